What follows belongs to an exercise in optimizing a design on an open flow for small area and a short achievable clock period; a production flow would make more cautious choices. At most, simulation tests tie the RTL to the original design; equivalence was not proved. The runs stand in the order in which they began. Some may have run side by side, so a run need not build on the results above it, and the first need not be the original design. Not every run is shown, and edits may drop behaviour that the tests do not exercise. The RTL of run 1 was laid out without a check of its function. Power and IR drop assume default switching activity.

==> config.mk <==
export PLATFORM = sky130hd
export DESIGN_NAME = fp_scaler
export DESIGN_NICKNAME = fp_scaler
export VERILOG_FILES = /design/flow/design.v
export SDC_FILE = /design/flow/constraint.sdc
export NUM_CORES = 4
export LEC_CHECK = 0
export CAP_MARGIN = 20
export CORE_MARGIN = 2
export CORE_UTILIZATION = 40
export SLEW_MARGIN = 20
==> constraint.sdc <==
create_clock -name core_clock -period 7.0 [get_ports {clk}]
set_input_delay 1.4000 -clock core_clock [delete_from_list [all_inputs] [get_ports {clk}]]
set_output_delay 1.4000 -clock core_clock [all_outputs]
set_load 0.01 [all_outputs]
==> design.v <==
module fp_exponent_adder (
    input  wire        is_sub,
    input  wire [7:0]  e,
    input  wire [31:0] k0_sub,
    input  wire [31:0] n,
    output wire [31:0] ksum
);
    wire [31:0] k0 = is_sub ? k0_sub : {24'd0, e};
    assign ksum = k0 + n;
endmodule
module subnormal_normalizer (
    input  wire [22:0] m,         
    output wire [22:0] nfw,       
    output wire [31:0] k0_sub,    
    input  wire        s,
    input  wire [22:0] fw,        
    input  wire [31:0] t,         
    output wire [31:0] y_sub,
    output wire [4:0]  f_sub
);
    reg [4:0] p;
    integer i;
    always @(*) begin
        p = 5'd0;
        for (i = 0; i < 23; i = i + 1)
            if (m[i]) p = i[4:0];
    end
    wire [4:0]  lsh     = 5'd23 - p;
    wire [23:0] m_shift = {1'b0, m} << lsh;
    assign nfw    = m_shift[22:0];
    assign k0_sub = {27'd0, p} - 32'd22;
    wire [23:0] sig = {1'b1, fw};
    wire [31:0] sh  = 32'd1 - t;           
    wire [47:0] wide = {sig, 24'd0} >> sh[4:0];
    wire [23:0] q      = wide[47:24];
    wire        rbit   = wide[23];
    wire        sticky = |wide[22:0];
    wire        up     = rbit & (sticky | q[0]);
    wire [23:0] qr     = q + {23'd0, up};
    assign y_sub = {s, 7'd0, qr};
    assign f_sub = (rbit | sticky) ? 5'b00011 : 5'b00000;
endmodule
module overflow_underflow_detector (
    input  wire        is_zero,
    input  wire        is_nonfin,
    input  wire        is_sub,
    input  wire [31:0] n,
    input  wire [31:0] ksum,
    output reg  [2:0]  sel
);
    localparam signed [31:0] K_MAX = 32'sd254;
    localparam signed [31:0] K_MIN = -32'sd22;
    localparam signed [31:0] N_LO  = -32'sd50000;
    localparam signed [31:0] N_HI  = 32'sd50000;
    localparam [2:0] P1  = 3'b000, P2  = 3'b001, P3U = 3'b010, P5 = 3'b011,
                     P6  = 3'b100, P7O = 3'b101, P7U = 3'b110, P8 = 3'b111;
    wire early_uf = is_sub && ($signed(n) < N_LO);
    wire above    = $signed(ksum) > K_MAX;
    wire pos      = $signed(ksum) > 0;
    wire below    = $signed(ksum) < K_MIN;
    wire n_big    = $signed(n) > N_HI;
    always @(*) begin
        if (is_zero)       sel = P1;
        else if (is_nonfin) sel = P2;
        else if (early_uf) sel = P3U;
        else if (above)    sel = P5;
        else if (pos)      sel = P6;
        else if (below)    sel = n_big ? P7O : P7U;
        else               sel = P8;
    end
endmodule
module fp_scaler_core (
    input  wire [31:0] x,
    input  wire [31:0] n,
    output reg  [31:0] y,
    output reg  [4:0]  fflags
);
    wire        s = x[31];
    wire [7:0]  e = x[30:23];
    wire [22:0] m = x[22:0];
    wire is_zero   = (x[30:0] == 31'd0);
    wire is_nonfin = (e == 8'hFF);
    wire is_sub    = (e == 8'h00) && (m != 23'd0);
    wire [22:0] nfw;
    wire [31:0] k0_sub;
    wire [31:0] ksum;
    wire [31:0] y_sub;
    wire [4:0]  f_sub;
    wire [2:0]  sel;
    wire [22:0] fw = is_sub ? nfw : m;
    subnormal_normalizer u_norm (
        .m(m), .nfw(nfw), .k0_sub(k0_sub),
        .s(s), .fw(fw), .t(ksum), .y_sub(y_sub), .f_sub(f_sub)
    );
    fp_exponent_adder u_add (
        .is_sub(is_sub), .e(e), .k0_sub(k0_sub), .n(n), .ksum(ksum)
    );
    overflow_underflow_detector u_det (
        .is_zero(is_zero), .is_nonfin(is_nonfin), .is_sub(is_sub),
        .n(n), .ksum(ksum), .sel(sel)
    );
    always @(*) begin
        case (sel)
            3'b000: begin y = x; fflags = 5'b00000; end                       
            3'b001: begin                                                     
                if (m == 23'd0) begin y = x; fflags = 5'b00000; end
                else begin
                    y = x | 32'h0040_0000;
                    fflags = m[22] ? 5'b00000 : 5'b10000;
                end
            end
            3'b010: begin y = {s, 31'd0};          fflags = 5'b00011; end   
            3'b011: begin y = {s, 8'hFF, 23'd0};   fflags = 5'b00101; end   
            3'b100: begin y = {s, ksum[7:0], fw};  fflags = 5'b00000; end   
            3'b101: begin y = {s, 8'hFF, 23'd0};   fflags = 5'b00101; end   
            3'b110: begin y = {s, 31'd0};          fflags = 5'b00011; end   
            default: begin y = y_sub;              fflags = f_sub;    end   
        endcase
    end
endmodule
module fp_scaler (
    input  wire        clk,
    input  wire        rst,        
    input  wire        in_valid,
    input  wire [31:0] x,
    input  wire [31:0] n,
    output reg         out_valid,
    output reg  [31:0] y,
    output reg  [4:0]  fflags
);
    reg        v_q;
    reg [31:0] x_q, n_q;
    wire [31:0] y_c;
    wire [4:0]  f_c;
    fp_scaler_core u_core (.x(x_q), .n(n_q), .y(y_c), .fflags(f_c));
    always @(posedge clk) begin
        if (rst) begin
            v_q       <= 1'b0;
            out_valid <= 1'b0;
        end else begin
            v_q       <= in_valid;
            out_valid <= v_q;
        end
    end
    always @(posedge clk) begin
        if (in_valid) begin
            x_q <= x;
            n_q <= n;
        end
        if (v_q) begin
            y      <= y_c;
            fflags <= f_c;
        end
    end
endmodule
==> run.sh <==
#!/bin/bash
# synth_recipe.tcl (not shown) runs the flow's synth.tcl, then flattens the netlist and writes it again
# the make line also repeats each setting of config.mk as NAME=value (left out here)
make -C /OpenROAD-flow-scripts/flow DESIGN_CONFIG=/design/flow/config.mk WORK_HOME=/design/flow/orfs CLKGATE_MAP_FILE= SYNTH_SCRIPT=/design/flow/synth_recipe.tcl finish
==> results.txt, run 1 <==
# TYPE chip_impl_metric gauge
chip_impl_info{name="status",value="no timing/DRC/antenna violations"} 1
chip_impl_metric{name="vias",unit=""} 12800
chip_impl_metric{name="insertion_delay_to_the_later_sink_of_the_worst_skew_pair",unit="ps"} 370
chip_impl_info{name="setup.worst_path.start_class",value="flop"} 1
chip_impl_info{name="crit_path_end_kind",value="flop"} 1
chip_impl_metric{name="drt-initial-drc-count",unit=""} 1808
chip_impl_metric{name="numPlacedInstances",unit=""} 1923
chip_impl_metric{name="dp_hpwl",unit="mm"} 41.1
chip_impl_metric{name="initial_core_utilization",unit="%"} 40.7
chip_impl_metric{name="maxCapViolations",unit=""} 0
chip_impl_info{name="final_common_cell",value="buf_4"} 1
chip_impl_metric{name="area.growth.synth_to_final",unit="%"} 22.4
chip_impl_info{name="final_cell_mix",value="buf_4 (151), nand2_1 (144), nor2_1 (115), clkdlybuf4s50_1 (102), edfxtp_1 (100)"} 1
chip_impl_metric{name="h-tree-depth",unit=""} 3
chip_impl_metric{name="synth_enable_flop_cells",unit=""} 100
chip_impl_metric{name="power_per_cell_area",unit="mW/mm²"} 253
chip_impl_metric{name="firstDrtPassIters",unit=""} 6
chip_impl_metric{name="fin_skew",unit="ps"} 13.2
chip_impl_metric{name="finalPower",unit="mW"} 3.49
chip_impl_metric{name="top_level_ports",unit=""} 105
chip_impl_metric{name="max_freq",unit="GHz"} 0.151
chip_impl_metric{name="syn_area",unit="mm²"} 0.0113
chip_impl_metric{name="filler_cell_count",unit=""} 2765
chip_impl_metric{name="cts_hold_buf",unit=""} 0
chip_impl_metric{name="postSynthRegisterBits",unit=""} 102
chip_impl_metric{name="final_layout_size_suffix_gt1_share",unit="%"} 17.2
chip_impl_metric{name="via_per_inst",unit=""} 6.59
chip_impl_info{name="worst_path_max_delay_cell",value="or4b_4"} 1
chip_impl_metric{name="clkSlewWorstSetupHoldPaths",unit="ps"} 90
chip_impl_metric{name="period_minus_slack",unit="ps"} 6630
chip_impl_metric{name="timing_hold_violations_final",unit=""} 0
chip_impl_metric{name="worst_ep_required_time",unit="ps"} 7070
chip_impl_metric{name="die_w",unit="µm"} 172
chip_impl_metric{name="global_route.usage.total",unit="%"} 34.7
chip_impl_metric{name="final-setup-viol-count",unit=""} 0
chip_impl_metric{name="critPathArrivalTime",unit="ps"} 6700
chip_impl_metric{name="grt_remaining_overflow",unit=""} 0
chip_impl_metric{name="postRouteWirelength",unit="mm"} 51.7
chip_impl_metric{name="worst_slew_pin_slew",unit="ps"} 965
chip_impl_metric{name="design.die.area",unit="mm²"} 0.0296
chip_impl_metric{name="setup_total_negative_slack",unit="ps"} 0
chip_impl_metric{name="cts_made_buffers",unit=""} 9
chip_impl_metric{name="synth-seq-area-share",unit="%"} 26.9
chip_impl_metric{name="timing.max_slew.rel_slack",unit="%"} 35.0
chip_impl_metric{name="grt_antenna_before_repair",unit=""} 0
chip_impl_metric{name="crit_path_max_incr_delay",unit="ps"} 570
chip_impl_metric{name="post_drt_wl_per_cell",unit="µm"} 26.6
chip_impl_metric{name="worst_hold_slack",unit="ps"} 430
chip_impl_info{name="worstHoldPathType",value="reg2reg"} 1
chip_impl_info{name="cp_cell_sequence",value="buf_4, nor3b_1, or4b_4, a21o_1, a21oi_4, a21o_1, ha_1, fa_1, ha_1, clkinv_1, buf_4, mux4_2, o221ai_1, nand2_1, a2bb2oi_1, nor2_1, ha_1, nor3b_1, buf_4, nand4_1, xnor2_1, buf_4, o221ai_1"} 1
chip_impl_metric{name="timing.reg2reg.setup_slack",unit="ps"} 370
chip_impl_metric{name="ir_drop",unit="µV"} 117
chip_impl_metric{name="cts_max_path_buffers",unit=""} 2
chip_impl_info{name="cp_common_cell",value="buf_4"} 1
chip_impl_metric{name="antenna_diode_count",unit=""} 0
chip_impl_metric{name="maximum_number_of_pins_on_one_net_before_global_route_repair",unit=""} 66
chip_impl_metric{name="clock_sink_count",unit=""} 102
chip_impl_metric{name="ys_warn_count",unit=""} 4
chip_impl_metric{name="worstPathMaxFanout",unit=""} 9
chip_impl_info{name="synthFlopType",value="edfxtp_1"} 1
chip_impl_metric{name="async_flop_share",unit="%"} 0
chip_impl_metric{name="die_y",unit="µm"} 172
chip_impl_metric{name="netlist-cell-type-count",unit=""} 106
chip_impl_metric{name="total_leakage_power",unit="nW"} 4.78
chip_impl_metric{name="final-max-slew-violation-count",unit=""} 0
chip_impl_metric{name="multi_input_comb_area",unit="mm²"} 0.00773
chip_impl_metric{name="syn_avg_cell_area",unit="µm²"} 8.10
chip_impl_metric{name="finalNetCount",unit=""} 1648
chip_impl_metric{name="register_cell_area_after_layout",unit="mm²"} 0.00304
chip_impl_metric{name="route.antenna.remaining_nets",unit=""} 0
chip_impl_metric{name="cells_after_synth",unit=""} 1395
chip_impl_metric{name="routabilityCongestion",unit=""} 1.07
chip_impl_metric{name="final_cycle_utilization_of_the_critical_path",unit="%"} 94.7
chip_impl_info{name="tritoncts",value="built"} 1
chip_impl_metric{name="io_buffer_count",unit=""} 103
chip_impl_info{name="critical_path_class",value="reg2reg"} 1
chip_impl_metric{name="design.core.area",unit="mm²"} 0.0278
chip_impl_metric{name="grt_pass1_wl",unit="mm"} 76.1
chip_impl_metric{name="drc",unit=""} 0
chip_impl_metric{name="std_cell_rows",unit=""} 61
chip_impl_info{name="cts.root.buffer_cell",value="clkbuf_16"} 1
chip_impl_metric{name="number_of_global_route_vias_before_repair",unit=""} 11800
chip_impl_metric{name="final_cells",unit=""} 1945
cell families (layout without fill, tap and decap cells):
logic type / count (synthesis) / in the layout / share of synthesized area (%)
AO/OA/AOI/OAI: 499 / 499 / 32.7
XOR/XNOR: 56 / 56 / 4.34
adder cells (fa/ha/maj): 19 / 19 / 2.17
buffers and inverters: 127 / 299 / 4.93
flip-flops: 102 / 102 / 26.9
multiplexers: 25 / 25 / 2.57
other: 1 / 1 / 0.0332
AND/OR/NAND/NOR: 566 / 566 / 26.3
synth_stat cells, types with 31 or more instances:
master / n / area [µm²]
nand2_1: 144 / 541
nor2_1: 116 / 435
edfxtp_1: 100 / 3000
a21oi_1: 80 / 400
o21ai_0: 74 / 370
nor3_1: 62 / 310
clkbuf_1: 54 / 203
nand3_1: 43 / 215
o21ai_1: 36 / 180
nor4_1: 35 / 219
nand4_1: 33 / 206
xnor2_1: 31 / 272
area by class of cell:
cell class / instances / area share [%]
Tap cell: 378 / 3.42
Multi-Input combinational cell: 1166 / 55.9
Clock inverter: 7 / 0.624
Clock buffer: 9 / 1.63
Sequential cell: 102 / 22.0
Timing Repair Buffer: 254 / 15.6
Inverter: 29 / 0.787
flip-flops by register name, summed over array words and instances (netlist names):
| register | count |
|---|---|
| n_q | 32 |
| x_q | 32 |
| y | 32 |
| fflags | 4 |
| out_valid | 1 |
| v_q | 1 |
where the power goes:
group | leakage, nW | switching [mW] | internal [mW]
Sequential | 0.956 | 0.0763 | 0.721
Combinational | 3.67 | 1.36 | 0.804
Clock | 0.151 | 0.273 | 0.257
Total | 4.78 | 1.71 | 1.78
worst max-delay path, delay by kind of cell (launching register included):
kind / cells / cell delay, ps
XOR/XNOR: 1 / 160
multiplexers: 1 / 320
AO/OA/AOI/OAI: 6 / 1600
flip-flops: 1 / 500
buffers and inverters: 5 / 1240
adder cells (fa/ha/maj): 4 / 1260
AND/OR/NAND/NOR: 6 / 1230
metrics by stage:
step / cell area [µm²] / utilization, % / setup WS [ps]
floorplan: 11300 / - / 177
global placement: 13400 / 48.4 / 346
detailed placement: 13400 / 48.4 / 214
CTS: 13800 / 49.5 / 185
global route: 13800 / 49.8 / -31.7
finish: 13800 / 49.8 / 374
worst paths after layout:
path | end | from | depth (start not counted)
worst max-delay path | y[14] | x_q[8] | 23
worst min-delay path | y[31] | x_q[31] | 0
worst max register to register | y[14] | x_q[8] | 23
worst min register to register | y[31] | x_q[31] | 0
timing repair:
item,in CTS,in global routing
resized for setup,0,8
setup buffers,0,6
endpoints found under the setup margin,0,33
per-layer routing:
layer  vias to the layer above  GRT usage [%]  part of all wire (%)
met2                       756           53.3                    43
met3                       156           6.16                   9.7
li1                       5813              -                     -
met1                      6083           47.5                    42
met4                         0           16.1                   5.3
met5                         -              0                     0
==> inputs of run 2 (changes only) <==
==> design.v (replaced) <==
module fp_exponent_adder (
    input  wire [10:0] a,
    input  wire [10:0] b,
    input  wire        cin,
    output wire [10:0] s
);
    wire [11:0] g0 = {a & b, cin};
    wire [11:0] p0 = {a ^ b, 1'b0};
    wire [11:0] g1, p1, g2, p2, g3, p3, g4, p4;
    genvar i;
    generate
        for (i = 0; i < 12; i = i + 1) begin : l1
            if (i % 2 == 1) begin : c
                assign g1[i] = g0[i] | (p0[i] & g0[i - 1]);
                assign p1[i] = p0[i] & p0[i - 1];
            end else begin : k
                assign g1[i] = g0[i];
                assign p1[i] = p0[i];
            end
        end
        for (i = 0; i < 12; i = i + 1) begin : l2
            if (i % 4 >= 2) begin : c
                assign g2[i] = g1[i] | (p1[i] & g1[i - (i % 4) + 1]);
                assign p2[i] = p1[i] & p1[i - (i % 4) + 1];
            end else begin : k
                assign g2[i] = g1[i];
                assign p2[i] = p1[i];
            end
        end
        for (i = 0; i < 12; i = i + 1) begin : l3
            if (i % 8 >= 4) begin : c
                assign g3[i] = g2[i] | (p2[i] & g2[i - (i % 8) + 3]);
                assign p3[i] = p2[i] & p2[i - (i % 8) + 3];
            end else begin : k
                assign g3[i] = g2[i];
                assign p3[i] = p2[i];
            end
        end
        for (i = 0; i < 12; i = i + 1) begin : l4
            if (i % 16 >= 8) begin : c
                assign g4[i] = g3[i] | (p3[i] & g3[7]);
            end else begin : k
                assign g4[i] = g3[i];
            end
        end
    endgenerate
    assign s = p0[11:1] ^ g4[10:0];
endmodule
module subnormal_normalizer (
    input  wire [22:0] m,
    output wire [4:0]  lz23
);
    wire [31:0] w = {m, 9'h1FF};
    wire [15:0] v1;
    wire [15:0] c1;
    wire [7:0]  v2;
    wire [15:0] c2;
    wire [3:0]  v3;
    wire [11:0] c3;
    wire [1:0]  v4;
    wire [7:0]  c4;
    genvar i;
    generate
        for (i = 0; i < 16; i = i + 1) begin : g1
            assign v1[i] = w[2*i+1] | w[2*i];
            assign c1[i] = ~w[2*i+1];
        end
        for (i = 0; i < 8; i = i + 1) begin : g2
            assign v2[i] = v1[2*i+1] | v1[2*i];
            assign c2[2*i+1 -: 2] = v1[2*i+1] ? {1'b0, c1[2*i+1]} : {1'b1, c1[2*i]};
        end
        for (i = 0; i < 4; i = i + 1) begin : g3
            assign v3[i] = v2[2*i+1] | v2[2*i];
            assign c3[3*i+2 -: 3] = v2[2*i+1] ? {1'b0, c2[4*i+3 -: 2]} : {1'b1, c2[4*i+1 -: 2]};
        end
        for (i = 0; i < 2; i = i + 1) begin : g4
            assign v4[i] = v3[2*i+1] | v3[2*i];
            assign c4[4*i+3 -: 4] = v3[2*i+1] ? {1'b0, c3[6*i+5 -: 3]} : {1'b1, c3[6*i+2 -: 3]};
        end
    endgenerate
    assign lz23 = v4[1] ? {1'b0, c4[7:4]} : {1'b1, c4[3:0]};
endmodule
module overflow_underflow_detector (
    input  wire [23:0] a,
    input  wire [4:0]  amt,
    output wire [23:0] z,
    output wire        sticky
);
    wire [23:0] s4 = amt[4] ? {16'd0, a[23:16]}  : a;
    wire        k4 = amt[4] & (|a[15:0]);
    wire [23:0] s3 = amt[3] ? {8'd0, s4[23:8]}   : s4;
    wire        k3 = amt[3] & (|s4[7:0]);
    wire [23:0] s2 = amt[2] ? {4'd0, s3[23:4]}   : s3;
    wire        k2 = amt[2] & (|s3[3:0]);
    wire [23:0] s1 = amt[1] ? {2'd0, s2[23:2]}   : s2;
    wire        k1 = amt[1] & (|s2[1:0]);
    assign      z  = amt[0] ? {1'd0, s1[23:1]}   : s1;
    wire        k0 = amt[0] & s1[0];
    assign sticky = k4 | k3 | k2 | k1 | k0;
endmodule
module fp_scaler_core (
    input  wire        clk,
    input  wire [31:0] x,
    input  wire [31:0] n,
    output reg  [31:0] y,
    output reg  [4:0]  fflags
);
    genvar gi;
    wire [7:0]  e1 = x[30:23];
    wire [22:0] m1 = x[22:0];
    wire        h1 = |e1;
    wire [4:0]  lz23;
    subnormal_normalizer u_lz (.m(m1), .lz23(lz23));
    wire        n_small = (n[31:9] == {23{n[31]}});
    wire [7:0]  em1 = e1 - 8'd1;
    reg         s_a, h_a, nonfin_a, bp_a, bn_a;
    reg  [22:0] m_a;
    reg  [7:0]  kk_a;      
    reg  [9:0]  n_a;
    always @(posedge clk) begin
        s_a      <= x[31];
        m_a      <= m1;
        h_a      <= h1;
        nonfin_a <= &e1;
        kk_a     <= h1 ? em1 : {3'b111, ~lz23};
        n_a      <= n[9:0];
        bp_a     <= ~n[31] & ~n_small;
        bn_a     <=  n[31] & ~n_small;
    end
    wire [10:0] u;
    fp_exponent_adder u_add (.a({~h_a, ~h_a, ~h_a, kk_a}), .b({n_a[9], n_a}),
                             .cin(1'b0), .s(u));
    wire t_pos   = ~u[10];
    wire t_over  = ~u[10] & (u[9] | u[8] | (&u[7:1]));                     
    wire t_under =  u[10] & ~((&u[9:5]) & (u[4] | (u[3] & (|u[2:0]))));   
    wire [4:0] lz;
    assign lz[0] = kk_a[0];
    assign lz[1] = kk_a[1] ^ kk_a[0];
    assign lz[2] = kk_a[2] ^ (kk_a[1] | kk_a[0]);
    assign lz[3] = kk_a[3] ^ (kk_a[2] | kk_a[1] | kk_a[0]);
    assign lz[4] = kk_a[4] ^ (kk_a[3] | kk_a[2] | kk_a[1] | kk_a[0]);
    wire        m_nz    = |m_a;
    wire        is_zero = ~h_a & ~m_nz;
    wire        of2 = ~is_zero & ~nonfin_a & (bp_a | (~bn_a & t_over));
    wire        uf2 = ~is_zero & ~nonfin_a & ~of2 & (bn_a | t_under);
    wire        special = is_zero | nonfin_a | of2 | uf2;
    wire        dir_left = nonfin_a | (h_a ? t_pos : ~n_a[9]);
    wire [4:0]  amt = nonfin_a ? 5'd0 :
                      h_a ? (t_pos ? 5'd0 : ~u[4:0])
                          : (n_a[9] ? ~n_a[4:0] : (t_pos ? lz : n_a[4:0]));
    wire [23:0] V = {h_a, m_a};
    wire [23:0] Vr;
    generate for (gi = 0; gi < 24; gi = gi + 1) begin : g_rev
        assign Vr[gi] = V[23 - gi];
    end endgenerate
    reg         s_b, left_b, right_b, nanq_b, nv_b, of_b, uf_b, ff_b, et_b;
    reg  [23:0] si_b;
    reg  [4:0]  amt_b;
    reg  [7:0]  u_b;
    always @(posedge clk) begin
        s_b     <= s_a;
        si_b    <= dir_left ? Vr : V;
        amt_b   <= amt;
        left_b  <= nonfin_a | (~special & dir_left);
        right_b <= ~special & ~dir_left;
        ff_b    <= nonfin_a | of2;
        et_b    <= ~special & dir_left & t_pos;
        u_b     <= u[7:0];
        nanq_b  <= nonfin_a & m_nz;
        nv_b    <= nonfin_a & m_nz & ~m_a[22];
        of_b    <= of2;
        uf_b    <= uf2;
    end
    wire [23:0] z;
    wire        sticky;
    overflow_underflow_detector u_sh (.a(si_b), .amt(amt_b), .z(z), .sticky(sticky));
    wire [22:0] vl;
    generate for (gi = 0; gi < 23; gi = gi + 1) begin : g_rev2
        assign vl[gi] = z[23 - gi];
    end endgenerate
    wire [22:0] q    = z[23:1];
    wire        rbit = z[0];
    wire        nx   = rbit | sticky;
    wire        up   = rbit & (sticky | q[0]);
    wire [23:0] ones;
    assign ones[0] = 1'b1;
    generate for (gi = 1; gi < 24; gi = gi + 1) begin : g_inc
        assign ones[gi] = &q[gi - 1:0];
    end endgenerate
    wire [23:0] qr = {1'b0, q} ^ ({24{up}} & ones);
    wire        rnx = right_b & nx;
    always @(posedge clk) begin
        y[31]    <= s_b;
        y[30:23] <= ({8{ff_b}} | ({8{et_b}} & (u_b + 8'd1))) | {7'd0, right_b & qr[23]};
        y[22:0]  <= left_b  ? {vl[22] | nanq_b, vl[21:0]} :
                    right_b ? qr[22:0] : 23'd0;
        fflags   <= {nv_b, 1'b0, of_b, uf_b | rnx, of_b | uf_b | rnx};
    end
endmodule
module fp_scaler (
    input  wire        clk,
    input  wire        rst,        
    input  wire        in_valid,
    input  wire [31:0] x,
    input  wire [31:0] n,
    output reg         out_valid,
    output wire [31:0] y,
    output wire [4:0]  fflags
);
    reg v_a, v_b;
    fp_scaler_core u_core (.clk(clk), .x(x), .n(n), .y(y), .fflags(fflags));
    always @(posedge clk) begin
        if (rst) begin
            v_a       <= 1'b0;
            v_b       <= 1'b0;
            out_valid <= 1'b0;
        end else begin
            v_a       <= in_valid;
            v_b       <= v_a;
            out_valid <= v_b;
        end
    end
endmodule
--- a/config.mk
+++ b/config.mk
@@ -7,2 +7,3 @@
 export LEC_CHECK = 0
+export ABC_AREA = 1
 export CAP_MARGIN = 20
==> run 2 against run 1 <==
Via count fell by 49%. Sequential power up 8.9%. Routed wire length is 68% lower. Critical path type unchanged.
==> results.txt, run 2 <==
# TYPE chip_impl_metric gauge
chip_impl_metric{name="area.growth.synth_to_final",unit="%"} 25.5
chip_impl_metric{name="power_per_cell_area",unit="mW/mm²"} 290
chip_impl_metric{name="routabilityCongestion",unit=""} 0.928
chip_impl_metric{name="timing.reg2reg.setup_slack",unit="ps"} 3840
chip_impl_info{name="crit_path_end_kind",value="flop"} 1
chip_impl_metric{name="insertion_delay_to_the_later_sink_of_the_worst_skew_pair",unit="ps"} 410
chip_impl_metric{name="std_cell_rows",unit=""} 48
chip_impl_metric{name="final-setup-viol-count",unit=""} 0
chip_impl_metric{name="cts_hold_buf",unit=""} 0
chip_impl_metric{name="post-place-ws",unit="ps"} 3690
chip_impl_metric{name="groute.layer.met3.usage",unit="%"} 3.59
chip_impl_metric{name="final-max-slew-violation-count",unit=""} 0
chip_impl_metric{name="finish.utilization",unit="%"} 50.7
chip_impl_metric{name="die_y",unit="µm"} 136
chip_impl_info{name="min-delay-start",value="u_core.s_b"} 1
chip_impl_metric{name="crit_path_max_incr_delay",unit="ps"} 820
chip_impl_info{name="worst_path_max_delay_cell",value="dfxtp_1"} 1
chip_impl_metric{name="period_minus_slack",unit="ps"} 3160
chip_impl_metric{name="timing.max_slew.rel_slack",unit="%"} 44.1
chip_impl_metric{name="grt_antenna_before_repair",unit=""} 0
chip_impl_metric{name="number_of_global_route_vias_before_repair",unit=""} 5900
chip_impl_metric{name="die_w",unit="µm"} 136
chip_impl_metric{name="post_cts.repair.setup_buffers",unit=""} 0
chip_impl_info{name="critical_path_class",value="reg2reg"} 1
chip_impl_metric{name="design.die.area",unit="mm²"} 0.0184
chip_impl_metric{name="netlist.area_leader.share",unit="%"} 37.9
chip_impl_metric{name="clkSlewWorstSetupHoldPaths",unit="ps"} 60
chip_impl_info{name="cp_cell_sequence",value="inv_2, nand3_1, nand3_1, nand3_1, nand3_1, nand2_2, nor2_1, nor2_2, ha_1, nand2_1, nand3_1, o21ai_0"} 1
chip_impl_info{name="worstHoldPathType",value="reg2reg"} 1
chip_impl_info{name="yosysMostFrequentCell",value="nand2_1"} 1
chip_impl_info{name="synth_top_cell_by_area",value="dfxtp_1"} 1
chip_impl_metric{name="worst_slew_pin_slew",unit="ps"} 837
chip_impl_metric{name="final_layout_size_suffix_gt1_share",unit="%"} 8.35
chip_impl_metric{name="final.setup.worst_slack",unit="ps"} 3840
chip_impl_metric{name="syn_avg_cell_area",unit="µm²"} 6.91
chip_impl_metric{name="setup_total_negative_slack",unit="ps"} 0
chip_impl_metric{name="post_drt_wl_per_cell",unit="µm"} 12.6
chip_impl_info{name="largest_register",value="u_core.y"} 1
chip_impl_metric{name="worstPathMaxFanout",unit=""} 22
chip_impl_info{name="cp_common_cell",value="nand3_1"} 1
chip_impl_info{name="setup.worst_path.start_class",value="flop"} 1
chip_impl_metric{name="postSynthRegisterBits",unit=""} 131
chip_impl_metric{name="ys_warn_count",unit=""} 2
chip_impl_metric{name="maxCapViolations",unit=""} 0
chip_impl_metric{name="worst_hold_path.num_cells",unit=""} 0
chip_impl_info{name="grt-busiest-layer",value="met2"} 1
chip_impl_metric{name="route.antenna.remaining_nets",unit=""} 0
chip_impl_metric{name="vias",unit=""} 6543
chip_impl_info{name="synthFlopType",value="dfxtp_1"} 1
chip_impl_metric{name="met1_usage",unit="%"} 25.8
chip_impl_info{name="worst_r2r_endpoint",value="u_core.y[1]"} 1
chip_impl_metric{name="h-tree-depth",unit=""} 4
chip_impl_metric{name="design.core.area",unit="mm²"} 0.0171
chip_impl_metric{name="top_level_ports",unit=""} 105
chip_impl_info{name="netlist_top_cells_area",value="dfxtp_1 (38%), nand2_1 (15%), nand3_1 (10%)"} 1
chip_impl_info{name="final_common_cell",value="nand2_1"} 1
chip_impl_metric{name="worst_r2r_path_depth",unit=""} 12
chip_impl_metric{name="global_route.usage.total",unit="%"} 18.9
chip_impl_metric{name="netlist-cell-type-count",unit=""} 50
chip_impl_info{name="tritoncts",value="built"} 1
chip_impl_metric{name="drt-initial-drc-count",unit=""} 373
chip_impl_metric{name="synth-seq-area-share",unit="%"} 37.9
chip_impl_metric{name="filler_cell_count",unit=""} 1747
chip_impl_metric{name="syn_area",unit="mm²"} 0.00692
chip_impl_metric{name="io_buffer_count",unit=""} 103
chip_impl_metric{name="finalNetCount",unit=""} 1175
chip_impl_metric{name="synth_enable_flop_cells",unit=""} 0
chip_impl_metric{name="final_cycle_utilization_of_the_critical_path",unit="%"} 45.1
chip_impl_metric{name="critPathArrivalTime",unit="ps"} 3430
chip_impl_metric{name="timing_hold_violations_final",unit=""} 0
chip_impl_metric{name="grt_pass1_wl",unit="mm"} 27.8
chip_impl_metric{name="firstDrtPassIters",unit=""} 5
chip_impl_metric{name="antenna_diode_count",unit=""} 0
chip_impl_metric{name="via_per_inst",unit=""} 4.93
chip_impl_metric{name="async_flop_share",unit="%"} 0
chip_impl_metric{name="drc",unit=""} 0
chip_impl_metric{name="initial_core_utilization",unit="%"} 40.4
chip_impl_info{name="status",value="no timing/DRC/antenna violations"} 1
chip_impl_info{name="final_cell_mix",value="nand2_1 (279), nand3_1 (142), dfxtp_1 (131), clkdlybuf4s50_1 (103), inv_1 (99)"} 1
chip_impl_metric{name="global_route.usage.met2",unit="%"} 29.3
chip_impl_metric{name="clock_sink_count",unit=""} 131
chip_impl_metric{name="postRouteWirelength",unit="mm"} 16.7
chip_impl_info{name="r2r-start",value="u_core.amt_b[3]"} 1
chip_impl_metric{name="ir_drop",unit="µV"} 171
chip_impl_metric{name="cells_after_synth",unit=""} 1001
chip_impl_metric{name="dp_hpwl",unit="mm"} 12.9
chip_impl_metric{name="total_leakage_power",unit="nW"} 4.01
chip_impl_metric{name="cts_made_buffers",unit=""} 17
chip_impl_info{name="synth_common_cells",value="nand2_1 (279), nand3_1 (142), dfxtp_1 (131)"} 1
chip_impl_metric{name="cts_max_path_buffers",unit=""} 2
chip_impl_metric{name="worst_ep_required_time",unit="ps"} 7270
chip_impl_info{name="largestRegisters",value="u_core.y x32, u_core.si_b x24, u_core.m_a x23"} 1
chip_impl_metric{name="cts.repair.resized",unit=""} 0
chip_impl_info{name="destination_of_the_worst_hold_path",value="u_core.y[31]"} 1
chip_impl_metric{name="largest_register_ffs",unit=""} 32
chip_impl_metric{name="max_freq",unit="GHz"} 0.317
chip_impl_metric{name="maximum_number_of_pins_on_one_net_before_global_route_repair",unit=""} 44
chip_impl_metric{name="grt_remaining_overflow",unit=""} 0
chip_impl_info{name="cts.root.buffer_cell",value="clkbuf_16"} 1
chip_impl_info{name="grt_setup_unrepaired",value="false"} 1
chip_impl_metric{name="fin_skew",unit="ps"} 9.10
run 2: cell types whose count changed after synthesis, sizes merged, moves of 34 or more:
| cell | previous run | this run |
|---|---|---|
| nand3 | 44 | 152 |
| a21oi | 92 | 25 |
| o21ai | 113 | 60 |
| dfxtp | 2 | 131 |
| inv | 27 | 103 |
| nand2 | 144 | 308 |
| nor4 | 43 | 9 |
| nor3 | 68 | 15 |
| clkbuf | 54 | 10 |
| nor2 | 118 | 78 |
| edfxtp | 100 | 0 |
run 2: where the power goes:
part,internal [mW],switching (mW),total (mW)
clock network,0.666,0.326,0.992
logic,0.242,0.413,0.655
registers,0.813,0.0552,0.868
run 2: metal layers:
metal / wire length, µm / vias to the layer above / share of wire, %
li1: - / 3440 / -
met2: 7450 / 195 / 45
met3: 822 / 28 / 4.9
met5: 0 / - / 0
met4: 310 / 0 / 1.9
met1: 8130 / 2880 / 49
run 2: cells by family (layout without fill, tap and decap cells):
| logic type | Yosys count | in the layout | share of synthesized area [%] |
|---|---|---|---|
| simple gates | 590 | 590 | 39.1 |
| buf+inv | 140 | 241 | 9.22 |
| flops | 131 | 131 | 37.9 |
| compound gates | 110 | 110 | 8.75 |
| fa+ha+maj | 18 | 18 | 3.58 |
| xor+xnor | 11 | 11 | 1.39 |
| other cells | 1 | 1 | 0.0542 |
run 2: through the flow:
stage	instances	area, µm²	power, mW	hold slack [ps]
6_report	1327	8690	2.51	326
5_1_grt	1327	8690	2.66	335
4_1_cts	1327	8690	2.53	330
3_5_place_dp	1296	8030	1.53	316
3_3_place_gp	1296	8030	1.53	312
2_1_floorplan	1001	6920	1.36	310
run 2: worst max-delay path by stage:
stage | endpoint | start | cells past startpoint
floorplan | u_core.kk_a[0] | x[23] | 9
global placement | u_core.kk_a[0] | x[23] | 10
detailed placement | u_core.kk_a[0] | x[23] | 10
CTS | u_core.y[1] | u_core.amt_b[3] | 12
global route | u_core.y[1] | u_core.amt_b[3] | 12
finish | u_core.y[1] | u_core.amt_b[3] | 12
run 2: area by class of cell:
type                            count  area [µm²]  area share (%)
Tap cell                          225         282            3.24
Timing Repair Buffer              107        1060            12.2
Inverter                          103         399            4.60
Clock buffer                       18         429            4.94
Sequential cell                   131        2620            30.2
Multi-Input combinational cell    730        3660            42.1
Clock inverter                     13         231            2.66
run 2: worst max-delay path, delay by kind of cell, from the launching register on:
kind | cells | cell delay (ps)
buffers and inverters | 1 | 380
flip-flops | 1 | 820
AO/OA/AOI/OAI | 1 | 100
adder cells (fa/ha/maj) | 1 | 270
AND/OR/NAND/NOR | 9 | 1450
==> inputs of run 3 (changes only) <==
==> flow/run.sh (new file) <==
#!/bin/bash
set -e
cd "$(dirname "$0")/.."
echo "export BUFFER_PORTS_ARGS = -buffer_cell sky130_fd_sc_hd__buf_1" >> config.mk
export BUFFER_PORTS_ARGS="-buffer_cell sky130_fd_sc_hd__buf_1"
bash standard.sh > standard.log 2>&1
==> standard.sh (new file) <==
#!/bin/bash
# synth_recipe.tcl (not shown) runs the flow's synth.tcl, then flattens the netlist and writes it again
# the make line also repeats each setting of config.mk as NAME=value (left out here)
make -C /OpenROAD-flow-scripts/flow DESIGN_CONFIG=/design/flow/config.mk WORK_HOME=/design/flow/orfs CLKGATE_MAP_FILE= SYNTH_SCRIPT=/design/flow/synth_recipe.tcl "${@:-finish}"
--- a/config.mk
+++ b/config.mk
@@ -11,2 +11,5 @@
 export CORE_UTILIZATION = 40
+export CTS_BUF_LIST = sky130_fd_sc_hd__clkbuf_8
+export SETUP_SLACK_MARGIN = 4.5
 export SLEW_MARGIN = 20
+export BUFFER_PORTS_ARGS = -buffer_cell sky130_fd_sc_hd__buf_1
removed: run.sh
==> run 3 against run 2 <==
Still clean on timing, DRC and antenna. Die area is the same. Global-route usage is essentially flat. Register-to-register slack gained 710 ps. Clock skew grew 14 ps. Combinational power grew about 10%. Critical endpoint is now u_core.right_b. Largest power group is now sequential cells.
==> results.txt, run 3 <==
# TYPE chip_impl_metric gauge
chip_impl_metric{name="filler_cell_count",unit=""} 1753
chip_impl_metric{name="power_per_cell_area",unit="mW/mm²"} 266
chip_impl_metric{name="ys_warn_count",unit=""} 2
chip_impl_metric{name="netlist.area_leader.share",unit="%"} 37.9
chip_impl_metric{name="via_per_inst",unit=""} 4.93
chip_impl_metric{name="firstDrtPassIters",unit=""} 5
chip_impl_info{name="setup.worst_path.start_class",value="flop"} 1
chip_impl_metric{name="maxCapViolations",unit=""} 0
chip_impl_metric{name="grt_remaining_overflow",unit=""} 0
chip_impl_info{name="synth_top_cell_by_area",value="dfxtp_1"} 1
chip_impl_metric{name="worst_hold_path.num_cells",unit=""} 0
chip_impl_info{name="cts.root.buffer_cell",value="clkbuf_8"} 1
chip_impl_metric{name="fin_skew",unit="ps"} 22.9
chip_impl_metric{name="ir_drop",unit="µV"} 139
chip_impl_metric{name="final_cycle_utilization_of_the_critical_path",unit="%"} 34.9
chip_impl_metric{name="power_frac_seq",unit="%"} 38.6
chip_impl_metric{name="drc",unit=""} 0
chip_impl_metric{name="final-max-slew-violation-count",unit=""} 0
chip_impl_metric{name="worst_ep_required_time",unit="ps"} 7390
chip_impl_info{name="worstSetupEndpoint",value="u_core.right_b"} 1
chip_impl_metric{name="p_int",unit="mW"} 1.42
chip_impl_metric{name="synth_enable_flop_cells",unit=""} 0
chip_impl_metric{name="insertion_delay_to_the_later_sink_of_the_worst_skew_pair",unit="ps"} 460
chip_impl_metric{name="cts_max_path_buffers",unit=""} 2
chip_impl_metric{name="number_of_global_route_vias_before_repair",unit=""} 5784
chip_impl_metric{name="design.die.area",unit="mm²"} 0.0184
chip_impl_metric{name="antenna_diode_count",unit=""} 0
chip_impl_metric{name="io_buffer_count",unit=""} 103
chip_impl_metric{name="syn_area",unit="mm²"} 0.00692
chip_impl_metric{name="post_drt_wl_per_cell",unit="µm"} 12.9
chip_impl_metric{name="final-setup-viol-count",unit=""} 0
chip_impl_metric{name="combPwrFrac",unit="%"} 32.0
chip_impl_metric{name="synth-seq-area-share",unit="%"} 37.9
chip_impl_metric{name="timing.reg2reg.setup_slack",unit="ps"} 4550
chip_impl_info{name="final_cell_mix",value="nand2_1 (269), nand3_1 (135), dfxtp_1 (121), buf_1 (102), inv_1 (89)"} 1
chip_impl_metric{name="setup_total_negative_slack",unit="ps"} 0
chip_impl_metric{name="timing.max_slew.rel_slack",unit="%"} 54.3
chip_impl_info{name="status",value="no timing/DRC/antenna violations"} 1
chip_impl_info{name="crit_path_end_kind",value="flop"} 1
chip_impl_metric{name="period_minus_slack",unit="ps"} 2450
chip_impl_metric{name="netlist-cell-type-count",unit=""} 50
chip_impl_info{name="synthFlopType",value="dfxtp_1"} 1
chip_impl_metric{name="die_w",unit="µm"} 136
chip_impl_metric{name="cts_made_buffers",unit=""} 17
chip_impl_metric{name="vias",unit=""} 6724
chip_impl_info{name="netlist_top_cells_area",value="dfxtp_1 (38%), nand2_1 (15%), nand3_1 (10%)"} 1
chip_impl_metric{name="worst_slew_pin_slew",unit="ps"} 684
chip_impl_info{name="largestRegisters",value="u_core.y x32, u_core.si_b x24, u_core.m_a x23"} 1
chip_impl_info{name="worstSetupStartpoint",value="u_core.kk_a[4]"} 1
chip_impl_metric{name="syn_avg_cell_area",unit="µm²"} 6.91
chip_impl_metric{name="maximum_number_of_pins_on_one_net_before_global_route_repair",unit=""} 44
chip_impl_metric{name="async_flop_share",unit="%"} 0
chip_impl_metric{name="cts_hold_buf",unit=""} 0
chip_impl_metric{name="die_y",unit="µm"} 136
chip_impl_metric{name="postSynthRegisterBits",unit=""} 131
chip_impl_metric{name="design.core.area",unit="mm²"} 0.0171
chip_impl_metric{name="p_switching",unit="mW"} 0.836
chip_impl_info{name="final_common_cell",value="nand2_1"} 1
chip_impl_metric{name="critPathArrivalTime",unit="ps"} 2840
chip_impl_metric{name="grt_pass1_wl",unit="mm"} 27.8
chip_impl_metric{name="total_leakage_power",unit="nW"} 3.84
chip_impl_metric{name="multi_input_comb_area",unit="mm²"} 0.00388
chip_impl_metric{name="timing_hold_violations_final",unit=""} 0
chip_impl_metric{name="grt_antenna_before_repair",unit=""} 0
chip_impl_metric{name="clkSlewWorstSetupHoldPaths",unit="ps"} 80
chip_impl_info{name="r2r-start",value="u_core.kk_a[4]"} 1
chip_impl_metric{name="clock_sink_count",unit=""} 131
chip_impl_metric{name="global_route.usage.total",unit="%"} 18.9
chip_impl_metric{name="cells_after_synth",unit=""} 1001
chip_impl_metric{name="routabilityCongestion",unit=""} 0.868
chip_impl_metric{name="area.growth.synth_to_final",unit="%"} 22.4
chip_impl_metric{name="std_cell_rows",unit=""} 48
chip_impl_metric{name="final_layout_size_suffix_gt1_share",unit="%"} 16.8
chip_impl_info{name="tritoncts",value="built"} 1
chip_impl_metric{name="post-place-ws",unit="ps"} 3930
chip_impl_metric{name="drt-initial-drc-count",unit=""} 450
chip_impl_metric{name="initial_core_utilization",unit="%"} 40.4
chip_impl_info{name="critical_path_class",value="reg2reg"} 1
chip_impl_metric{name="postRouteWirelength",unit="mm"} 17.6
chip_impl_metric{name="worst_r2r_path_depth",unit=""} 14
chip_impl_info{name="yosysMostFrequentCell",value="nand2_1"} 1
chip_impl_info{name="synth_common_cells",value="nand2_1 (279), nand3_1 (142), dfxtp_1 (131)"} 1
chip_impl_metric{name="h-tree-depth",unit=""} 4
chip_impl_metric{name="dp_hpwl",unit="mm"} 12.8
chip_impl_metric{name="swShare",unit="%"} 37.1
chip_impl_metric{name="worstPathMaxFanout",unit=""} 3
chip_impl_metric{name="finalNetCount",unit=""} 1211
chip_impl_metric{name="register_cell_area_after_layout",unit="mm²"} 0.00265
chip_impl_info{name="worstHoldPathType",value="reg2reg"} 1
chip_impl_info{name="worst_r2r_endpoint",value="u_core.right_b"} 1
chip_impl_metric{name="final.setup.worst_slack",unit="ps"} 4550
chip_impl_metric{name="route.antenna.remaining_nets",unit=""} 0
chip_impl_metric{name="max_freq",unit="GHz"} 0.409
chip_impl_info{name="grt_setup_unrepaired",value="true"} 1
chip_impl_metric{name="power_frac_clock",unit="%"} 29.4
chip_impl_metric{name="top_level_ports",unit=""} 105
chip_impl_info{name="largest_register",value="u_core.y"} 1
chip_impl_metric{name="largest_register_ffs",unit=""} 32
run 3: cell types whose count changed in the layout (fill, tap and decap cells not counted), sizes merged, moves of 2 or more:
cell / change
buf: +134
bufinv: -4
clkbuf: +2
clkdlybuf4s50: -103
clkinvlp: +6
run 3: cell families (layout without fill, tap and decap cells):
family          count (synthesis)  after routing  share of synthesized area [%]
flops                         131            131                           37.9
other cells                     1              1                         0.0542
buf+inv                       140            278                           9.22
simple gates                  590            590                           39.1
fa+ha+maj                      18             18                           3.58
compound gates                110            110                           8.75
xor+xnor                       11             11                           1.39
run 3: power groups by stage:
stage | clock [mW] | combinational, mW | sequential, mW
floorplan | 0 | 0.495 | 0.867
finish | 0.662 | 0.722 | 0.869
global route | 0.707 | 0.814 | 0.876
global placement | 0 | 0.599 | 0.887
detailed placement | 0 | 0.602 | 0.888
CTS | 0.678 | 0.618 | 0.873
run 3: area by class of cell:
class                   instances  share of cell area [%]
inverters                     103                    5.39
clock inverters                13                    1.74
well taps                     225                    3.32
repair inverters                4                   0.502
multi-input cells             730                    45.8
repair buffers                139                    8.83
flip-flops and latches        131                    31.3
clock buffers                  19                    3.09
run 3: per-stage QoR:
| stage | hold slack (ps) | area [µm²] | instances | power (mW) | utilization, % |
|---|---|---|---|---|---|
| after global routing | 342 | 8470 | 1364 | 2.40 | 49.5 |
| after CTS | 334 | 7970 | 1332 | 2.17 | 46.6 |
| after detailed placement | 315 | 7440 | 1295 | 1.49 | 43.5 |
| after global placement | 311 | 7440 | 1295 | 1.49 | 43.5 |
| after floorplan | 310 | 6990 | 1001 | 1.36 | - |
| final | 329 | 8470 | 1364 | 2.25 | 49.5 |
run 3: worst min-delay path by stage:
stage / from / to
2_1_floorplan: u_core.nv_b / u_core.fflags[4]
3_3_place_gp: u_core.s_b / u_core.y[31]
3_5_place_dp: u_core.s_a / u_core.s_b
4_1_cts: u_core.s_a / u_core.s_b
5_1_grt: u_core.s_a / u_core.s_b
6_report: u_core.s_a / u_core.s_b
run 3: routing by layer:
layer  share of wire, %  up-vias  global-route usage, %
li1                   -     3515                      -
met1                 48     2954                   27.0
met2                 44      226                   28.5
met3                6.2       29                   3.55
met4                2.0        0                   6.37
met5                  0        -                      0
run 3: timing repair:
action                     in CTS  in global routing
gates resized for setup        21                 64
gates cloned                    1                  3
hold endpoints to repair        0                  0
setup endpoints to repair      51                 35
pin swaps                       2                 25
setup buffers                   4                 29
run 3: critical path, stage by stage (launching register included):
cell and delay, ps:
dfxtp_4 360, ha_4 240, a21o_1 190, a21oi_2 170, nand2_2 100, inv_2 70, fa_2 440, inv_2 70
nand3_2 70, nor2_4 120, nand3_2 80, nand2_2 80, nand4_1 140, buf_4 180, nor2_2 60
==> inputs of run 4 (changes only) <==
--- a/design.v
+++ b/design.v
@@ -155,3 +155,3 @@
     end endgenerate
-    reg         s_b, left_b, right_b, nanq_b, nv_b, of_b, uf_b, ff_b, et_b;
+    reg         s_b, left_b, right_b, nanq_b, of_b, uf_b, ff_b, et_b;
     reg  [23:0] si_b;
@@ -169,3 +169,2 @@
         nanq_b  <= nonfin_a & m_nz;
-        nv_b    <= nonfin_a & m_nz & ~m_a[22];
         of_b    <= of2;
@@ -196,3 +195,3 @@
                     right_b ? qr[22:0] : 23'd0;
-        fflags   <= {nv_b, 1'b0, of_b, uf_b | rnx, of_b | uf_b | rnx};
+        fflags   <= {nanq_b & ~si_b[1], 1'b0, of_b, uf_b | rnx, of_b | uf_b | rnx};
     end
==> flow/run.sh (replaced) <==
#!/bin/bash
set -e
cd "$(dirname "$0")/.."
{
  echo "export BUFFER_PORTS_ARGS = -buffer_cell sky130_fd_sc_hd__buf_1"
  echo "export CTS_ARGS = -sink_clustering_enable -repair_clock_nets -buf_list sky130_fd_sc_hd__clkbuf_8 -dont_use_dummy_load"
} >> config.mk
export BUFFER_PORTS_ARGS="-buffer_cell sky130_fd_sc_hd__buf_1"
export CTS_ARGS="-sink_clustering_enable -repair_clock_nets -buf_list sky130_fd_sc_hd__clkbuf_8 -dont_use_dummy_load"
bash standard.sh > standard.log 2>&1
--- a/config.mk
+++ b/config.mk
@@ -15 +15,2 @@
 export BUFFER_PORTS_ARGS = -buffer_cell sky130_fd_sc_hd__buf_1
+export CTS_ARGS = -sink_clustering_enable -repair_clock_nets -buf_list sky130_fd_sc_hd__clkbuf_8 -dont_use_dummy_load
==> run 4 against run 3 <==
Highest routed layer unchanged. Fmax shrank 2.6%. Clock power shrank 32%. Die area grew 0.75%.
==> results.txt, run 4 <==
# TYPE chip_impl_metric gauge
chip_impl_metric{name="filler_cell_count",unit=""} 1826
chip_impl_metric{name="finalNetCount",unit=""} 1191
chip_impl_metric{name="numPlacedInstances",unit=""} 1296
chip_impl_metric{name="synthXorXnorAreaFrac",unit="%"} 1.38
chip_impl_metric{name="maximum_number_of_pins_on_one_net_before_global_route_repair",unit=""} 44
chip_impl_metric{name="synth-seq-area-share",unit="%"} 37.3
chip_impl_metric{name="cells_after_synth",unit=""} 999
chip_impl_metric{name="timing_hold_violations_final",unit=""} 0
chip_impl_info{name="worstHoldPathType",value="reg2reg"} 1
chip_impl_metric{name="m1WireLength",unit="mm"} 8.12
chip_impl_metric{name="total_leakage_power",unit="nW"} 3.65
chip_impl_metric{name="muxShareOfSynthArea",unit="%"} 0
chip_impl_metric{name="h-tree-depth",unit=""} 4
chip_impl_metric{name="netlist.area_leader.share",unit="%"} 37.3
chip_impl_metric{name="ir_drop",unit="µV"} 183
chip_impl_metric{name="postRouteWirelength",unit="mm"} 16.7
chip_impl_info{name="route.top_layer_used",value="met4"} 1
chip_impl_info{name="netlist_top_cells_area",value="dfxtp_1 (37%), nand2_1 (15%), nand3_1 (9.7%)"} 1
chip_impl_metric{name="routabilityCongestion",unit=""} 0.901
chip_impl_metric{name="vias",unit=""} 6549
chip_impl_info{name="largest_register",value="u_core.y"} 1
chip_impl_metric{name="cts_made_buffers",unit=""} 17
chip_impl_metric{name="insertion_delay_to_the_later_sink_of_the_worst_skew_pair",unit="ps"} 450
chip_impl_metric{name="worst_hold_path.num_cells",unit=""} 0
chip_impl_metric{name="critPathArrivalTime",unit="ps"} 2870
chip_impl_metric{name="cts_hold_buf",unit=""} 0
chip_impl_metric{name="top_level_ports",unit=""} 105
chip_impl_metric{name="worstPathMaxFanout",unit=""} 3
chip_impl_metric{name="worst_slew_pin_slew",unit="ps"} 637
chip_impl_metric{name="die_w",unit="µm"} 136
chip_impl_metric{name="maxCapViolations",unit=""} 0
chip_impl_info{name="tritoncts",value="built"} 1
chip_impl_info{name="grt_setup_unrepaired",value="true"} 1
chip_impl_metric{name="period_minus_slack",unit="ps"} 2510
chip_impl_metric{name="final.setup.worst_slack",unit="ps"} 4490
chip_impl_info{name="yosysMostFrequentCell",value="nand2_1"} 1
chip_impl_info{name="synth_common_cells",value="nand2_1 (281), nand3_1 (135), dfxtp_1 (130)"} 1
chip_impl_metric{name="ys_warn_count",unit=""} 2
chip_impl_metric{name="finalPower",unit="mW"} 2.00
chip_impl_metric{name="final-setup-viol-count",unit=""} 0
chip_impl_metric{name="post_drt_wl_per_cell",unit="µm"} 12.5
chip_impl_metric{name="number_of_global_route_vias_before_repair",unit=""} 5882
chip_impl_metric{name="power_per_cell_area",unit="mW/mm²"} 248
chip_impl_metric{name="grt_antenna_before_repair",unit=""} 0
chip_impl_metric{name="worst_r2r_path_depth",unit=""} 13
chip_impl_metric{name="cts_max_path_buffers",unit=""} 2
chip_impl_metric{name="design.die.area",unit="mm²"} 0.0185
chip_impl_info{name="final_common_cell",value="nand2_1"} 1
chip_impl_metric{name="syn_avg_cell_area",unit="µm²"} 6.98
chip_impl_info{name="cts.root.buffer_cell",value="clkbuf_8"} 1
chip_impl_metric{name="final_cycle_utilization_of_the_critical_path",unit="%"} 35.9
chip_impl_metric{name="route.antenna.remaining_nets",unit=""} 0
chip_impl_metric{name="synthAdderAreaFrac",unit="%"} 3.55
chip_impl_info{name="synthFlopType",value="dfxtp_1"} 1
chip_impl_metric{name="worst_ep_required_time",unit="ps"} 7360
chip_impl_info{name="critical_path_class",value="reg2reg"} 1
chip_impl_metric{name="setup_total_negative_slack",unit="ps"} 0
chip_impl_metric{name="io_buffer_count",unit=""} 103
chip_impl_metric{name="async_flop_share",unit="%"} 0
chip_impl_metric{name="via_per_inst",unit=""} 4.93
chip_impl_metric{name="postLayoutCellArea",unit="mm²"} 0.00806
chip_impl_metric{name="dr_wl_met3",unit="µm"} 849
chip_impl_info{name="crit_path_end_kind",value="flop"} 1
chip_impl_info{name="status",value="no timing/DRC/antenna violations"} 1
chip_impl_metric{name="syn_area",unit="mm²"} 0.00698
chip_impl_metric{name="wl_met2",unit="mm"} 7.42
chip_impl_metric{name="largest_register_ffs",unit=""} 32
chip_impl_metric{name="clkSlewWorstSetupHoldPaths",unit="ps"} 70
chip_impl_info{name="synth_comb_area_leader",value="simple AND/OR/NAND/NOR gates"} 1
chip_impl_metric{name="design.core.area",unit="mm²"} 0.0172
chip_impl_metric{name="worst_hold_slack",unit="ps"} 329
chip_impl_metric{name="synth_compound_area_share",unit="%"} 8.75
chip_impl_metric{name="grt_remaining_overflow",unit=""} 0
chip_impl_metric{name="postSynthRegisterBits",unit=""} 130
chip_impl_metric{name="global_route.usage.total",unit="%"} 18.4
chip_impl_metric{name="fin_skew",unit="ps"} 23.5
chip_impl_metric{name="firstDrtPassIters",unit=""} 7
chip_impl_metric{name="timing.max_slew.rel_slack",unit="%"} 57.5
chip_impl_info{name="final_cell_mix",value="nand2_1 (275), nand3_1 (132), dfxtp_1 (121), buf_1 (102), inv_1 (89)"} 1
chip_impl_metric{name="antenna_diode_count",unit=""} 0
chip_impl_metric{name="synthSimpleGateAreaFrac",unit="%"} 39.2
chip_impl_metric{name="final-max-slew-violation-count",unit=""} 0
chip_impl_info{name="largestRegisters",value="u_core.y x32, u_core.si_b x24, u_core.m_a x23"} 1
chip_impl_metric{name="drt-initial-drc-count",unit=""} 263
chip_impl_metric{name="finish.utilization",unit="%"} 46.9
chip_impl_metric{name="netlist-cell-type-count",unit=""} 51
chip_impl_metric{name="placedInstanceArea",unit="mm²"} 0.00746
chip_impl_metric{name="post-place-ws",unit="ps"} 4090
chip_impl_metric{name="grt_pass1_wl",unit="mm"} 27.5
chip_impl_metric{name="std_cell_rows",unit=""} 48
chip_impl_metric{name="initial_core_utilization",unit="%"} 40.6
chip_impl_metric{name="clock_sink_count",unit=""} 130
chip_impl_metric{name="area.growth.synth_to_final",unit="%"} 15.6
chip_impl_metric{name="final_cells",unit=""} 1329
chip_impl_metric{name="die_y",unit="µm"} 136
chip_impl_metric{name="synth_enable_flop_cells",unit=""} 0
chip_impl_metric{name="dp_hpwl",unit="mm"} 12.7
chip_impl_info{name="synth_top_cell_by_area",value="dfxtp_1"} 1
chip_impl_metric{name="drc",unit=""} 0
chip_impl_metric{name="max_freq",unit="GHz"} 0.398
chip_impl_metric{name="final_layout_size_suffix_gt1_share",unit="%"} 13.6
chip_impl_info{name="setup.worst_path.start_class",value="flop"} 1
==> run 4: path summary, 6_finish.rpt <==
kind / startpoint / endpoint / slack [ps]
setup / recovery: u_core.kk_a[4] / u_core.et_b / 4490
hold / removal: u_core.s_a / u_core.s_b / 330
setup reg to reg: u_core.kk_a[4] / u_core.et_b / 4490
hold reg to reg: u_core.s_a / u_core.s_b / 330
==> run 4: power by group <==
| group | total (mW) | switching [mW] | internal (mW) |
|---|---|---|---|
| logic | 0.692 | 0.448 | 0.244 |
| registers | 0.855 | 0.0467 | 0.808 |
| clock network | 0.450 | 0.238 | 0.213 |
| total | 2.00 | 0.732 | 1.27 |
==> run 4: cells by family after synthesis <==
group                      count (synthesis)
and+or+nand+nor                          588
buffers and inverters                    140
DFF                                      130
AOI/OAI and AO/OA                        111
adders and majority gates                 18
xor gates and xnor gates                  11
other                                      1
==> run 4: layer usage <==
metal  up-vias  GRT usage (%)
li1       3453              -
met1      2903           25.2
met2       169           29.1
met3        24           3.88
met4         0           5.61
met5         -              0
==> run 4: cell type report <==
class | count | area [µm²] | share of cell area [%]
multi-input combinational | 730 | 3900 | 48.3
sequential | 130 | 2620 | 32.5
timing repair buffer | 120 | 564 | 7.00
inverter | 105 | 457 | 5.66
timing repair inverter | 2 | 12.5 | 0.155
clock buffer | 17 | 234 | 2.90
tap | 225 | 282 | 3.49
==> run 4: timing repair <==
action                     in CTS  in global routing
cloned                          0                  3
setup endpoints to repair      31                 37
setup buffers                   1                 12
resized for setup              19                 41
pin swaps                       5                 15
hold endpoints to repair        0                  0
==> run 4: worst max-delay path, stage by stage, from the launching register on <==
cell     delay [ps]
dfxtp_2         340
ha_4            250
a21o_1          190
a21oi_2         160
nand2_2          70
inv_2            60
fa_2            430
inv_2            70
nand3_2          60
nor2_2          100
nand3_1          90
nand2_2          90
nand4_1         260
nor3_2          270
==> inputs of run 5 (changes only) <==
==> design.v (replaced) <==
module fp_exponent_adder (
    input  wire [10:0] a,
    input  wire [10:0] b,
    output wire [10:0] s,
    output wire [10:0] s1
);
    wire [10:0] g0 = a & b;
    wire [10:0] p0 = a ^ b;
    wire [10:0] g1, p1, g2, p2, g3, p3, g4, p4;
    genvar i;
    generate
        for (i = 0; i < 11; i = i + 1) begin : l1
            if (i % 2 == 1) begin : c
                assign g1[i] = g0[i] | (p0[i] & g0[i - 1]);
                assign p1[i] = p0[i] & p0[i - 1];
            end else begin : k
                assign g1[i] = g0[i];
                assign p1[i] = p0[i];
            end
        end
        for (i = 0; i < 11; i = i + 1) begin : l2
            if (i % 4 >= 2) begin : c
                assign g2[i] = g1[i] | (p1[i] & g1[i - (i % 4) + 1]);
                assign p2[i] = p1[i] & p1[i - (i % 4) + 1];
            end else begin : k
                assign g2[i] = g1[i];
                assign p2[i] = p1[i];
            end
        end
        for (i = 0; i < 11; i = i + 1) begin : l3
            if (i % 8 >= 4) begin : c
                assign g3[i] = g2[i] | (p2[i] & g2[i - (i % 8) + 3]);
                assign p3[i] = p2[i] & p2[i - (i % 8) + 3];
            end else begin : k
                assign g3[i] = g2[i];
                assign p3[i] = p2[i];
            end
        end
        for (i = 0; i < 11; i = i + 1) begin : l4
            if (i % 16 >= 8) begin : c
                assign g4[i] = g3[i] | (p3[i] & g3[7]);
                assign p4[i] = p3[i] & p3[7];
            end else begin : k
                assign g4[i] = g3[i];
                assign p4[i] = p3[i];
            end
        end
    endgenerate
    assign s  = p0 ^ {g4[9:0], 1'b0};
    assign s1 = p0 ^ {g4[9:0] | p4[9:0], 1'b1};
endmodule
module subnormal_normalizer (
    input  wire [22:0] m,
    output wire [4:0]  lz
);
    wire [31:0] w = {1'b0, m, 8'hFF};
    wire [15:0] v1;
    wire [15:0] c1;
    wire [7:0]  v2;
    wire [15:0] c2;
    wire [3:0]  v3;
    wire [11:0] c3;
    wire [1:0]  v4;
    wire [7:0]  c4;
    genvar i;
    generate
        for (i = 0; i < 16; i = i + 1) begin : g1
            assign v1[i] = w[2*i+1] | w[2*i];
            assign c1[i] = ~w[2*i+1];
        end
        for (i = 0; i < 8; i = i + 1) begin : g2
            assign v2[i] = v1[2*i+1] | v1[2*i];
            assign c2[2*i+1 -: 2] = v1[2*i+1] ? {1'b0, c1[2*i+1]} : {1'b1, c1[2*i]};
        end
        for (i = 0; i < 4; i = i + 1) begin : g3
            assign v3[i] = v2[2*i+1] | v2[2*i];
            assign c3[3*i+2 -: 3] = v2[2*i+1] ? {1'b0, c2[4*i+3 -: 2]} : {1'b1, c2[4*i+1 -: 2]};
        end
        for (i = 0; i < 2; i = i + 1) begin : g4
            assign v4[i] = v3[2*i+1] | v3[2*i];
            assign c4[4*i+3 -: 4] = v3[2*i+1] ? {1'b0, c3[6*i+5 -: 3]} : {1'b1, c3[6*i+2 -: 3]};
        end
    endgenerate
    assign lz = v4[1] ? {1'b0, c4[7:4]} : {1'b1, c4[3:0]};
endmodule
module overflow_underflow_detector (
    input  wire [24:0] a,
    input  wire [4:0]  amt,
    output wire [24:0] z,
    output wire        sticky
);
    wire [24:0] s4 = amt[4] ? {16'd0, a[24:16]}  : a;
    wire        k4 = amt[4] & (|a[15:0]);
    wire [24:0] s3 = amt[3] ? {8'd0, s4[24:8]}   : s4;
    wire        k3 = amt[3] & (|s4[7:0]);
    wire [24:0] s2 = amt[2] ? {4'd0, s3[24:4]}   : s3;
    wire        k2 = amt[2] & (|s3[3:0]);
    wire [24:0] s1 = amt[1] ? {2'd0, s2[24:2]}   : s2;
    wire        k1 = amt[1] & (|s2[1:0]);
    assign      z  = amt[0] ? {1'd0, s1[24:1]}   : s1;
    wire        k0 = amt[0] & s1[0];
    assign sticky = k4 | k3 | k2 | k1 | k0;
endmodule
module fp_scaler_core (
    input  wire        clk,
    input  wire [31:0] x,
    input  wire [31:0] n,
    output reg  [31:0] y,
    output reg  [4:0]  fflags
);
    genvar gi;
    wire [7:0]  e1 = x[30:23];
    wire [22:0] m1 = x[22:0];
    wire        h1 = |e1;
    wire [4:0]  lz1;
    subnormal_normalizer u_lz (.m(m1), .lz(lz1));
    wire        n_small = (n[31:9] == {23{n[31]}});
    wire [8:0]  em2 = {1'b0, e1} - 9'd2;
    reg         s_a, h_a, nonfin_a, bp_a, bn_a;
    reg  [22:0] m_a;
    reg  [8:0]  kk_a;      
    reg  [9:0]  n_a;
    always @(posedge clk) begin
        s_a      <= x[31];
        m_a      <= m1;
        h_a      <= h1;
        nonfin_a <= &e1;
        kk_a     <= h1 ? em2 : {4'hF, ~lz1};
        n_a      <= n[9:0];
        bp_a     <= ~n[31] & ~n_small;
        bn_a     <=  n[31] & ~n_small;
    end
    wire [10:0] w, w1;
    fp_exponent_adder u_add (.a({kk_a[8], kk_a[8], kk_a}), .b({n_a[9], n_a}),
                             .s(w), .s1(w1));
    wire t_pos   = ~w1[10];
    wire [4:0]  nn;
    assign nn[0] = n_a[0];
    assign nn[1] = n_a[1] ^ n_a[0];
    assign nn[2] = n_a[2] ^ (n_a[1] | n_a[0]);
    assign nn[3] = n_a[3] ^ (n_a[2] | n_a[1] | n_a[0]);
    assign nn[4] = n_a[4] ^ (n_a[3] | n_a[2] | n_a[1] | n_a[0]);
    wire        m_nz = |m_a;
    wire        dl   = ~h_a & ~n_a[9];         
    wire [4:0]  amt = h_a ? ((nonfin_a | t_pos) ? 5'd0 : ~w[4:0])
                          : (n_a[9] ? nn : (t_pos ? ~kk_a[4:0] : n_a[4:0]));
    wire [23:0] V = {h_a, m_a};
    wire [24:0] Vr;
    assign Vr[24] = 1'b0;
    generate for (gi = 0; gi < 24; gi = gi + 1) begin : g_rev
        assign Vr[gi] = V[23 - gi];
    end endgenerate
    reg         s_b, dl_b, zero_b, nonfin_b, bp_b, bn_b, tpos_b, nanq_b;
    reg  [24:0] si_b;
    reg  [4:0]  amt_b;
    reg  [10:0] w_b;
    always @(posedge clk) begin
        s_b      <= s_a;
        si_b     <= dl ? Vr : {V, 1'b0};
        amt_b    <= amt;
        dl_b     <= dl;
        zero_b   <= ~h_a & ~m_nz;
        nonfin_b <= nonfin_a;
        bp_b     <= bp_a;
        bn_b     <= bn_a;
        tpos_b   <= t_pos;
        w_b      <= w;
        nanq_b   <= nonfin_a & m_nz;
    end
    wire [24:0] z;
    wire        sticky;
    overflow_underflow_detector u_sh (.a(si_b), .amt(amt_b), .z(z), .sticky(sticky));
    wire [22:0] vl;
    generate for (gi = 0; gi < 23; gi = gi + 1) begin : g_rev2
        assign vl[gi] = z[23 - gi];
    end endgenerate
    wire [22:0] q    = z[23:1];
    wire        rbit = z[0];
    wire        nx   = rbit | sticky;
    wire        up   = rbit & (sticky | q[0]);
    wire [23:0] ones;
    assign ones[0] = 1'b1;
    generate for (gi = 1; gi < 24; gi = gi + 1) begin : g_inc
        assign ones[gi] = &q[gi - 1:0];
    end endgenerate
    wire [23:0] qr = {1'b0, q} ^ ({24{up}} & ones);
    wire t_over  = ~w_b[10] & (w_b[9] | w_b[8] | ((&w_b[7:2]) & (w_b[1] | w_b[0])));   
    wire t_under =  w_b[10] & ~((&w_b[9:5]) & (w_b[4] | w_b[3]));                      
    wire of3     = ~zero_b & ~nonfin_b & (bp_b | (~bn_b & t_over));
    wire uf3     = ~zero_b & ~nonfin_b & ~of3 & (bn_b | t_under);
    wire special = zero_b | nonfin_b | of3 | uf3;
    wire left_b  = ~special & dl_b;
    wire qch_b   = nonfin_b | (~special & ~dl_b);
    wire ff_b    = nonfin_b | of3;
    wire et_b    = ~special & tpos_b;
    wire of_b    = of3;
    wire uf_b    = uf3;
    wire        rnx = qch_b & nx;
    wire [7:0]  t8  = {w_b[7:1] + 7'd1, w_b[0]};    
    always @(posedge clk) begin
        y[31]    <= s_b;
        y[30:23] <= {8{ff_b}} | ({8{et_b}} & t8) | {7'd0, qch_b & qr[23]};
        y[22:0]  <= left_b ? vl :
                    qch_b  ? {qr[22] | nanq_b, qr[21:0]} : 23'd0;
        fflags   <= {nanq_b & ~si_b[23], 1'b0, of_b, uf_b | rnx, of_b | uf_b | rnx};
    end
endmodule
module fp_scaler (
    input  wire        clk,
    input  wire        rst,        
    input  wire        in_valid,
    input  wire [31:0] x,
    input  wire [31:0] n,
    output reg         out_valid,
    output wire [31:0] y,
    output wire [4:0]  fflags
);
    reg v_a, v_b;
    fp_scaler_core u_core (.clk(clk), .x(x), .n(n), .y(y), .fflags(fflags));
    always @(posedge clk) begin
        if (rst) begin
            v_a       <= 1'b0;
            v_b       <= 1'b0;
            out_valid <= 1'b0;
        end else begin
            v_a       <= in_valid;
            v_b       <= v_a;
            out_valid <= v_b;
        end
    end
endmodule
==> run 5 against run 4 <==
Core utilization fell by 0.25 points. Largest power group unchanged. Flip-flop and latch count rose by 5. Critical path type is now in2reg. Hold slack got worse by 11 ps. Die area fell by 3.0%. Count of clock-buffer cells in the layout did not move.
==> results.txt, run 5 <==
# TYPE chip_impl_metric gauge
chip_impl_info{name="yosysMostFrequentCell",value="nand2_1"} 1
chip_impl_metric{name="p_switching",unit="mW"} 0.716
chip_impl_metric{name="initial_core_utilization",unit="%"} 40.9
chip_impl_metric{name="filler_cell_count",unit=""} 1739
chip_impl_metric{name="multi_input_comb_area",unit="mm²"} 0.00358
chip_impl_metric{name="drt-initial-drc-count",unit=""} 314
chip_impl_metric{name="synth_enable_flop_cells",unit=""} 0
chip_impl_metric{name="die_y",unit="µm"} 134
chip_impl_metric{name="cts_hold_buf",unit=""} 0
chip_impl_metric{name="final_layout_size_suffix_gt1_share",unit="%"} 9.34
chip_impl_metric{name="combPwrFrac",unit="%"} 31.6
chip_impl_metric{name="routabilityCongestion",unit=""} 0.893
chip_impl_info{name="route.top_layer_used",value="met4"} 1
chip_impl_metric{name="finalNetCount",unit=""} 1136
chip_impl_metric{name="std_cell_rows",unit=""} 47
chip_impl_metric{name="synthXorXnorAreaFrac",unit="%"} 1.56
chip_impl_metric{name="insertion_delay_to_the_later_sink_of_the_worst_skew_pair",unit="ps"} 440
chip_impl_metric{name="via_per_inst",unit=""} 4.94
chip_impl_metric{name="io_buffer_count",unit=""} 103
chip_impl_metric{name="netlist.area_leader.share",unit="%"} 40.0
chip_impl_metric{name="number_of_global_route_vias_before_repair",unit=""} 5503
chip_impl_info{name="status",value="no timing/DRC/antenna violations"} 1
chip_impl_metric{name="power_per_cell_area",unit="mW/mm²"} 255
chip_impl_metric{name="firstDrtPassIters",unit=""} 6
chip_impl_metric{name="worst_ep_required_time",unit="ps"} 7330
chip_impl_metric{name="postSynthRegisterBits",unit=""} 135
chip_impl_metric{name="worst_slew_pin_slew",unit="ps"} 643
chip_impl_metric{name="antenna_diode_count",unit=""} 0
chip_impl_info{name="worstHoldPathType",value="reg2reg"} 1
chip_impl_info{name="largest_register",value="u_core.y"} 1
chip_impl_metric{name="maximum_number_of_pins_on_one_net_before_global_route_repair",unit=""} 46
chip_impl_metric{name="total_leakage_power",unit="nW"} 3.48
chip_impl_metric{name="finish.utilization",unit="%"} 46.7
chip_impl_metric{name="top_level_ports",unit=""} 105
chip_impl_metric{name="ys_warn_count",unit=""} 2
chip_impl_metric{name="register_cell_area_after_layout",unit="mm²"} 0.00272
chip_impl_metric{name="cells_after_synth",unit=""} 945
chip_impl_info{name="synth_common_cells",value="nand2_1 (238), nand3_1 (152), dfxtp_1 (135)"} 1
chip_impl_metric{name="timing_hold_violations_final",unit=""} 0
chip_impl_metric{name="timing.max_slew.rel_slack",unit="%"} 57.1
chip_impl_metric{name="crit_path_max_incr_delay",unit="ps"} 230
chip_impl_metric{name="wl_met2",unit="mm"} 6.95
chip_impl_info{name="synth_comb_area_leader",value="simple AND/OR/NAND/NOR gates"} 1
chip_impl_metric{name="dp_hpwl",unit="mm"} 12.6
chip_impl_info{name="cp_cell_sequence",value="buf_1, nor2_4, inv_2, nor3_4, nand2_1, inv_2, nand4_1, nor2_2, o211ai_1, o211ai_1, nand2_1"} 1
chip_impl_metric{name="max_freq",unit="GHz"} 0.407
chip_impl_metric{name="synth_compound_area_share",unit="%"} 9.89
chip_impl_metric{name="syn_avg_cell_area",unit="µm²"} 7.15
chip_impl_metric{name="area.growth.synth_to_final",unit="%"} 14.2
chip_impl_metric{name="synthAdderAreaFrac",unit="%"} 3.78
chip_impl_metric{name="route.antenna.remaining_nets",unit=""} 0
chip_impl_metric{name="ir_drop",unit="µV"} 140
chip_impl_metric{name="synthSimpleGateAreaFrac",unit="%"} 36.5
chip_impl_metric{name="clock_sink_count",unit=""} 135
chip_impl_metric{name="power_frac_seq",unit="%"} 45.0
chip_impl_metric{name="grt_antenna_before_repair",unit=""} 0
chip_impl_metric{name="m1WireLength",unit="mm"} 8.03
chip_impl_metric{name="design.core.area",unit="mm²"} 0.0165
chip_impl_info{name="worst_path_max_delay_cell",value="nand4_1"} 1
chip_impl_info{name="critical_path_class",value="in2reg"} 1
chip_impl_info{name="final_cell_mix",value="nand2_1 (234), nand3_1 (150), dfxtp_1 (131), buf_1 (102), inv_1 (82)"} 1
chip_impl_metric{name="syn_area",unit="mm²"} 0.00676
chip_impl_metric{name="synth-seq-area-share",unit="%"} 40.0
chip_impl_metric{name="p_int",unit="mW"} 1.25
chip_impl_metric{name="grt_remaining_overflow",unit=""} 0
chip_impl_metric{name="drc",unit=""} 0
chip_impl_info{name="grt_setup_unrepaired",value="false"} 1
chip_impl_metric{name="critPathArrivalTime",unit="ps"} 2790
chip_impl_metric{name="netlist-cell-type-count",unit=""} 48
chip_impl_metric{name="h-tree-depth",unit=""} 4
chip_impl_metric{name="dr_wl_met3",unit="µm"} 834
chip_impl_info{name="tritoncts",value="built"} 1
chip_impl_metric{name="swShare",unit="%"} 36.4
chip_impl_metric{name="final-setup-viol-count",unit=""} 0
chip_impl_metric{name="largest_register_ffs",unit=""} 32
chip_impl_metric{name="clkSlewWorstSetupHoldPaths",unit="ps"} 60
chip_impl_info{name="path_delay_family",value="simple AND/OR/NAND/NOR gates"} 1
chip_impl_metric{name="global_route.usage.total",unit="%"} 18.4
chip_impl_info{name="final_common_cell",value="nand2_1"} 1
chip_impl_metric{name="period_minus_slack",unit="ps"} 2460
chip_impl_metric{name="muxShareOfSynthArea",unit="%"} 0
chip_impl_info{name="synthFlopType",value="dfxtp_1"} 1
chip_impl_metric{name="setup_total_negative_slack",unit="ps"} 0
chip_impl_info{name="cts.root.buffer_cell",value="clkbuf_8"} 1
chip_impl_metric{name="postRouteWirelength",unit="mm"} 16.1
chip_impl_metric{name="power_frac_clock",unit="%"} 23.4
chip_impl_metric{name="grt_pass1_wl",unit="mm"} 26.5
chip_impl_info{name="synth_top_cell_by_area",value="dfxtp_1"} 1
chip_impl_metric{name="async_flop_share",unit="%"} 0
chip_impl_metric{name="cts_max_path_buffers",unit=""} 2
chip_impl_metric{name="vias",unit=""} 6272
chip_impl_metric{name="critPathBufInv",unit=""} 3
chip_impl_metric{name="die_w",unit="µm"} 134
chip_impl_metric{name="fin_skew",unit="ps"} 20.1
chip_impl_metric{name="maxCapViolations",unit=""} 0
chip_impl_info{name="netlist_top_cells_area",value="dfxtp_1 (40%), nand2_1 (13%), nand3_1 (11%)"} 1
chip_impl_info{name="setup.worst_path.start_class",value="primary input"} 1
chip_impl_info{name="crit_path_end_kind",value="flop"} 1
chip_impl_metric{name="design.die.area",unit="mm²"} 0.0179
chip_impl_metric{name="final_cycle_utilization_of_the_critical_path",unit="%"} 35.1
chip_impl_info{name="largestRegisters",value="u_core.y x32, u_core.si_b x25, u_core.m_a x23"} 1
chip_impl_metric{name="worstPathMaxFanout",unit=""} 4
chip_impl_metric{name="post_drt_wl_per_cell",unit="µm"} 12.7
chip_impl_metric{name="final-max-slew-violation-count",unit=""} 0
chip_impl_metric{name="cts_made_buffers",unit=""} 17
## run 5: cell count changes in the layout (fill, tap and decap cells not counted), moves of 10 or more
cell / change
dfxtp_1: +10
nand2_1: -41
nand2_2: -14
nand3_1: +18
nand4_1: +11
o211ai_1: +11
## run 5: what timing repair did
action / in CTS / in global routing
setup buffers: 1 / 12
cloned: 0 / 1
endpoints found under the setup margin: 27 / 31
hold endpoints to repair: 0 / 0
resized for setup: 9 / 38
pin swaps: 2 / 9
## run 5: layer usage
metal / vias to the layer above / track usage (%)
li1: 3338 / -
met1: 2740 / 26.7
met2: 171 / 27.3
met3: 23 / 3.29
met4: 0 / 6.56
met5: - / 0
## run 5: per-stage QoR
step	setup slack, ps	power [mW]	hold slack, ps	cell area [µm²]	std cells
2_1_floorplan	4490	1.36	310	6770	946
3_3_place_gp	4030	1.48	311	7260	1238
3_5_place_dp	4020	1.48	315	7260	1238
4_1_cts	4490	1.95	324	7520	1256
5_1_grt	4450	2.11	335	7720	1269
6_report	4540	1.97	319	7720	1269
## run 5: cell type report
cell class,count,area share [%]
well taps,220,3.57
repair buffers,119,6.79
inverters,92,4.88
multi-input cells,685,46.4
clock buffers,17,3.03
repair inverters,1,0.113
flip-flops and latches,135,35.2
## run 5: logic make-up (layout without fill, tap and decap cells)
family | count (synthesis) | count (layout)
compound gates | 118 | 118
flops | 135 | 135
simple gates | 535 | 535
buf+inv | 126 | 229
xor+xnor | 12 | 12
other cells | 1 | 2
fa+ha+maj | 18 | 18
## run 5: final timing paths
check / startpoint / end / slack, ps / cells past startpoint
setup / recovery: x[18] / u_core.kk_a[0] / 4540 / 11
hold / removal: u_core.bn_a / u_core.bn_b / 320 / 0
setup reg to reg: u_core.n_a[0] / u_core.amt_b[4] / 4670 / 13
hold reg to reg: u_core.bn_a / u_core.bn_b / 320 / 0
## run 5: power groups by stage
stage / sequential, mW / clock [mW] / combinational [mW]
floorplan: 0.884 / 0 / 0.472
global placement: 0.899 / 0 / 0.584
detailed placement: 0.901 / 0 / 0.583
CTS: 0.885 / 0.478 / 0.588
global route: 0.894 / 0.510 / 0.708
finish: 0.886 / 0.460 / 0.622
==> inputs of run 6 (changes only) <==
--- a/design.v
+++ b/design.v
@@ -118,6 +118,6 @@
     wire [8:0]  em2 = {1'b0, e1} - 9'd2;
-    reg         s_a, h_a, nonfin_a, bp_a, bn_a;
+    reg         s_a, h_a, nonfin_a;
     reg  [22:0] m_a;
     reg  [8:0]  kk_a;      
-    reg  [9:0]  n_a;
+    reg  [9:0]  n_a;       
     always @(posedge clk) begin
@@ -128,5 +128,3 @@
         kk_a     <= h1 ? em2 : {4'hF, ~lz1};
-        n_a      <= n[9:0];
-        bp_a     <= ~n[31] & ~n_small;
-        bn_a     <=  n[31] & ~n_small;
+        n_a      <= n_small ? n[9:0] : {n[31], {9{~n[31]}}};
     end
@@ -152,3 +150,3 @@
     end endgenerate
-    reg         s_b, dl_b, zero_b, nonfin_b, bp_b, bn_b, tpos_b, nanq_b;
+    reg         s_b, dl_b, zero_b, nonfin_b, nanq_b;
     reg  [24:0] si_b;
@@ -163,5 +161,2 @@
         nonfin_b <= nonfin_a;
-        bp_b     <= bp_a;
-        bn_b     <= bn_a;
-        tpos_b   <= t_pos;
         w_b      <= w;
@@ -188,4 +183,5 @@
     wire t_under =  w_b[10] & ~((&w_b[9:5]) & (w_b[4] | w_b[3]));                      
-    wire of3     = ~zero_b & ~nonfin_b & (bp_b | (~bn_b & t_over));
-    wire uf3     = ~zero_b & ~nonfin_b & ~of3 & (bn_b | t_under);
+    wire tpos_b  = ~w_b[10] | (&w_b);                                                  
+    wire of3     = ~zero_b & ~nonfin_b & t_over;
+    wire uf3     = ~zero_b & ~nonfin_b & t_under;
     wire special = zero_b | nonfin_b | of3 | uf3;
==> run 6 against run 5 <==
Still clean. Count of clock-buffer cells in the layout unchanged. Area after synthesis down 1.1%. Global-route usage up 0.93 points. Combinational power up 12%. Largest power group unchanged.
==> results.txt, run 6 <==
# TYPE chip_impl_metric gauge
chip_impl_metric{name="netlist-cell-type-count",unit=""} 46
chip_impl_info{name="final_common_cell",value="nand2_1"} 1
chip_impl_info{name="tritoncts",value="built"} 1
chip_impl_metric{name="async_flop_share",unit="%"} 0
chip_impl_metric{name="period_minus_slack",unit="ps"} 2420
chip_impl_info{name="grt_setup_unrepaired",value="true"} 1
chip_impl_metric{name="fin_skew",unit="ps"} 21.7
chip_impl_info{name="critical_path_class",value="in2reg"} 1
chip_impl_metric{name="post-place-ws",unit="ps"} 3620
chip_impl_metric{name="synth_enable_flop_cells",unit=""} 0
chip_impl_metric{name="worst_hold_slack",unit="ps"} 315
chip_impl_metric{name="p_switching",unit="mW"} 0.765
chip_impl_metric{name="cts_made_buffers",unit=""} 17
chip_impl_metric{name="insertion_delay_to_the_later_sink_of_the_worst_skew_pair",unit="ps"} 450
chip_impl_info{name="synth_top_cell_by_area",value="dfxtp_1"} 1
chip_impl_metric{name="postSynthRegisterBits",unit=""} 130
chip_impl_metric{name="ir_drop",unit="µV"} 132
chip_impl_metric{name="max_freq",unit="GHz"} 0.413
chip_impl_info{name="largestRegisters",value="u_core.y x32, u_core.si_b x25, u_core.m_a x23"} 1
chip_impl_metric{name="synth-seq-area-share",unit="%"} 39.0
chip_impl_metric{name="cells_after_synth",unit=""} 956
chip_impl_metric{name="swShare",unit="%"} 37.5
chip_impl_metric{name="global_route.usage.total",unit="%"} 19.3
chip_impl_metric{name="maximum_number_of_pins_on_one_net_before_global_route_repair",unit=""} 45
chip_impl_info{name="status",value="no timing/DRC/antenna violations"} 1
chip_impl_metric{name="final-setup-viol-count",unit=""} 0
chip_impl_info{name="crit_path_end_kind",value="flop"} 1
chip_impl_info{name="final_cell_mix",value="nand2_1 (234), nand3_1 (148), dfxtp_1 (126), buf_1 (102), inv_1 (81)"} 1
chip_impl_metric{name="number_of_global_route_vias_before_repair",unit=""} 5886
chip_impl_metric{name="area.growth.synth_to_final",unit="%"} 15.9
chip_impl_metric{name="clock_sink_count",unit=""} 130
chip_impl_metric{name="die_w",unit="µm"} 133
chip_impl_metric{name="total_leakage_power",unit="nW"} 3.45
chip_impl_metric{name="timing_hold_violations_final",unit=""} 0
chip_impl_info{name="worstHoldPathType",value="reg2reg"} 1
chip_impl_metric{name="largest_register_ffs",unit=""} 32
chip_impl_metric{name="vias",unit=""} 6480
chip_impl_metric{name="worst_ep_required_time",unit="ps"} 7330
chip_impl_metric{name="critPathBufInv",unit=""} 3
chip_impl_info{name="setup.worst_path.start_class",value="primary input"} 1
chip_impl_metric{name="filler_cell_count",unit=""} 1708
chip_impl_info{name="synthFlopType",value="dfxtp_1"} 1
chip_impl_metric{name="std_cell_rows",unit=""} 47
chip_impl_metric{name="grt_antenna_before_repair",unit=""} 0
chip_impl_metric{name="power_frac_seq",unit="%"} 43.5
chip_impl_metric{name="combPwrFrac",unit="%"} 34.0
chip_impl_info{name="cts.root.buffer_cell",value="clkbuf_8"} 1
chip_impl_metric{name="syn_avg_cell_area",unit="µm²"} 6.99
chip_impl_metric{name="design.die.area",unit="mm²"} 0.0178
chip_impl_metric{name="antenna_diode_count",unit=""} 0
chip_impl_metric{name="worstPathMaxFanout",unit=""} 3
chip_impl_metric{name="finalNetCount",unit=""} 1147
chip_impl_metric{name="firstDrtPassIters",unit=""} 5
chip_impl_metric{name="grt_remaining_overflow",unit=""} 0
chip_impl_info{name="largest_register",value="u_core.y"} 1
chip_impl_metric{name="final.setup.worst_slack",unit="ps"} 4580
chip_impl_metric{name="drc",unit=""} 0
chip_impl_info{name="min-delay-start",value="u_core.s_a"} 1
chip_impl_metric{name="io_buffer_count",unit=""} 103
chip_impl_info{name="cp_cell_sequence",value="buf_6, nor2_4, inv_2, nor3_4, nand2_1, inv_2, nand4_1, a21oi_2, o211ai_1, o211ai_1, nand2_1"} 1
chip_impl_metric{name="crit_path_max_incr_delay",unit="ps"} 210
chip_impl_info{name="synth_common_cells",value="nand2_1 (245), nand3_1 (156), dfxtp_1 (130)"} 1
chip_impl_metric{name="netlist.area_leader.share",unit="%"} 39.0
chip_impl_metric{name="finish.utilization",unit="%"} 47.0
chip_impl_metric{name="worst_slew_pin_slew",unit="ps"} 495
chip_impl_metric{name="design.core.area",unit="mm²"} 0.0165
chip_impl_metric{name="final-max-slew-violation-count",unit=""} 0
chip_impl_metric{name="cts_max_path_buffers",unit=""} 2
chip_impl_metric{name="final_cycle_utilization_of_the_critical_path",unit="%"} 34.6
chip_impl_metric{name="maxCapViolations",unit=""} 0
chip_impl_metric{name="routabilityCongestion",unit=""} 0.902
chip_impl_metric{name="final_layout_size_suffix_gt1_share",unit="%"} 10.9
chip_impl_metric{name="grt_pass1_wl",unit="mm"} 27.8
chip_impl_info{name="yosysMostFrequentCell",value="nand2_1"} 1
chip_impl_info{name="worst_path_max_delay_cell",value="a21oi_2"} 1
chip_impl_metric{name="top_level_ports",unit=""} 105
chip_impl_metric{name="initial_core_utilization",unit="%"} 40.6
chip_impl_metric{name="cts_hold_buf",unit=""} 0
chip_impl_metric{name="critPathArrivalTime",unit="ps"} 2750
chip_impl_metric{name="p_int",unit="mW"} 1.28
chip_impl_info{name="path_delay_family",value="simple AND/OR/NAND/NOR gates"} 1
chip_impl_metric{name="postRouteWirelength",unit="mm"} 16.6
chip_impl_metric{name="h-tree-depth",unit=""} 4
chip_impl_metric{name="power_frac_clock",unit="%"} 22.5
chip_impl_metric{name="syn_area",unit="mm²"} 0.00668
chip_impl_metric{name="via_per_inst",unit=""} 5.06
chip_impl_metric{name="timing.max_slew.rel_slack",unit="%"} 66.6
chip_impl_metric{name="die_y",unit="µm"} 133
chip_impl_metric{name="finalPower",unit="mW"} 2.04
chip_impl_info{name="netlist_top_cells_area",value="dfxtp_1 (39%), nand2_1 (14%), nand3_1 (12%)"} 1
chip_impl_metric{name="ys_warn_count",unit=""} 2
chip_impl_metric{name="clkSlewWorstSetupHoldPaths",unit="ps"} 80
chip_impl_metric{name="power_per_cell_area",unit="mW/mm²"} 264
chip_impl_info{name="worstSetupStartpoint",value="x[19]"} 1
chip_impl_metric{name="drt-initial-drc-count",unit=""} 276
chip_impl_metric{name="setup_total_negative_slack",unit="ps"} 0
chip_impl_metric{name="route.antenna.remaining_nets",unit=""} 0
chip_impl_info{name="r2r-start",value="u_core.amt_b[4]"} 1
chip_impl_metric{name="post_drt_wl_per_cell",unit="µm"} 13.0
chip_impl_metric{name="dp_hpwl",unit="mm"} 12.8
## run 6: worst paths after layout
kind,end,slack (ps),depth (start not counted)
worst max-delay path,u_core.kk_a[0],4580,11
worst max register to register,u_core.y[15],4680,17
worst min-delay path,u_core.s_b,310,0
worst min register to register,u_core.s_b,310,0
## run 6: cell type report
cell class	count	area, µm²	share of cell area (%)
multi-input cells	698	3660	47.3
flip-flops and latches	130	2620	33.8
repair buffers	123	564	7.29
inverters	91	377	4.86
well taps	220	275	3.55
clock buffers	17	234	3.02
repair inverters	1	16.3	0.210
## run 6: cell families (layout without fill, tap and decap cells)
group	count (synthesis)	in the layout	synth area share (%)
AOI/OAI and AO/OA	130	130	10.7
other	1	2	0.0561
adders and majority gates	18	18	3.82
buffers and inverters	129	232	8.50
DFF	130	130	39.0
and+or+nand+nor	535	535	36.3
xor gates and xnor gates	13	13	1.70
## run 6: layer usage
metal	wire [µm]	share of wire (%)	up-vias	global-route usage, %
met5	0	0	-	0
met4	364	2.2	0	7.15
met3	838	5.0	33	4.11
met2	7940	48	174	32.4
met1	7460	45	2899	24.4
li1	-	-	3374	-
## run 6: stage by stage
step	instance area [µm²]	cells
6_report	7740	1280
2_1_floorplan	6710	957
3_3_place_gp	7180	1246
3_5_place_dp	7180	1246
5_1_grt	7740	1280
4_1_cts	7450	1265
## run 6: repair_timing
item | in CTS | in global routing
cloned | 0 | 1
setup buffers | 2 | 14
pin swaps | 2 | 15
setup endpoints to repair | 31 | 38
resized for setup | 10 | 61
## run 6: power by group through the flow
stage	Combinational, mW	Clock [mW]	Sequential [mW]
CTS	0.644	0.470	0.889
global route	0.792	0.496	0.898
floorplan	0.483	0	0.898
global placement	0.640	0	0.903
detailed placement	0.638	0	0.903
finish	0.695	0.459	0.888
==> inputs of run 7 (changes only) <==
--- a/config.mk
+++ b/config.mk
@@ -10,3 +10,3 @@
 export CORE_MARGIN = 2
-export CORE_UTILIZATION = 40
+export CORE_UTILIZATION = 62
 export CTS_BUF_LIST = sky130_fd_sc_hd__clkbuf_8
==> run 7 against run 6 <==
Still clean on timing, DRC and antenna. Count of clock-buffer cells in the layout unchanged. Fmax decreased by 0.41%. Core utilization increased by 26 points. Total power decreased by 0.66%. Design area decreased by 1.8%. Sequential power increased by 1%. Clock skew increased by 3.4 ps. Critical path depth unchanged. Largest power group unchanged.
==> results.txt, run 7 <==
# TYPE chip_impl_metric gauge
chip_impl_info{name="worst_path_max_delay_cell",value="a21oi_2"} 1
chip_impl_metric{name="cts_made_buffers",unit=""} 17
chip_impl_info{name="synthFlopType",value="dfxtp_1"} 1
chip_impl_metric{name="critPathArrivalTime",unit="ps"} 2770
chip_impl_metric{name="met1_usage",unit="%"} 36.0
chip_impl_metric{name="critPathBufInv",unit=""} 3
chip_impl_metric{name="max_freq",unit="GHz"} 0.412
chip_impl_metric{name="worst_hold_slack",unit="ps"} 347
chip_impl_metric{name="post-place-ws",unit="ps"} 3700
chip_impl_metric{name="total_leakage_power",unit="nW"} 3.43
chip_impl_metric{name="timing_hold_violations_final",unit=""} 0
chip_impl_info{name="largest_register",value="u_core.y"} 1
chip_impl_metric{name="ir_drop",unit="µV"} 168
chip_impl_metric{name="final.setup.worst_slack",unit="ps"} 4570
chip_impl_metric{name="synth_enable_flop_cells",unit=""} 0
chip_impl_metric{name="async_flop_share",unit="%"} 0
chip_impl_metric{name="routabilityCongestion",unit=""} 0.920
chip_impl_info{name="worstSetupEndpoint",value="u_core.kk_a[0]"} 1
chip_impl_metric{name="period_minus_slack",unit="ps"} 2430
chip_impl_metric{name="drc",unit=""} 0
chip_impl_metric{name="timing.max_slew.rel_slack",unit="%"} 66.7
chip_impl_metric{name="power_per_cell_area",unit="mW/mm²"} 267
chip_impl_metric{name="std_cell_rows",unit=""} 37
chip_impl_info{name="tritoncts",value="built"} 1
chip_impl_metric{name="vias",unit=""} 6605
chip_impl_metric{name="syn_avg_cell_area",unit="µm²"} 6.99
chip_impl_metric{name="synth-seq-area-share",unit="%"} 39.0
chip_impl_metric{name="initial_core_utilization",unit="%"} 64.1
chip_impl_metric{name="cts_max_path_buffers",unit=""} 2
chip_impl_metric{name="worst_slew_pin_slew",unit="ps"} 494
chip_impl_metric{name="final_cells",unit=""} 1195
chip_impl_metric{name="final-setup-viol-count",unit=""} 0
chip_impl_metric{name="postRouteWirelength",unit="mm"} 16.4
chip_impl_metric{name="worstPathMaxFanout",unit=""} 4
chip_impl_metric{name="clock_sink_count",unit=""} 130
chip_impl_metric{name="number_of_global_route_vias_before_repair",unit=""} 5912
chip_impl_info{name="worstHoldPathType",value="reg2reg"} 1
chip_impl_metric{name="worst_r2r_path_depth",unit=""} 14
chip_impl_info{name="final_common_cell",value="nand2_1"} 1
chip_impl_metric{name="dp_hpwl",unit="mm"} 12.3
chip_impl_info{name="r2r-start",value="u_core.amt_b[4]"} 1
chip_impl_info{name="worstSetupStartpoint",value="x[19]"} 1
chip_impl_metric{name="global_route.usage.met2",unit="%"} 49.8
chip_impl_metric{name="global_route.usage.total",unit="%"} 29.1
chip_impl_info{name="grt-busiest-layer",value="met2"} 1
chip_impl_info{name="status",value="no timing/DRC/antenna violations"} 1
chip_impl_metric{name="design.die.area",unit="mm²"} 0.0116
chip_impl_metric{name="filler_cell_count",unit=""} 924
chip_impl_metric{name="register_cell_area_after_layout",unit="mm²"} 0.00262
chip_impl_metric{name="timing.reg2reg.setup_slack",unit="ps"} 4620
chip_impl_info{name="synth_top_cell_by_area",value="dfxtp_1"} 1
chip_impl_metric{name="postSynthRegisterBits",unit=""} 130
chip_impl_metric{name="final_layout_size_suffix_gt1_share",unit="%"} 10.5
chip_impl_metric{name="io_buffer_count",unit=""} 103
chip_impl_info{name="grt_setup_unrepaired",value="true"} 1
chip_impl_metric{name="area.growth.synth_to_final",unit="%"} 13.8
chip_impl_metric{name="finalPower",unit="mW"} 2.03
chip_impl_metric{name="netlist.area_leader.share",unit="%"} 39.0
chip_impl_metric{name="largest_register_ffs",unit=""} 32
chip_impl_info{name="final_cell_mix",value="nand2_1 (231), nand3_1 (151), dfxtp_1 (125), buf_1 (102), inv_1 (82)"} 1
chip_impl_info{name="cts.root.buffer_cell",value="clkbuf_8"} 1
chip_impl_metric{name="top_level_ports",unit=""} 105
chip_impl_metric{name="antenna_diode_count",unit=""} 0
chip_impl_metric{name="maxCapViolations",unit=""} 0
chip_impl_metric{name="via_per_inst",unit=""} 5.53
chip_impl_info{name="setup.worst_path.start_class",value="primary input"} 1
chip_impl_metric{name="numPlacedInstances",unit=""} 1161
chip_impl_info{name="yosysMostFrequentCell",value="nand2_1"} 1
chip_impl_metric{name="worst_ep_required_time",unit="ps"} 7340
chip_impl_info{name="worst_r2r_endpoint",value="u_core.y[1]"} 1
chip_impl_metric{name="firstDrtPassIters",unit=""} 5
chip_impl_metric{name="setup_total_negative_slack",unit="ps"} 0
chip_impl_metric{name="ys_warn_count",unit=""} 2
chip_impl_metric{name="die_w",unit="µm"} 108
chip_impl_metric{name="clkSlewWorstSetupHoldPaths",unit="ps"} 70
chip_impl_info{name="path_delay_family",value="simple AND/OR/NAND/NOR gates"} 1
chip_impl_metric{name="grt_remaining_overflow",unit=""} 0
chip_impl_metric{name="netlist-cell-type-count",unit=""} 46
chip_impl_info{name="synth_common_cells",value="nand2_1 (245), nand3_1 (156), dfxtp_1 (130)"} 1
chip_impl_metric{name="insertion_delay_to_the_later_sink_of_the_worst_skew_pair",unit="ps"} 450
chip_impl_metric{name="multi_input_comb_area",unit="mm²"} 0.00364
chip_impl_metric{name="drt-initial-drc-count",unit=""} 473
chip_impl_metric{name="h-tree-depth",unit=""} 4
chip_impl_metric{name="grt_pass1_wl",unit="mm"} 26.5
chip_impl_info{name="largestRegisters",value="u_core.y x32, u_core.si_b x25, u_core.m_a x23"} 1
chip_impl_metric{name="cells_after_synth",unit=""} 956
chip_impl_metric{name="syn_area",unit="mm²"} 0.00668
chip_impl_info{name="netlist_top_cells_area",value="dfxtp_1 (39%), nand2_1 (14%), nand3_1 (12%)"} 1
chip_impl_metric{name="crit_cells",unit=""} 11
chip_impl_metric{name="crit_path_max_incr_delay",unit="ps"} 200
chip_impl_metric{name="route.antenna.remaining_nets",unit=""} 0
chip_impl_metric{name="design.core.area",unit="mm²"} 0.0104
chip_impl_metric{name="maximum_number_of_pins_on_one_net_before_global_route_repair",unit=""} 46
chip_impl_metric{name="die_y",unit="µm"} 108
chip_impl_info{name="cp_cell_sequence",value="buf_2, nor2_4, inv_2, nor3_4, nand2_1, inv_2, nand4_1, a21oi_2, o211ai_1, o211ai_1, nand2_1"} 1
chip_impl_metric{name="groute.layer.met3.usage",unit="%"} 6.11
chip_impl_info{name="critical_path_class",value="in2reg"} 1
chip_impl_metric{name="fin_skew",unit="ps"} 25.1
chip_impl_info{name="crit_path_end_kind",value="flop"} 1
chip_impl_metric{name="final-max-slew-violation-count",unit=""} 0
chip_impl_metric{name="grt_antenna_before_repair",unit=""} 0
chip_impl_metric{name="final_cycle_utilization_of_the_critical_path",unit="%"} 34.7
chip_impl_metric{name="post_drt_wl_per_cell",unit="µm"} 13.7
chip_impl_metric{name="finalNetCount",unit=""} 1146
[run 7: what timing repair did]
item | CTS | global route
setup buffers | 1 | 14
gates resized for setup | 12 | 52
endpoints found under the setup margin | 31 | 38
pin swaps | 2 | 12
gates cloned | 0 | 2
hold buffers | 0 | 0
[run 7: per-stage QoR]
stage                     instance area [µm²]  utilization (%)
final                                    7600             73.0
after global routing                     7600             73.0
after CTS                                7330             70.4
after floorplan                          6710                -
after global placement                   7070             67.9
after detailed placement                 7070             67.9
[run 7: worst min-delay path by stage]
| stage | start | depth (start not counted) | endpoint | slack [ps] |
|---|---|---|---|---|
| detailed placement | u_core.s_b | 0 | u_core.y[31] | 330 |
| floorplan | u_core.s_a | 0 | u_core.s_b | 310 |
| CTS | u_core.s_b | 0 | u_core.y[31] | 350 |
| global placement | u_core.s_a | 0 | u_core.s_b | 310 |
| finish | u_core.s_b | 0 | u_core.y[31] | 350 |
| global route | u_core.s_b | 0 | u_core.y[31] | 360 |
[run 7: cell families after synthesis]
family / after synthesis / synth area share, %
compound gates: 130 / 10.7
other cells: 1 / 0.0561
flops: 130 / 39.0
xor+xnor: 13 / 1.70
fa+ha+maj: 18 / 3.82
buf+inv: 129 / 8.50
simple gates: 535 / 36.3
[run 7: area by class of cell]
cell class | count | share of cell area (%)
multi-input cells | 698 | 47.9
well taps | 136 | 2.24
inverters | 91 | 4.87
clock buffers | 17 | 3.08
repair inverters | 2 | 0.329
repair buffers | 121 | 7.19
flip-flops and latches | 130 | 34.4
[run 7: routing by layer]
layer  vias to the layer above  part of all wire, %
li1                       3380                    -
met1                      2940                   42
met3                        36                  6.8
met2                       249                   49
met5                         -                    0
met4                         0                  1.9
[run 7: worst register-to-register path: cells and delay by family (launching register included)]
kind            cells  cell delay (ps)
compound gates      1               70
simple gates       10             1250
fa+ha+maj           1              210
flops               1              460
buf+inv             2              270
[run 7: power by group]
| part | total, mW | internal, mW | switching (mW) | leakage (nW) |
|---|---|---|---|---|
| clock network | 0.448 | 0.212 | 0.235 | 0.122 |
| logic | 0.684 | 0.232 | 0.452 | 2.22 |
| registers | 0.897 | 0.827 | 0.0708 | 1.09 |

separate check: timing with driven ports:
How much do the figures lean on ideal ports? The routed layouts below were timed once more, with nothing changed but the port constraints.
Step 1 sets driving cells, clkbuf_16 on the clock port and buf_2 on the other inputs (assumed; they add their load-dependent delay and slew).
Step 2 moves the port delays by t, midway between the first and last clock arrival at a register: inputs arrive t later, outputs are due t later. That takes back most of the time a late clock gives input paths.
Slacks: ideal / step 1 / step 2; pairs: ideal / step 1.
run	t (ns)	slack for setup (ns)	hold WS [ns]	worst slew at a driven data input, ns	pins driven straight from the clock port
run 1	0.409	0.374 / 0.374 / 0.374	0.430 / 0.430 / 0.430	0.07	1
run 2	0.454	3.841 / 3.841 / 3.680	0.326 / 0.326 / 0.326	0.04	1
run 3	0.488	4.555 / 4.555 / 4.108	0.329 / 0.329 / 0.329	0.03	1
run 4	0.474	4.490 / 4.490 / 4.125	0.329 / 0.329 / 0.329	0.03	1
run 5	0.471	4.541 / 4.555 / 4.085	0.319 / 0.319 / 0.319	0.04	1
run 6	0.480	4.581 / 4.587 / 4.107	0.315 / 0.315 / 0.315	0.04	1
run 7	0.473	4.571 / 4.586 / 4.113	0.347 / 0.347 / 0.347	0.03	1
After both steps setup and hold are still met in every run listed. The setup slack of run 6, which loses most, moves by +0.006 ns with the drivers and by -0.474 ns with both steps.
